Background: an optimization exercise with open tools, aiming at small area, a short achievable clock period and few clock cycles. Do not read the settings as production practice.
Function was checked by simulation only, so behaviour that the tests miss may differ from the original.
Order is by start time. A run may have started before the one above it ended, and the first run may already hold edits.
Not every run is shown, and edits may drop behaviour that the tests do not exercise.
Power and IR drop assume default switching activity.

### design/flow/design.v
module core_bigint #(
    parameter W = 64
) (
    input  wire         clk,
    input  wire         rst,
    input  wire         start,
    input  wire [2:0]   op,
    input  wire [W-1:0] a,
    input  wire [W-1:0] b,
    input  wire [W-1:0] n,
    output wire         ready,
    output reg          done,
    output reg  [W-1:0] result,
    output reg          err,
    output reg  [2:0]   cause
);
    localparam OP_MONTMUL = 3'd1;
    localparam OP_MODEXP  = 3'd2;
    localparam OP_MODINV  = 3'd3;
    localparam OP_GCD     = 3'd4;
    localparam C_NONE    = 3'd0;
    localparam C_ARITH   = 3'd1;
    localparam C_INVALID = 3'd2;
    localparam C_UNSUP   = 3'd5;
    localparam S_IDLE    = 4'd0;
    localparam S_DECODE  = 4'd1;
    localparam S_MM_LOOP = 4'd2;
    localparam S_MM_FIN  = 4'd3;
    localparam S_RED     = 4'd4;
    localparam S_EXP_SQ  = 4'd5;
    localparam S_EXP_MUL = 4'd6;
    localparam S_EU_TEST = 4'd7;
    localparam S_EU_DIV  = 4'd8;
    localparam S_EU_UPD  = 4'd9;
    localparam CW = $clog2(W);
    reg [3:0]    state;
    reg [2:0]    opq;
    reg [W-1:0]  nq;      
    reg [W-1:0]  xq;      
    reg [W-1:0]  yq;      
    reg [W:0]    acc;     
    reg [W-1:0]  t1;      
    reg [W-1:0]  pq;      
    reg [W-1:0]  sh;      
    reg [W-1:0]  rem;     
    reg [CW-1:0] cnt;     
    reg [CW-1:0] ecnt;    
    assign ready = (state == S_IDLE);
    wire [W-1:0] mul_u = (state == S_EXP_SQ)  ? acc[W-1:0] :
                         (state == S_EXP_MUL) ? xq : t1;
    wire [W-1:0] div_d   = (state == S_RED) ? nq : yq;
    wire [W:0]   div_r   = {rem, sh[W-1]};
    wire         div_q   = (div_r >= {1'b0, div_d});
    wire [W:0]   div_sub = div_r - {1'b0, div_d};
    wire [W-1:0] div_rem = div_q ? div_sub[W-1:0] : div_r[W-1:0];
    wire         mul_bit = (state == S_EU_DIV) ? div_q : sh[W-1];
    wire [W:0]   mul_d   = {pq, 1'b0};
    wire [W:0]   mul_d2  = (mul_d >= {1'b0, nq}) ? mul_d - {1'b0, nq} : mul_d;
    wire [W:0]   mul_s   = mul_d2 + (mul_bit ? {1'b0, mul_u} : {(W+1){1'b0}});
    wire [W:0]   mul_s2  = (mul_s >= {1'b0, nq}) ? mul_s - {1'b0, nq} : mul_s;
    wire [W-1:0] mul_p   = mul_s2[W-1:0];
    wire [W+1:0] mm_s1 = {1'b0, acc} + (xq[0] ? {2'b00, yq} : {(W+2){1'b0}});
    wire [W+1:0] mm_s2 = mm_s1 + (mm_s1[0] ? {2'b00, nq} : {(W+2){1'b0}});
    wire [W-1:0] t_new = (acc[W-1:0] >= pq) ? acc[W-1:0] - pq
                                            : acc[W-1:0] + nq - pq;
    wire last = (cnt == W-1);
    always @(posedge clk) begin
        if (rst) begin
            state  <= S_IDLE;
            done   <= 1'b0;
            result <= {W{1'b0}};
            err    <= 1'b0;
            cause  <= C_NONE;
        end else begin
            done <= 1'b0;
            case (state)
            S_IDLE: begin
                if (start) begin
                    opq   <= op;
                    xq    <= a;
                    yq    <= b;
                    nq    <= n;
                    state <= S_DECODE;
                end
            end
            S_DECODE: begin
                cnt <= {CW{1'b0}};
                case (opq)
                OP_MONTMUL: begin
                    if (!nq[0] || xq >= nq || yq >= nq) begin
                        result <= {W{1'b0}};
                        err    <= 1'b1;
                        cause  <= C_INVALID;
                        done   <= 1'b1;
                        state  <= S_IDLE;
                    end else begin
                        acc   <= {(W+1){1'b0}};
                        state <= S_MM_LOOP;
                    end
                end
                OP_MODEXP, OP_MODINV: begin
                    if (nq == {W{1'b0}}) begin
                        result <= {W{1'b0}};
                        err    <= 1'b1;
                        cause  <= C_INVALID;
                        done   <= 1'b1;
                        state  <= S_IDLE;
                    end else begin
                        sh    <= xq;
                        rem   <= {W{1'b0}};
                        state <= S_RED;
                    end
                end
                OP_GCD: begin
                    state <= S_EU_TEST;
                end
                default: begin
                    result <= {W{1'b0}};
                    err    <= 1'b1;
                    cause  <= C_UNSUP;
                    done   <= 1'b1;
                    state  <= S_IDLE;
                end
                endcase
            end
            S_MM_LOOP: begin
                acc <= mm_s2[W+1:1];
                xq  <= xq >> 1;
                cnt <= cnt + 1'b1;
                if (last)
                    state <= S_MM_FIN;
            end
            S_MM_FIN: begin
                result <= (acc >= {1'b0, nq}) ? acc[W-1:0] - nq : acc[W-1:0];
                err    <= 1'b0;
                cause  <= C_NONE;
                done   <= 1'b1;
                state  <= S_IDLE;
            end
            S_RED: begin
                rem <= div_rem;
                sh  <= sh << 1;
                cnt <= cnt + 1'b1;
                if (last) begin
                    cnt <= {CW{1'b0}};
                    if (opq == OP_MODEXP) begin
                        xq    <= div_rem;
                        acc   <= {{W{1'b0}}, (nq != {{(W-1){1'b0}}, 1'b1})};
                        sh    <= {{(W-1){1'b0}}, (nq != {{(W-1){1'b0}}, 1'b1})};
                        pq    <= {W{1'b0}};
                        ecnt  <= {CW{1'b0}};
                        state <= S_EXP_SQ;
                    end else begin
                        xq    <= nq;
                        yq    <= div_rem;
                        acc   <= {(W+1){1'b0}};
                        t1    <= {{(W-1){1'b0}}, (nq != {{(W-1){1'b0}}, 1'b1})};
                        state <= S_EU_TEST;
                    end
                end
            end
            S_EXP_SQ: begin
                pq  <= mul_p;
                sh  <= sh << 1;
                cnt <= cnt + 1'b1;
                if (last) begin
                    acc <= {1'b0, mul_p};
                    cnt <= {CW{1'b0}};
                    pq  <= {W{1'b0}};
                    if (yq[W-1]) begin
                        sh    <= mul_p;
                        state <= S_EXP_MUL;
                    end else if (ecnt == W-1) begin
                        result <= mul_p;
                        err    <= 1'b0;
                        cause  <= C_NONE;
                        done   <= 1'b1;
                        state  <= S_IDLE;
                    end else begin
                        sh    <= mul_p;
                        yq    <= yq << 1;
                        ecnt  <= ecnt + 1'b1;
                    end
                end
            end
            S_EXP_MUL: begin
                pq  <= mul_p;
                sh  <= sh << 1;
                cnt <= cnt + 1'b1;
                if (last) begin
                    acc <= {1'b0, mul_p};
                    cnt <= {CW{1'b0}};
                    pq  <= {W{1'b0}};
                    if (ecnt == W-1) begin
                        result <= mul_p;
                        err    <= 1'b0;
                        cause  <= C_NONE;
                        done   <= 1'b1;
                        state  <= S_IDLE;
                    end else begin
                        sh    <= mul_p;
                        yq    <= yq << 1;
                        ecnt  <= ecnt + 1'b1;
                        state <= S_EXP_SQ;
                    end
                end
            end
            S_EU_TEST: begin
                if (yq == {W{1'b0}}) begin
                    done  <= 1'b1;
                    state <= S_IDLE;
                    if (opq == OP_GCD) begin
                        result <= xq;
                        err    <= 1'b0;
                        cause  <= C_NONE;
                    end else if (xq != {{(W-1){1'b0}}, 1'b1}) begin
                        result <= {W{1'b0}};
                        err    <= 1'b1;
                        cause  <= C_ARITH;
                    end else begin
                        result <= acc[W-1:0];
                        err    <= 1'b0;
                        cause  <= C_NONE;
                    end
                end else begin
                    sh    <= xq;
                    rem   <= {W{1'b0}};
                    pq    <= {W{1'b0}};
                    cnt   <= {CW{1'b0}};
                    state <= S_EU_DIV;
                end
            end
            S_EU_DIV: begin
                rem <= div_rem;
                pq  <= mul_p;
                sh  <= sh << 1;
                cnt <= cnt + 1'b1;
                if (last)
                    state <= S_EU_UPD;
            end
            S_EU_UPD: begin
                xq    <= yq;
                yq    <= rem;
                acc   <= {1'b0, t1};
                t1    <= t_new;
                state <= S_EU_TEST;
            end
            default: state <= S_IDLE;
            endcase
        end
    end
endmodule
### design/flow/run.sh
#!/bin/bash
# synth_recipe.tcl (not shown) runs the flow's synth.tcl, then flattens the netlist and writes it again
# the make line also repeats each setting of config.mk as NAME=value (left out here)
make -C /OpenROAD-flow-scripts/flow DESIGN_CONFIG=/design/flow/config.mk WORK_HOME=/design/flow/orfs CLKGATE_MAP_FILE= SYNTH_SCRIPT=/design/flow/synth_recipe.tcl finish
### design/flow/config.mk
export PLATFORM = sky130hd
export DESIGN_NAME = core_bigint
export DESIGN_NICKNAME = core_bigint
export VERILOG_FILES = /design/flow/design.v
export SDC_FILE = /design/flow/constraint.sdc
export NUM_CORES = 4
export LEC_CHECK = 0
export CAP_MARGIN = 20
export CORE_MARGIN = 2
export CORE_UTILIZATION = 30
export PLACE_DENSITY = 0.5
export SLEW_MARGIN = 20
### design/flow/constraint.sdc
create_clock -name core_clock -period 12.5 [get_ports {clk}]
set_input_delay 2.5000 -clock core_clock [delete_from_list [all_inputs] [get_ports {clk}]]
set_output_delay 2.5000 -clock core_clock [all_outputs]
set_load 0.01 [all_outputs]
==> results_dict.tcl, run 1 <==
set metrics [dict create \
    cts_buffer_depth 3 \
    reg2reg_depth 48 \
    grt_pass1_wl_um 559000 \
    final_antenna_net_count 0 \
    cpPeakStageDelay_ns 0.61 \
    start_kind "flip-flop" \
    netlist_instances 8962 \
    cp.required_ns 13.02 \
    grt_pass1_vias 73502 \
    synth_seq_area_share 0.243 \
    r2r-start "state[2]" \
    maxSlewHeadroom 0.206 \
    rsz0062_at_grt "no" \
    worstReg2RegEnd "sh[56]" \
    cts_tree "done" \
    hpwl_um 332000 \
    power_w 0.0204 \
    ys_seq_elements 601 \
    cts_buffers 76 \
    cts-htree-levels 3 \
    ys.warnings.count 1 \
    rrSetupSlack_ns 0.47 \
    finalHoldViolations 0 \
    ios 268 \
    antenna_found_initial 11 \
    dr.pass1.iters 9 \
    grt_remaining_overflow 0 \
    setup_viol 0 \
    dp_cells 12473 \
    yosysTopAreaCell "edfxtp_1" \
    fin_util 0.354 \
    cts-resized-gates 0 \
    fin_nets 10375 \
    syn_to_final_growth_pct 17.2 \
    io_buffers 267 \
    post-route-period-util 0.962 \
    initial_utilization 0.302 \
    drive_gt1_frac 0.0866 \
    synth-edff-count 528 \
    min_from "cause[1]" \
    syn_area_um2 71200 \
    die_area_um2 241000 \
    final_cells 12622 \
    syn_area_per_cell_um2 7.94 \
    remaining_drc_errors 0 \
    cts_setup_buffers 0 \
    grt_max_degree 129 \
    ir_drop_v 0.000115 \
    worst_slew_pin_slew_ns 1.18 \
    fin_skew_ns 0.0490 \
    totalWireLength_um 406000 \
    worstSetupEndpointType "flip-flop" \
    viasPerCell 6.09 \
    gp_congestion 1.06 \
    outcome "complete, no violations" \
    wl_per_cell_um 32.1 \
    fin_crit_ns 12.03 \
    vias 76906 \
    synth_ff_type "edfxtp_1" \
    critPathSlowestCell "a2111oi_1" \
    die_w_um 491 \
    cts_hold_buf 0 \
    die_h_um 491 \
    criticalPathCategory "reg2reg" \
    synth_top_area_share 0.223 \
    cts.clk_slew.worst_paths_ns 0.07 \
    clk_latency_ns 0.72 \
    hp-class "reg2reg" \
    holdPathEnd "cause[1]" \
    worstPathMaxFanout 27 \
    drv_slew 0 \
    rows 178 \
    synthesis.nets 9935 \
    power_density_nw_per_um2 244 \
    p_leak_nw 34.2 \
    cts_sinks 601 \
    fmax_mhz 83.1 \
    synthTopCellsByArea "edfxtp_1, ha_1, a21oi_1" \
    arrival_ns 12.55 \
    hold_depth 2 \
    cp_common_cell "buf_4" \
    synth_cell_types 93 \
    root_buffer "clkbuf_16" \
    maxCapViolCount 0 \
    fp.coreArea_um2 236000 \
    grt_usage 0.321 \
    synthArstFlopShare 0 \
    first_iter_violations 10625 \
]
## cell type report
type                       count  area [um2]
sequential                   601       17300
multi-input combinational   7420       50600
antenna                       11        27.5
inverter                     465        1750
fill                       25064      152000
clock buffer                  99        2110
timing repair buffer         838        7150
tap                         3150        3940
clock inverter                38         498
## logic make-up (layout without fill, tap and decap cells)
group                      Yosys count  count (layout)  synth area share
buffers and inverters              941            1440            0.0505
DFF                                601             601             0.243
xor gates and xnor gates           543             543            0.0668
muxes                              161             161            0.0230
and+or+nand+nor                   2824            2824             0.184
adders and majority gates          775             775             0.144
AOI/OAI and AO/OA                 3117            3117             0.289
other                                0              11                 0
## worst max-delay path by stage
stage | start | end | slack [ns] | depth (start not counted)
floorplan | state[1] | acc[62] | 2.09 | 50
global placement | state[2] | sh[56] | -1.10 | 46
detailed placement | state[2] | sh[56] | 0.21 | 47
CTS | state[2] | sh[56] | 0.13 | 47
global route | state[2] | sh[51] | 0.06 | 50
finish | state[2] | sh[56] | 0.47 | 48
## cell usage after synthesis (all sizes together) (62+ instances only)
cell type    n
xnor2      319
a221oi     115
inv        465
a21oi      851
mux2i      145
a22oi      152
fa          71
a21o       361
a211oi      64
nor2       863
o21bai     110
edfxtp     528
nand4      148
a311oi      78
dfxtp       73
a222oi      77
and3        77
nor4        83
ha         704
and2       230
o21a       103
nor2b       78
clkbuf     427
nand3      169
nand2      885
xor2       224
nand2b      72
a31oi      150
o211ai      62
nor3       103
o21ai      581
## state kept, by name (all words and copies together), names as in the netlist
| signal | count |
|---|---|
| acc | 65 |
| nq | 64 |
| pq | 64 |
| rem | 64 |
| result | 64 |
| sh | 64 |
| t1 | 64 |
| xq | 64 |
| yq | 64 |
| cnt | 6 |
| ecnt | 6 |
| state | 4 |
| cause | 3 |
| opq | 3 |
| done | 1 |
| err | 1 |
## cell usage in the layout, fill, tap and decap left out, types with 152 or more instances in the layout
master / Yosys / layout
edfxtp_1: 528 / 528
nand2_1: 885 / 882
and2_1: 230 / 228
clkdlybuf4s50_1: 0 / 267
buf_4: 3 / 556
a22oi_1: 152 / 152
o21ai_0: 556 / 555
xor2_1: 224 / 223
ha_1: 704 / 702
inv_1: 465 / 465
xnor2_1: 319 / 319
a21oi_1: 851 / 846
nand3_1: 169 / 165
a21o_1: 361 / 361
nor2_1: 863 / 854
## per-layer routing
metal / share of wire / routed length, um / track usage / vias to the layer above
li1: - / - / - / 34274
met1: 0.44 / 177000 / 0.449 / 37797
met2: 0.40 / 163000 / 0.460 / 4320
met3: 0.11 / 45700 / 0.0870 / 513
met4: 0.049 / 19800 / 0.136 / 2
met5: 0.000030 / 12 / 0 / -
## through the flow
step | hold slack, ns | setup TNS (ns) | setup slack [ns] | cell area, um2
floorplan | 0.476 | 0 | 2.09 | 71200
global placement | 0.448 | -190.85 | -1.10 | 80700
detailed placement | 0.451 | 0 | 0.206 | 80700
CTS | 0.459 | 0 | 0.125 | 83300
global route | 0.492 | 0 | 0.0562 | 83400
finish | 0.455 | 0 | 0.470 | 83400
## worst max-delay path, delay by kind of cell, from the launching register on
kind	cells	cell delay (ns)
muxes	3	0.49
xor gates and xnor gates	1	0.57
buffers and inverters	10	1.87
DFF	1	0.49
AOI/OAI and AO/OA	18	4.57
and+or+nand+nor	12	2.21
adders and majority gates	4	1.53
## where the power goes
group,switching [W],leakage [nW],internal [W]
logic,0.00938,27.3,0.00523
registers,0.000633,5.61,0.00273
clock network,0.00101,1.25,0.00140
Testbench counts, summed over its fixed seeds: cycles 1,238,591.
==> run 2: changes to the inputs <==
==> design/flow/design.v (replaced) <==
module core_bigint #(
    parameter W = 64
) (
    input  wire         clk,
    input  wire         rst,
    input  wire         start,
    input  wire [2:0]   op,
    input  wire [W-1:0] a,
    input  wire [W-1:0] b,
    input  wire [W-1:0] n,
    output wire         ready,
    output reg          done,
    output wire [W-1:0] result,
    output reg          err,
    output reg  [2:0]   cause
);
    localparam K  = 8;             
    localparam NC = W / K;         
    localparam CW = $clog2(NC);
    localparam OP_MONTMUL = 3'd1;
    localparam OP_MODEXP  = 3'd2;
    localparam OP_MODINV  = 3'd3;
    localparam OP_GCD     = 3'd4;
    localparam C_NONE    = 3'd0;
    localparam C_ARITH   = 3'd1;
    localparam C_INVALID = 3'd2;
    localparam C_UNSUP   = 3'd5;
    localparam S_IDLE  = 4'd0;
    localparam S_DEC   = 4'd1;
    localparam S_ENG   = 4'd2;
    localparam S_FIN   = 4'd3;
    localparam S_YINIT = 4'd4;
    localparam S_DBL   = 4'd5;
    localparam S_SHN   = 4'd6;
    localparam S_EVN   = 4'd7;
    localparam S_ZN    = 4'd8;
    localparam S_GCD0  = 4'd9;
    localparam S_BIN   = 4'd10;
    localparam S_BINF  = 4'd11;
    localparam S_GSH   = 4'd12;
    localparam S_CRT   = 4'd13;
    localparam S_QW    = 4'd14;
    localparam S_MMW   = 4'd15;
    localparam A_MM   = 4'd0;
    localparam A_R2   = 4'd1;
    localparam A_XT   = 4'd2;
    localparam A_SQ   = 4'd3;
    localparam A_MUL  = 4'd4;
    localparam A_CONV = 4'd5;
    localparam A_INV2 = 4'd6;
    localparam A_CRT1 = 4'd7;
    localparam A_CRT2 = 4'd8;
    localparam A_R2A  = 4'd9;
    localparam A_P2   = 4'd10;
    localparam A_P3   = 4'd11;
    localparam A_SQ2  = 4'd12;
    localparam A_MUL2 = 4'd13;
    localparam M_MONT  = 2'd0;
    localparam M_PLAIN = 2'd1;
    localparam M_QY    = 2'd2;
    localparam O_NOP = 3'd0;
    localparam O_H1  = 3'd1;
    localparam O_H2  = 3'd2;
    localparam O_S12 = 3'd3;
    localparam O_S21 = 3'd4;
    reg [3:0]    st;
    reg [3:0]    aft;
    reg [1:0]    mode;
    reg [2:0]    opq;
    reg [2:0]    op_q;
    reg          evn;     
    reg          pl;      
    reg          nrm;     
    reg [CW-1:0] cnt;
    reg          sw;      
    reg          mmf;     
    reg [6:0]    dcnt;
    reg [5:0]    ecnt;
    reg [5:0]    s;       
    reg [W-1:0]  U, V, N, X, Y, E, T;
    reg [W:0]    SS, SC;
    assign ready  = (st == S_IDLE);
    assign result = X;
    wire [W-1:0] smask;
    genvar gi;
    generate for (gi = 0; gi < W; gi = gi + 1) begin : g_mask
        assign smask[gi] = (gi < s);
    end endgenerate
    wire [W-1:0] mask = pl ? smask : {W{1'b1}};
    localparam TW = W + K + 2;
    function [K-1:0] ninv;           
        input [K-2:0] v;             
        begin
            case (v)
            7'd0: ninv = 8'd255;
            7'd1: ninv = 8'd85;
            7'd2: ninv = 8'd51;
            7'd3: ninv = 8'd73;
            7'd4: ninv = 8'd199;
            7'd5: ninv = 8'd93;
            7'd6: ninv = 8'd59;
            7'd7: ninv = 8'd17;
            7'd8: ninv = 8'd15;
            7'd9: ninv = 8'd229;
            7'd10: ninv = 8'd195;
            7'd11: ninv = 8'd89;
            7'd12: ninv = 8'd215;
            7'd13: ninv = 8'd237;
            7'd14: ninv = 8'd203;
            7'd15: ninv = 8'd33;
            7'd16: ninv = 8'd31;
            7'd17: ninv = 8'd117;
            7'd18: ninv = 8'd83;
            7'd19: ninv = 8'd105;
            7'd20: ninv = 8'd231;
            7'd21: ninv = 8'd125;
            7'd22: ninv = 8'd91;
            7'd23: ninv = 8'd49;
            7'd24: ninv = 8'd47;
            7'd25: ninv = 8'd5;
            7'd26: ninv = 8'd227;
            7'd27: ninv = 8'd121;
            7'd28: ninv = 8'd247;
            7'd29: ninv = 8'd13;
            7'd30: ninv = 8'd235;
            7'd31: ninv = 8'd65;
            7'd32: ninv = 8'd63;
            7'd33: ninv = 8'd149;
            7'd34: ninv = 8'd115;
            7'd35: ninv = 8'd137;
            7'd36: ninv = 8'd7;
            7'd37: ninv = 8'd157;
            7'd38: ninv = 8'd123;
            7'd39: ninv = 8'd81;
            7'd40: ninv = 8'd79;
            7'd41: ninv = 8'd37;
            7'd42: ninv = 8'd3;
            7'd43: ninv = 8'd153;
            7'd44: ninv = 8'd23;
            7'd45: ninv = 8'd45;
            7'd46: ninv = 8'd11;
            7'd47: ninv = 8'd97;
            7'd48: ninv = 8'd95;
            7'd49: ninv = 8'd181;
            7'd50: ninv = 8'd147;
            7'd51: ninv = 8'd169;
            7'd52: ninv = 8'd39;
            7'd53: ninv = 8'd189;
            7'd54: ninv = 8'd155;
            7'd55: ninv = 8'd113;
            7'd56: ninv = 8'd111;
            7'd57: ninv = 8'd69;
            7'd58: ninv = 8'd35;
            7'd59: ninv = 8'd185;
            7'd60: ninv = 8'd55;
            7'd61: ninv = 8'd77;
            7'd62: ninv = 8'd43;
            7'd63: ninv = 8'd129;
            7'd64: ninv = 8'd127;
            7'd65: ninv = 8'd213;
            7'd66: ninv = 8'd179;
            7'd67: ninv = 8'd201;
            7'd68: ninv = 8'd71;
            7'd69: ninv = 8'd221;
            7'd70: ninv = 8'd187;
            7'd71: ninv = 8'd145;
            7'd72: ninv = 8'd143;
            7'd73: ninv = 8'd101;
            7'd74: ninv = 8'd67;
            7'd75: ninv = 8'd217;
            7'd76: ninv = 8'd87;
            7'd77: ninv = 8'd109;
            7'd78: ninv = 8'd75;
            7'd79: ninv = 8'd161;
            7'd80: ninv = 8'd159;
            7'd81: ninv = 8'd245;
            7'd82: ninv = 8'd211;
            7'd83: ninv = 8'd233;
            7'd84: ninv = 8'd103;
            7'd85: ninv = 8'd253;
            7'd86: ninv = 8'd219;
            7'd87: ninv = 8'd177;
            7'd88: ninv = 8'd175;
            7'd89: ninv = 8'd133;
            7'd90: ninv = 8'd99;
            7'd91: ninv = 8'd249;
            7'd92: ninv = 8'd119;
            7'd93: ninv = 8'd141;
            7'd94: ninv = 8'd107;
            7'd95: ninv = 8'd193;
            7'd96: ninv = 8'd191;
            7'd97: ninv = 8'd21;
            7'd98: ninv = 8'd243;
            7'd99: ninv = 8'd9;
            7'd100: ninv = 8'd135;
            7'd101: ninv = 8'd29;
            7'd102: ninv = 8'd251;
            7'd103: ninv = 8'd209;
            7'd104: ninv = 8'd207;
            7'd105: ninv = 8'd165;
            7'd106: ninv = 8'd131;
            7'd107: ninv = 8'd25;
            7'd108: ninv = 8'd151;
            7'd109: ninv = 8'd173;
            7'd110: ninv = 8'd139;
            7'd111: ninv = 8'd225;
            7'd112: ninv = 8'd223;
            7'd113: ninv = 8'd53;
            7'd114: ninv = 8'd19;
            7'd115: ninv = 8'd41;
            7'd116: ninv = 8'd167;
            7'd117: ninv = 8'd61;
            7'd118: ninv = 8'd27;
            7'd119: ninv = 8'd241;
            7'd120: ninv = 8'd239;
            7'd121: ninv = 8'd197;
            7'd122: ninv = 8'd163;
            7'd123: ninv = 8'd57;
            7'd124: ninv = 8'd183;
            7'd125: ninv = 8'd205;
            7'd126: ninv = 8'd171;
            7'd127: ninv = 8'd1;
            default: ninv = {K{1'b0}};
            endcase
        end
    endfunction
    reg          cin;
    reg  [K-1:0] YM;                 
    wire [K-1:0] qv;
    reg  [K-1:0] MP;                 
    wire m_mont = (mode == M_MONT);
    wire m_qy   = (mode == M_QY);
    wire [K-1:0] xd  = X[K-1:0];     
    wire [W-1:0] nop = m_qy ? Y : N;
    always @(posedge clk)
        MP <= ninv(m_qy ? Y[K-1:1] : N[K-1:1]);
    wire [K-1:0] qmask;
    generate for (gi = 0; gi < K; gi = gi + 1) begin : g_qm
        wire [6:0] pos = cnt * K + gi;
        assign qmask[gi] = m_mont | (m_qy & (pos < {1'b0, s}));
    end endgenerate
    wire [TW-1:0] er [0:K+1];
    wire [TW-1:0] pr [0:K-1];
    assign er[0] = {{(TW-W-1){1'b0}}, SS};
    assign er[1] = {{(TW-W-1){1'b0}}, SC};
    generate for (gi = 0; gi < K; gi = gi + 1) begin : g_rows
        wire [TW-1:0] yr = {{(TW-W){1'b0}}, Y} << gi;
        wire [TW-1:0] nr = {{(TW-W){1'b0}}, nop} << gi;
        if (gi == 1)
            assign er[2+gi] = (xd[gi] ? yr : {TW{1'b0}}) | {{(TW-1){1'b0}}, cin};
        else
            assign er[2+gi] = xd[gi] ? yr : {TW{1'b0}};
        assign pr[gi] = qv[gi] ? nr : {TW{1'b0}};
    end endgenerate
    wire q0 = (SS[0] ^ SC[0] ^ cin ^ (xd[0] & Y[0])) & qmask[0];
    wire [TW-1:0] a0, a1, a2, a3, a4, a5, b0, b1, b2, b3, c0, c1, c2, c3, d0, d1, es, ec;
    core_bigint_csa #(TW) u_e1a (er[0], er[1], er[2], a0, a1);
    core_bigint_csa #(TW) u_e1b (er[3], er[4], er[5], a2, a3);
    core_bigint_csa #(TW) u_e1c (er[6], er[7], er[8], a4, a5);
    core_bigint_csa #(TW) u_e2a (a0, a1, a2, b0, b1);
    core_bigint_csa #(TW) u_e2b (a3, a4, a5, b2, b3);
    core_bigint_csa #(TW) u_e3a (b0, b1, b2, c0, c1);
    core_bigint_csa #(TW) u_e3b (b3, er[9], pr[0], c2, c3);
    core_bigint_csa #(TW) u_e4  (c0, c1, c2, d0, d1);
    core_bigint_csa #(TW) u_e5  (d0, d1, c3, es, ec);
    wire [K-1:0] ea = es[K-1:0] + ec[K-1:0];
    wire [K-1:0] sl;
    core_bigint_add8 u_sl (SS[K-1:0], SC[K-1:0], cin, sl);
    wire [K-1:0] xr [0:K-1];
    wire [K-1:0] mr [0:K-1];
    generate for (gi = 0; gi < K; gi = gi + 1) begin : g_mr
        wire [K-1:0] yms = YM << gi;
        wire [K-1:0] mps = MP << gi;
        assign xr[gi] = xd[gi] ? yms : {K{1'b0}};
        assign mr[gi] = sl[gi] ? mps : {K{1'b0}};
    end endgenerate
    wire [K-1:0] x0, x1, x2, x3, x4, x5, x6, x7, x8, x9, x10, x11;
    core_bigint_csa #(K) u_x1a (xr[0], xr[1], xr[2], x0, x1);
    core_bigint_csa #(K) u_x1b (xr[3], xr[4], xr[5], x2, x3);
    core_bigint_csa #(K) u_x2a (x0, x1, x2, x4, x5);
    core_bigint_csa #(K) u_x2b (x3, xr[6], xr[7], x6, x7);
    core_bigint_csa #(K) u_x3  (x4, x5, x6, x8, x9);
    core_bigint_csa #(K) u_x4  (x8, x9, x7, x10, x11);
    wire [K-1:0] m0, m1, m2, m3, m4, m5, m6, m7, m8, m9, m10, m11;
    core_bigint_csa #(K) u_m1a (mr[0], mr[1], mr[2], m0, m1);
    core_bigint_csa #(K) u_m1b (mr[3], mr[4], mr[5], m2, m3);
    core_bigint_csa #(K) u_m2a (m0, m1, m2, m4, m5);
    core_bigint_csa #(K) u_m2b (m3, mr[6], mr[7], m6, m7);
    core_bigint_csa #(K) u_m3a (m4, m5, m6, m8, m9);
    core_bigint_csa #(K) u_m3b (m7, x10, x11, m10, m11);
    wire [K-1:0] n0, n1, n2, n3;
    core_bigint_csa #(K) u_m4  (m8, m9, m10, n0, n1);
    core_bigint_csa #(K) u_m5  (n0, n1, m11, n2, n3);
    wire [K-1:0] qm;
    core_bigint_add8 u_qm (n2, n3, 1'b0, qm);
    assign qv = {qm[K-1:1] & qmask[K-1:1], q0};
    wire [TW-1:0] f0, f1, f2, f3, f4, f5, g0, g1, g2, g3, h0, h1, ts, tc;
    core_bigint_csa #(TW) u_l1a (pr[1], pr[2], pr[3], f0, f1);
    core_bigint_csa #(TW) u_l1b (pr[4], pr[5], pr[6], f2, f3);
    core_bigint_csa #(TW) u_l1c (pr[7], es, ec, f4, f5);
    core_bigint_csa #(TW) u_l2a (f0, f1, f2, g0, g1);
    core_bigint_csa #(TW) u_l2b (f3, f4, f5, g2, g3);
    core_bigint_csa #(TW) u_l3  (g0, g1, g2, h0, h1);
    core_bigint_csa #(TW) u_l4  (h0, h1, g3, ts, tc);
    wire [K:0]   tlo  = {1'b0, ts[K-1:0]} + {1'b0, tc[K-1:0]};
    wire         cin_n = tlo[K];
    wire [W:0]   ss_n  = ts[K+W:K];
    wire [W:0]   sc_n  = tc[K+W:K];
    wire [K-1:0] eout  = m_qy ? qv : ea;
    localparam F_RED  = 2'd0;    
    localparam F_SUB  = 2'd1;    
    localparam F_HALF = 2'd2;    
    reg       fpsel, fqsel, fqinv, fqz, frinv;
    reg [1:0] fmode;
    always @(*) begin
        fpsel = 1'b0; fqsel = 1'b0; fqinv = 1'b0; fqz = 1'b0; frinv = 1'b1;
        fmode = F_RED;
        if (st == S_DBL) begin
            fqsel = 1'b1;                        
        end else if (st == S_BIN) begin
            frinv = 1'b0;
            case (op_q)
            O_H1:  begin fqz = 1'b1; fmode = F_HALF; end
            O_H2:  begin fpsel = 1'b1; fqz = 1'b1; fmode = F_HALF; end
            O_S12: begin fqinv = 1'b1; fmode = F_SUB; end
            O_S21: begin fpsel = 1'b1; fqsel = 1'b1; fqinv = 1'b1; fmode = F_SUB; end
            default: begin fqz = 1'b1; fmode = F_SUB; end
            endcase
        end else if (st == S_BINF) begin
            fpsel = ~sw; fqz = 1'b1; frinv = 1'b0; fmode = F_SUB;    
        end
    end
    wire [W:0]   fP  = fpsel ? SC : SS;
    wire [W:0]   fQ0 = fqsel ? SS : SC;
    wire [W+2:0] fQ  = fqz   ? {(W+3){1'b0}} :
                       fqinv ? {2'b11, ~fQ0} : {2'b00, fQ0};
    wire [W+2:0] fR  = frinv ? {3'b111, ~N} : {3'b000, N};
    wire [W+2:0] fPx = {2'b00, fP};
    wire         fc1 = fqinv | (cin & (st == S_FIN));
    wire [W+2:0] sum1 = fPx + fQ + {{(W+2){1'b0}}, fc1};
    wire [W+2:0] sum2 = sum1 + fR + {{(W+2){1'b0}}, frinv};
    function [K-1:0] ymul;
        input [K-1:0] v;
        input [K-1:0] m;
        begin
            ymul = v * m;
        end
    endfunction
    wire [K-1:0] ym_s1  = ymul(sum1[K-1:0], MP);
    wire [K-1:0] ym_bus = sum2[W+2] ? ym_s1 : ym_s1 + 1'b1;
    wire [K-1:0] ym_r   = ymul((st == S_MMW) ? Y[K-1:0] : (aft == A_SQ2) ? T[K-1:0] : U[K-1:0], MP);
    wire [K-1:0] ym_u   = ym_r;
    wire [K-1:0] ym_t   = ym_r;
    wire [K-1:0] ym_y   = ym_r;
    wire         sqd   = (aft == A_SQ) || (aft == A_P3);
    wire [W-1:0] la    = (aft == A_P3) ? Y : bus;
    wire [K-1:0] la_ym = (aft == A_P3) ? YM : ym_bus;
    reg [W-1:0] fin_out;
    always @(*) begin
        case (fmode)
        F_RED:   fin_out = sum2[W+2] ? sum1[W-1:0] : sum2[W-1:0];
        F_SUB:   fin_out = sum1[W+2] ? sum2[W-1:0] : sum1[W-1:0];
        default: fin_out = fP[0] ? sum2[W:1] : sum1[W:1];
        endcase
    end
    wire [W:0]   duv  = {1'b0, U} - {1'b0, V};
    wire         u_ge_v = ~duv[W];
    wire         u_z  = (U == {W{1'b0}});
    wire         v_z  = (V == {W{1'b0}});
    wire         v_one = (V == {{(W-1){1'b0}}, 1'b1});
    wire         n_one = (N == {{(W-1){1'b0}}, 1'b1});
    wire         n_z   = (N == {W{1'b0}});
    wire         is_gcd = (opq == OP_GCD);
    wire         e_ge_s = (V[W-1:6] != {(W-6){1'b0}}) || (V[5:0] >= s);
    wire [W-1:0] e_m    = V & smask;
    localparam B_FIN = 3'd0;
    localparam B_XM  = 3'd1;
    localparam B_UM  = 3'd2;
    localparam B_SUB = 3'd3;
    localparam B_V   = 3'd4;
    reg [2:0] bsel;
    always @(*) begin
        case (st)
        S_FIN:   bsel = (aft == A_CRT1) ? B_UM : (mode == M_MONT) ? B_FIN : B_XM;
        S_ZN:    bsel = B_UM;
        S_CRT:   bsel = B_SUB;
        S_GSH:   bsel = B_V;
        S_DEC:   bsel = is_gcd ? (u_z ? B_V : B_UM) : B_FIN;
        default: bsel = B_FIN;
        endcase
    end
    reg [W-1:0] bus;
    always @(*) begin
        case (bsel)
        B_XM:    bus = X & mask;
        B_UM:    bus = U & mask;
        B_SUB:   bus = duv[W-1:0];
        B_V:     bus = V;
        default: bus = fin_out;
        endcase
    end
    wire last = (cnt == NC-1);
    task finish_ok;
        input [W-1:0] val;
        begin
            X      <= val;
            err    <= 1'b0;
            cause  <= C_NONE;
            done   <= 1'b1;
            st     <= S_IDLE;
        end
    endtask
    task finish_err;
        input [2:0] c;
        begin
            X      <= {W{1'b0}};
            err    <= 1'b1;
            cause  <= c;
            done   <= 1'b1;
            st     <= S_IDLE;
        end
    endtask
    task pass;
        input [1:0] m;
        input [3:0] af;
        begin
            mode <= m;
            aft  <= af;
            cin  <= 1'b0;
            cnt  <= {CW{1'b0}};
            st   <= S_ENG;
        end
    endtask
    always @(posedge clk) begin
        if (rst) begin
            st     <= S_IDLE;
            done   <= 1'b0;
            nrm    <= 1'b0;
            err    <= 1'b0;
            cause  <= C_NONE;
        end else begin
            done <= 1'b0;
            if (nrm) begin
                E <= E << 1;
                if (E[W-1])
                    nrm <= 1'b0;
                else
                    ecnt <= ecnt - 1'b1;
            end
            case (st)
            S_IDLE: begin
                if (start) begin
                    opq   <= op;
                    pl    <= 1'b0;
                    U     <= a;
                    V     <= b;
                    N     <= n;
                    st    <= S_DEC;
                end
                nrm  <= 1'b0;
                mode <= M_MONT;
            end
            S_DEC: begin
                s    <= 6'd0;
                sw   <= 1'b0;
                mmf  <= 1'b0;
                evn  <= 1'b0;
                pl   <= 1'b0;
                op_q <= O_NOP;
                case (opq)
                OP_MONTMUL: begin
                    if (!N[0])
                        finish_err(C_INVALID);
                    else begin
                        X  <= U;
                        Y  <= V;
                        V  <= N;
                        SS <= {(W+1){1'b0}};
                        SC <= {(W+1){1'b0}};
                        st <= S_MMW;         
                    end
                end
                OP_MODEXP: begin
                    if (n_z)
                        finish_err(C_INVALID);
                    else if (v_z)
                        finish_ok({{(W-1){1'b0}}, ~n_one});
                    else if (!N[0]) begin
                        evn <= 1'b1;
                        st  <= S_SHN;
                    end else begin
                        E  <= V;
                        st <= S_YINIT;
                    end
                end
                OP_MODINV: begin
                    if (n_z)
                        finish_err(C_INVALID);
                    else if (!N[0] && !U[0])
                        finish_err(C_ARITH);
                    else if (!N[0]) begin
                        evn <= 1'b1;
                        st  <= S_SHN;
                    end else begin
                        V  <= N;
                        SS <= {{W{1'b0}}, ~n_one};
                        SC <= {(W+1){1'b0}};
                        st <= S_BIN;
                    end
                end
                OP_GCD: begin
                    if (u_z || v_z)
                        finish_ok(bus);
                    else
                        st <= S_GCD0;
                end
                default: finish_err(C_UNSUP);
                endcase
            end
            S_ENG: begin
                cnt <= cnt + 1'b1;
                if (last)
                    st <= S_FIN;
                if (aft == A_MM && cnt == {CW{1'b0}}) begin
                    mmf <= u_ge_v;           
                    U   <= Y;
                end
                if (aft == A_MM && cnt == {{(CW-1){1'b0}}, 1'b1})
                    mmf <= mmf | u_ge_v;     
            end
            S_FIN: begin
                case (aft)
                A_MM: begin
                    if (mmf)
                        finish_err(C_INVALID);
                    else
                        finish_ok(bus);
                end
                A_R2: begin
                    X  <= U;
                    Y  <= bus;
                    YM <= ym_bus;
                    SS <= {(W+1){1'b0}};
                    SC <= {(W+1){1'b0}};
                    pass(M_MONT, A_XT);
                end
                A_R2A: begin                
                    X  <= bus;
                    Y  <= bus;
                    YM <= ym_bus;
                    SS <= {(W+1){1'b0}};
                    SC <= {(W+1){1'b0}};
                    pass(M_MONT, A_R2);
                end
                A_XT: if (!nrm) begin        
                    U  <= bus;               
                    SS <= {(W+1){1'b0}};
                    SC <= {(W+1){1'b0}};
                    Y  <= bus;
                    YM <= ym_bus;
                    if (ecnt == 6'd0) begin
                        X <= {{(W-1){1'b0}}, 1'b1};
                        pass(M_MONT, A_CONV);
                    end else begin
                        X <= bus;
                        pass(M_MONT, A_P2);
                    end
                end
                A_P2: begin                  
                    X  <= U;
                    Y  <= bus;
                    YM <= ym_bus;
                    SS <= {(W+1){1'b0}};
                    SC <= {(W+1){1'b0}};
                    pass(M_MONT, A_P3);
                end
                A_SQ2: begin
                    X  <= bus;
                    Y  <= T;
                    YM <= ym_t;
                    SS <= {(W+1){1'b0}};
                    SC <= {(W+1){1'b0}};
                    pass(M_MONT, A_MUL2);
                end
                A_P3, A_SQ, A_MUL, A_MUL2: begin
                    if (aft == A_P3)
                        T <= bus;
                    SS <= {(W+1){1'b0}};
                    SC <= {(W+1){1'b0}};
                    X  <= la;
                    if (sqd && E[W-1] && E[W-2] && !pl && ecnt >= 6'd2) begin
                        Y <= la;
                        YM <= la_ym;
                        pass(M_MONT, A_SQ2);
                    end else if (sqd && E[W-1]) begin
                        Y <= U;
                        YM <= ym_u;
                        pass(pl ? M_PLAIN : M_MONT, A_MUL);
                    end else begin
                        if (aft == A_MUL2) begin
                            E    <= E << 2;
                            ecnt <= ecnt - 2'd2;
                        end else begin
                            E    <= E << 1;
                            ecnt <= ecnt - 1'b1;
                        end
                        if (ecnt == ((aft == A_MUL2) ? 6'd2 : 6'd1)) begin
                            if (pl) begin
                                E  <= V;
                                V  <= bus;
                                pl <= 1'b0;
                                st <= S_YINIT;
                            end else begin
                                X <= {{(W-1){1'b0}}, 1'b1};
                                Y <= la;
                                YM <= la_ym;
                                pass(M_MONT, A_CONV);
                            end
                        end else begin
                            Y <= la;
                            YM <= la_ym;
                            pass(pl ? M_PLAIN : M_MONT, A_SQ);
                        end
                    end
                end
                A_CONV: begin
                    if (evn) begin
                        U  <= bus;
                        st <= S_CRT;
                    end else
                        finish_ok(bus);
                end
                A_INV2: begin
                    V    <= bus;
                    mode <= M_PLAIN;         
                    st   <= S_CRT;
                end
                A_CRT1: begin
                    SS <= {1'b0, bus};
                    SC <= {(W+1){1'b0}};
                    pass(M_PLAIN, A_CRT2);
                end
                default: finish_ok(bus);    
                endcase
            end
            S_YINIT: begin
                SS   <= N[W-1] ? {2'b01, {(W-1){1'b0}}} : {{W{1'b0}}, 1'b1};
                dcnt <= N[W-1] ? 7'd17 : 7'd80;
                ecnt <= 6'd63;
                nrm  <= 1'b1;
                st   <= S_DBL;
            end
            S_DBL: begin
                SS   <= {1'b0, bus};
                dcnt <= dcnt - 1'b1;
                if (dcnt == 7'd1) begin
                    X  <= bus;
                    Y  <= bus;
                    YM <= ym_bus;
                    SS <= {(W+1){1'b0}};
                    SC <= {(W+1){1'b0}};
                    pass(M_MONT, A_R2A);
                end
            end
            S_SHN: begin
                N <= N >> 1;
                s <= s + 1'b1;
                if (N[1])
                    st <= S_EVN;
            end
            S_EVN: begin
                if (opq == OP_MODINV) begin
                    Y  <= U;
                    YM <= ym_u;
                    V  <= N;
                    SS <= {{W{1'b0}}, ~n_one};
                    SC <= {(W+1){1'b0}};
                    st <= S_BIN;
                end else if (!U[0] && e_ge_s) begin
                    E  <= V;
                    V  <= {W{1'b0}};
                    st <= S_YINIT;
                end else if (e_m == {W{1'b0}}) begin
                    E  <= V;
                    V  <= {{(W-1){1'b0}}, 1'b1};
                    st <= S_YINIT;
                end else begin
                    E    <= e_m;
                    ecnt <= 6'd63;
                    nrm  <= 1'b1;
                    pl   <= 1'b1;
                    st   <= S_ZN;
                end
            end
            S_ZN: begin
                if (!nrm) begin
                    if (ecnt == 6'd0) begin
                        E  <= V;
                        V  <= bus;         
                        pl <= 1'b0;
                        st <= S_YINIT;
                    end else begin
                        X  <= U;
                        Y  <= U;
                        YM <= ym_u;
                        SS <= {(W+1){1'b0}};
                        SC <= {(W+1){1'b0}};
                        pass(M_PLAIN, A_SQ);
                    end
                end
            end
            S_CRT: begin
                SS <= {1'b0, bus};
                SC <= {(W+1){1'b0}};
                Y  <= N;
                X  <= {W{1'b0}};
                pass(M_QY, A_CRT1);
            end
            S_GCD0: begin
                if (!U[0] && !V[0]) begin
                    U <= U >> 1;
                    V <= V >> 1;
                    s <= s + 1'b1;
                end else
                    st <= S_BIN;
            end
            S_BIN: begin
                case (op_q)
                O_H1, O_S12: SS <= {1'b0, fin_out};
                O_H2, O_S21: SC <= {1'b0, fin_out};
                default: ;
                endcase
                if (u_z) begin
                    op_q <= O_NOP;
                    st   <= S_BINF;
                end else if (!U[0]) begin
                    U    <= U >> 1;
                    op_q <= sw ? O_H2 : O_H1;
                end else if (!V[0]) begin
                    V    <= V >> 1;
                    op_q <= sw ? O_H1 : O_H2;
                end else if (u_ge_v) begin
                    U    <= is_gcd ? duv[W-1:1] : duv[W-1:0];
                    op_q <= sw ? O_S21 : O_S12;
                end else begin
                    U    <= V;
                    V    <= U;
                    sw   <= ~sw;
                    op_q <= O_NOP;
                end
            end
            S_BINF: begin
                if (is_gcd)
                    st <= S_GSH;
                else if (!v_one)
                    finish_err(C_ARITH);
                else if (!evn)
                    finish_ok(fin_out);
                else begin
                    U    <= fin_out;
                    SS   <= {1'b0, {W{1'b1}}};
                    SC   <= {(W+1){1'b0}};
                    mode <= M_QY;        
                    st   <= S_QW;
                end
            end
            S_MMW: begin
                YM <= ym_y;
                pass(M_MONT, A_MM);
            end
            S_QW: begin
                X <= {W{1'b0}};
                pass(M_QY, A_INV2);
            end
            S_GSH: begin
                if (s == 6'd0)
                    finish_ok(bus);
                else begin
                    V <= V << 1;
                    s <= s - 1'b1;
                end
            end
            default: st <= S_IDLE;
            endcase
            if (st == S_ENG) begin
                SS  <= ss_n;
                SC  <= sc_n;
                cin <= cin_n;
                X   <= {eout, X[W-1:K]};
            end
        end
    end
endmodule
module core_bigint_csa #(
    parameter N = 8
) (
    input  wire [N-1:0] a,
    input  wire [N-1:0] b,
    input  wire [N-1:0] c,
    output wire [N-1:0] s,
    output wire [N-1:0] k
);
    wire [N-1:0] m = (a & b) | (a & c) | (b & c);
    assign s = a ^ b ^ c;
    assign k = {m[N-2:0], 1'b0};
endmodule
module core_bigint_add8 (
    input  wire [7:0] a,
    input  wire [7:0] b,
    input  wire       ci,
    output wire [7:0] s
);
    wire [7:0] p0 = a ^ b;
    wire [7:0] g0 = a & b;
    wire [7:0] g1a = {g0[7:1], g0[0] | (p0[0] & ci)};
    wire [7:0] p1a = p0;
    wire [7:0] g1 = {g1a[7:1] | (p1a[7:1] & g1a[6:0]), g1a[0]};
    wire [7:0] p1 = {p1a[7:1] & p1a[6:0], p1a[0]};
    wire [7:0] g2 = {g1[7:2] | (p1[7:2] & g1[5:0]), g1[1:0]};
    wire [7:0] p2 = {p1[7:2] & p1[5:0], p1[1:0]};
    wire [7:0] g3 = {g2[7:4] | (p2[7:4] & g2[3:0]), g2[3:0]};
    wire [7:0] c  = {g3[6:0], ci};    
    assign s = p0 ^ c;
endmodule
==> results_dict.tcl, run 2 <==
set metrics [dict create \
    outcome "complete, no violations" \
    worstSetupEndpointType "flip-flop" \
    hp-class "reg2reg" \
    initial_utilization 0.302 \
    gp_congestion 1.08 \
    synth_seq_area_share 0.190 \
    syn_area_um2 101000 \
    critPathSlowestCell "fa_1" \
    grt_usage 0.344 \
    first_iter_violations 15332 \
    met3_usage 0.151 \
    syn_to_final_growth_pct 12.2 \
    cts_tree "done" \
    ys_seq_elements 642 \
    dr.pass1.iters 13 \
    yosysTopAreaCell "fa_1" \
    grt_remaining_overflow 0 \
    cts_buffer_depth 4 \
    yosysMostFrequentCell "inv_1" \
    fp.coreArea_um2 334000 \
    fin_crit_ns 11.06 \
    dpl-instance-area_um2 110000 \
    cts_buffers 94 \
    clk_latency_ns 0.93 \
    rows 212 \
    fin_ws_ns 1.44 \
    synth-edff-count 625 \
    worstReg2RegEnd "SS[43]" \
    cp_common_cell "fa_1" \
    holdPathEnd "cause[0]" \
    cts.clk_slew.worst_paths_ns 0.06 \
    drive_gt1_frac 0.0845 \
    synthesis.nets 13751 \
    cp.required_ns 12.88 \
    rrSetupSlack_ns 1.44 \
    maxSlewHeadroom 0.0729 \
    cts_sinks 642 \
    synth_top_area_share 0.214 \
    setup_viol 0 \
    arrival_ns 11.44 \
    post-route-period-util 0.885 \
    layout_common_cells "inv_1, nor2_1, fa_1, nand2_1, a21oi_1" \
    nFillCells 35287 \
    die_area_um2 340000 \
    cts-resized-gates 0 \
    synthArstFlopShare 0 \
    drv_slew 0 \
    synth_cell_types 123 \
    ios 268 \
    die_w_um 583 \
    cts-htree-levels 3 \
    use_met2 0.456 \
    startpoint "SS[0]" \
    reg2reg_depth 32 \
    rsz0062_at_grt "no" \
    start_kind "flip-flop" \
    synth_common_cells "inv_1, nor2_1, nand2_1, fa_1, a21oi_1" \
    criticalPathCategory "reg2reg" \
    grt_pass1_vias 98887 \
    wl_per_cell_um 36.2 \
    fin_tns_setup_ns 0 \
    worstPathMaxFanout 29 \
    io_buffers 267 \
    cpPeakStageDelay_ns 0.57 \
    netlist_instances 12123 \
    synth_ff_type "edfxtp_1" \
    grt_max_degree 98 \
    syn_area_per_cell_um2 8.30 \
    ys.warnings.count 1 \
    worst_slew_pin_slew_ns 1.39 \
    remaining_drc_errors 0 \
    final_antenna_net_count 0 \
    cts_setup_buffers 0 \
    fin_nets 13686 \
    met1_usage 0.454 \
    dp_slack_ns 1.59 \
    top_regs "SC: 65 flops, SS: 65 flops" \
    totalWireLength_um 601000 \
    hold_depth 2 \
    viasPerCell 6.27 \
    top_usage_layer "met2" \
    min_from "cause[0]" \
    maxCapViolCount 0 \
    design_area_um2 113000 \
    vias 104043 \
    grt_pass1_wl_um 826000 \
    fmax_mhz 90.4 \
    fin_skew_ns 0.167 \
    cts_hold_buf 0 \
    synthTopCellsByArea "fa_1, edfxtp_1, inv_1" \
    hpwl_um 467000 \
    finalHoldViolations 0 \
    die_h_um 583 \
    antenna_found_initial 71 \
    final_common_cell "inv_1" \
    root_buffer "clkbuf_16" \
    r2r-start "SS[0]" \
]
-- run 2: cell types whose count changed in the layout (fill, tap and decap cells not counted), moves of 189 or more --
cell / delta
and2_1: +212
nor2_1: +477
fa_1: +1005
a21o_1: -219
nand2_1: +189
ha_1: -348
inv_1: +893
-- run 2: layout make-up --
type	instances	area, um2	share of cell area
inverter	1371	5150	0.0456
tap	4387	5490	0.0486
sequential	642	19100	0.169
timing repair buffer	779	6580	0.0582
antenna	69	173	0.00153
multi-input combinational	9170	73400	0.650
clock inverter	55	598	0.00529
clock buffer	108	2450	0.0216
-- run 2: per-stage QoR --
step / hold slack (ns) / instances / util
after floorplan: 0.526 / 12123 / -
after global placement: 0.502 / 16343 / 0.329
after detailed placement: 0.500 / 16346 / 0.329
final: 0.503 / 16581 / 0.339
after global routing: 0.534 / 16535 / 0.338
after CTS: 0.514 / 16509 / 0.338
-- run 2: layer usage --
layer | routed length [um] | vias to the layer above
met3 | 85300 | 1802
met5 | 822 | -
met4 | 44500 | 50
li1 | - | 42299
met1 | 241000 | 51942
met2 | 229000 | 7950
-- run 2: cells by family (layout without fill, tap and decap cells) --
kind of cell	Yosys count	count (layout)	share of synthesized area
simple gates	3618	3618	0.163
compound gates	3365	3365	0.229
buf+inv	2311	2313	0.0873
fa+ha+maj	1430	1430	0.258
flops	642	642	0.190
mux	420	420	0.0437
xor+xnor	337	337	0.0295
other cells	0	69	0
-- run 2: worst max-delay path by stage --
stage             end
2_1_floorplan   SS[0]
3_3_place_gp   SS[40]
3_5_place_dp   SS[40]
4_1_cts        SS[40]
5_1_grt        SS[40]
6_report       SS[43]
-- run 2: worst max-delay path, delay by kind of cell, from the launching register on --
family                     cells  cell delay (ns)
buffers and inverters          4             0.57
xor gates and xnor gates       8             1.91
AOI/OAI and AO/OA              6             2.16
DFF                            1             0.48
adders and majority gates     10             4.84
and+or+nand+nor                4             0.54
Testbench counts for the RTL of run 2, summed over its fixed seeds: cycles 144,036.
Power of run 2 is left out: the tool's default activity adds up to more than one toggle a clock period on the data nets, which glitch-free logic cannot reach.
==> run 3: changes to the inputs <==
--- a/design/flow/design.v
+++ b/design/flow/design.v
@@ -310,35 +310,25 @@
     localparam F_RED  = 2'd0;    
     localparam F_SUB  = 2'd1;    
     localparam F_HALF = 2'd2;    
-    reg       fpsel, fqsel, fqinv, fqz, frinv;
+    reg       fpsel, fqsel, fqinv, fqz, frinv, fcin;
     reg [1:0] fmode;
-    always @(*) begin
-        fpsel = 1'b0; fqsel = 1'b0; fqinv = 1'b0; fqz = 1'b0; frinv = 1'b1;
-        fmode = F_RED;
-        if (st == S_DBL) begin
-            fqsel = 1'b1;                        
-        end else if (st == S_BIN) begin
-            frinv = 1'b0;
-            case (op_q)
-            O_H1:  begin fqz = 1'b1; fmode = F_HALF; end
-            O_H2:  begin fpsel = 1'b1; fqz = 1'b1; fmode = F_HALF; end
-            O_S12: begin fqinv = 1'b1; fmode = F_SUB; end
-            O_S21: begin fpsel = 1'b1; fqsel = 1'b1; fqinv = 1'b1; fmode = F_SUB; end
-            default: begin fqz = 1'b1; fmode = F_SUB; end
-            endcase
-        end else if (st == S_BINF) begin
-            fpsel = ~sw; fqz = 1'b1; frinv = 1'b0; fmode = F_SUB;    
-        end
-    end
+    reg [3:0] st_nx;
+    reg [2:0] opq_nx;
+    reg       sw_nx;
     wire [W:0]   fP  = fpsel ? SC : SS;
     wire [W:0]   fQ0 = fqsel ? SS : SC;
     wire [W+2:0] fQ  = fqz   ? {(W+3){1'b0}} :
                        fqinv ? {2'b11, ~fQ0} : {2'b00, fQ0};
     wire [W+2:0] fR  = frinv ? {3'b111, ~N} : {3'b000, N};
     wire [W+2:0] fPx = {2'b00, fP};
-    wire         fc1 = fqinv | (cin & (st == S_FIN));
-    wire [W+2:0] sum1 = fPx + fQ + {{(W+2){1'b0}}, fc1};
-    wire [W+2:0] sum2 = sum1 + fR + {{(W+2){1'b0}}, frinv};
+    wire         fc1 = fqinv | (cin & fcin);
+    wire         fc2 = fqinv | frinv;
+    wire [W+3:0] s1w  = {fPx, 1'b1} + {fQ, fc1};
+    wire [W+2:0] sum1 = s1w[W+3:1];
+    wire [W+2:0] fcs  = fPx ^ fQ ^ fR;
+    wire [W+2:0] fcc  = {((fPx[W+1:0] & fQ[W+1:0]) | (fPx[W+1:0] & fR[W+1:0]) | (fQ[W+1:0] & fR[W+1:0])), cin & fcin};
+    wire [W+3:0] s2w  = {fcs, 1'b1} + {fcc, fc2};
+    wire [W+2:0] sum2 = s2w[W+3:1];
     function [K-1:0] ymul;
         input [K-1:0] v;
         input [K-1:0] m;
@@ -407,7 +397,7 @@
             err    <= 1'b0;
             cause  <= C_NONE;
             done   <= 1'b1;
-            st     <= S_IDLE;
+            st_nx      = S_IDLE;
         end
     endtask
     task finish_err;
@@ -417,7 +407,7 @@
             err    <= 1'b1;
             cause  <= c;
             done   <= 1'b1;
-            st     <= S_IDLE;
+            st_nx      = S_IDLE;
         end
     endtask
     task pass;
@@ -428,17 +418,23 @@
             aft  <= af;
             cin  <= 1'b0;
             cnt  <= {CW{1'b0}};
-            st   <= S_ENG;
+            st_nx    = S_ENG;
         end
     endtask
     always @(posedge clk) begin
         if (rst) begin
             st     <= S_IDLE;
+            st_nx   = S_IDLE;
+            opq_nx  = op_q;
+            sw_nx   = sw;
             done   <= 1'b0;
             nrm    <= 1'b0;
             err    <= 1'b0;
             cause  <= C_NONE;
         end else begin
+            st_nx  = st;
+            opq_nx = op_q;
+            sw_nx  = sw;
             done <= 1'b0;
             if (nrm) begin
                 E <= E << 1;
@@ -455,18 +451,18 @@
                     U     <= a;
                     V     <= b;
                     N     <= n;
-                    st    <= S_DEC;
+                    st_nx     = S_DEC;
                 end
                 nrm  <= 1'b0;
                 mode <= M_MONT;
             end
             S_DEC: begin
                 s    <= 6'd0;
-                sw   <= 1'b0;
+                sw_nx    = 1'b0;
                 mmf  <= 1'b0;
                 evn  <= 1'b0;
                 pl   <= 1'b0;
-                op_q <= O_NOP;
+                opq_nx  = O_NOP;
                 case (opq)
                 OP_MONTMUL: begin
                     if (!N[0])
@@ -477,7 +473,7 @@
                         V  <= N;
                         SS <= {(W+1){1'b0}};
                         SC <= {(W+1){1'b0}};
-                        st <= S_MMW;         
+                        st_nx  = S_MMW;         
                     end
                 end
                 OP_MODEXP: begin
@@ -487,10 +483,10 @@
                         finish_ok({{(W-1){1'b0}}, ~n_one});
                     else if (!N[0]) begin
                         evn <= 1'b1;
-                        st  <= S_SHN;
+                        st_nx   = S_SHN;
                     end else begin
                         E  <= V;
-                        st <= S_YINIT;
+                        st_nx  = S_YINIT;
                     end
                 end
                 OP_MODINV: begin
@@ -500,19 +496,19 @@
                         finish_err(C_ARITH);
                     else if (!N[0]) begin
                         evn <= 1'b1;
-                        st  <= S_SHN;
+                        st_nx   = S_SHN;
                     end else begin
                         V  <= N;
                         SS <= {{W{1'b0}}, ~n_one};
                         SC <= {(W+1){1'b0}};
-                        st <= S_BIN;
+                        st_nx  = S_BIN;
                     end
                 end
                 OP_GCD: begin
                     if (u_z || v_z)
                         finish_ok(bus);
                     else
-                        st <= S_GCD0;
+                        st_nx  = S_GCD0;
                 end
                 default: finish_err(C_UNSUP);
                 endcase
@@ -520,7 +516,7 @@
             S_ENG: begin
                 cnt <= cnt + 1'b1;
                 if (last)
-                    st <= S_FIN;
+                    st_nx  = S_FIN;
                 if (aft == A_MM && cnt == {CW{1'b0}}) begin
                     mmf <= u_ge_v;           
                     U   <= Y;
@@ -609,7 +605,7 @@
                                 E  <= V;
                                 V  <= bus;
                                 pl <= 1'b0;
-                                st <= S_YINIT;
+                                st_nx  = S_YINIT;
                             end else begin
                                 X <= {{(W-1){1'b0}}, 1'b1};
                                 Y <= la;
@@ -626,14 +622,14 @@
                 A_CONV: begin
                     if (evn) begin
                         U  <= bus;
-                        st <= S_CRT;
+                        st_nx  = S_CRT;
                     end else
                         finish_ok(bus);
                 end
                 A_INV2: begin
                     V    <= bus;
                     mode <= M_PLAIN;         
-                    st   <= S_CRT;
+                    st_nx    = S_CRT;
                 end
                 A_CRT1: begin
                     SS <= {1'b0, bus};
@@ -648,7 +644,7 @@
                 dcnt <= N[W-1] ? 7'd17 : 7'd80;
                 ecnt <= 6'd63;
                 nrm  <= 1'b1;
-                st   <= S_DBL;
+                st_nx    = S_DBL;
             end
             S_DBL: begin
                 SS   <= {1'b0, bus};
@@ -666,7 +662,7 @@
                 N <= N >> 1;
                 s <= s + 1'b1;
                 if (N[1])
-                    st <= S_EVN;
+                    st_nx  = S_EVN;
             end
             S_EVN: begin
                 if (opq == OP_MODINV) begin
@@ -675,21 +671,21 @@
                     V  <= N;
                     SS <= {{W{1'b0}}, ~n_one};
                     SC <= {(W+1){1'b0}};
-                    st <= S_BIN;
+                    st_nx  = S_BIN;
                 end else if (!U[0] && e_ge_s) begin
                     E  <= V;
                     V  <= {W{1'b0}};
-                    st <= S_YINIT;
+                    st_nx  = S_YINIT;
                 end else if (e_m == {W{1'b0}}) begin
                     E  <= V;
                     V  <= {{(W-1){1'b0}}, 1'b1};
-                    st <= S_YINIT;
+                    st_nx  = S_YINIT;
                 end else begin
                     E    <= e_m;
                     ecnt <= 6'd63;
                     nrm  <= 1'b1;
                     pl   <= 1'b1;
-                    st   <= S_ZN;
+                    st_nx    = S_ZN;
                 end
             end
             S_ZN: begin
@@ -698,7 +694,7 @@
                         E  <= V;
                         V  <= bus;         
                         pl <= 1'b0;
-                        st <= S_YINIT;
+                        st_nx  = S_YINIT;
                     end else begin
                         X  <= U;
                         Y  <= U;
@@ -722,7 +718,7 @@
                     V <= V >> 1;
                     s <= s + 1'b1;
                 end else
-                    st <= S_BIN;
+                    st_nx  = S_BIN;
             end
             S_BIN: begin
                 case (op_q)
@@ -731,27 +727,27 @@
                 default: ;
                 endcase
                 if (u_z) begin
-                    op_q <= O_NOP;
-                    st   <= S_BINF;
+                    opq_nx  = O_NOP;
+                    st_nx    = S_BINF;
                 end else if (!U[0]) begin
                     U    <= U >> 1;
-                    op_q <= sw ? O_H2 : O_H1;
+                    opq_nx  = sw ? O_H2 : O_H1;
                 end else if (!V[0]) begin
                     V    <= V >> 1;
-                    op_q <= sw ? O_H1 : O_H2;
+                    opq_nx  = sw ? O_H1 : O_H2;
                 end else if (u_ge_v) begin
                     U    <= is_gcd ? duv[W-1:1] : duv[W-1:0];
-                    op_q <= sw ? O_S21 : O_S12;
+                    opq_nx  = sw ? O_S21 : O_S12;
                 end else begin
                     U    <= V;
                     V    <= U;
-                    sw   <= ~sw;
-                    op_q <= O_NOP;
+                    sw_nx    = ~sw;
+                    opq_nx  = O_NOP;
                 end
             end
             S_BINF: begin
                 if (is_gcd)
-                    st <= S_GSH;
+                    st_nx  = S_GSH;
                 else if (!v_one)
                     finish_err(C_ARITH);
                 else if (!evn)
@@ -761,7 +757,7 @@
                     SS   <= {1'b0, {W{1'b1}}};
                     SC   <= {(W+1){1'b0}};
                     mode <= M_QY;        
-                    st   <= S_QW;
+                    st_nx    = S_QW;
                 end
             end
             S_MMW: begin
@@ -780,8 +776,28 @@
                     s <= s - 1'b1;
                 end
             end
-            default: st <= S_IDLE;
+            default: st_nx  = S_IDLE;
             endcase
+            st   <= st_nx;
+            op_q <= opq_nx;
+            sw   <= sw_nx;
+            fpsel <= 1'b0; fqsel <= 1'b0; fqinv <= 1'b0; fqz <= 1'b0; frinv <= 1'b1;
+            fcin  <= (st_nx == S_FIN);
+            fmode <= F_RED;
+            if (st_nx == S_DBL) begin
+                fqsel <= 1'b1;                       
+            end else if (st_nx == S_BIN) begin
+                frinv <= 1'b0;
+                case (opq_nx)
+                O_H1:  begin fqz <= 1'b1; fmode <= F_HALF; end
+                O_H2:  begin fpsel <= 1'b1; fqz <= 1'b1; fmode <= F_HALF; end
+                O_S12: begin fqinv <= 1'b1; fmode <= F_SUB; end
+                O_S21: begin fpsel <= 1'b1; fqsel <= 1'b1; fqinv <= 1'b1; fmode <= F_SUB; end
+                default: begin fqz <= 1'b1; fmode <= F_SUB; end
+                endcase
+            end else if (st_nx == S_BINF) begin
+                fpsel <= ~sw_nx; fqz <= 1'b1; frinv <= 1'b0; fmode <= F_SUB;    
+            end
             if (st == S_ENG) begin
                 SS  <= ss_n;
                 SC  <= sc_n;
==> results_dict.tcl, run 3 <==
set metrics [dict create \
    vias 106428 \
    finalHoldViolations 0 \
    antenna_found_initial 98 \
    fin_nets 13933 \
    wl_per_cell_um 38.4 \
    fin_crit_ns 10.05 \
    cts-htree-levels 3 \
    totalWireLength_um 648000 \
    synth_seq_area_share 0.190 \
    rsz0062_at_grt "no" \
    netlist_instances 12349 \
    hp-class "reg2reg" \
    outcome "complete, no violations" \
    design_area_um2 114000 \
    remaining_drc_errors 0 \
    start_kind "flip-flop" \
    synth-edff-count 633 \
    critPathSlowestCell "fa_1" \
    worstPathMaxFanout 37 \
    setup_viol 0 \
    first_iter_violations 18276 \
    ys.warnings.count 1 \
    synthesis.nets 14046 \
    yosysMostFrequentCell "nand2_1" \
    cts.clk_slew.worst_paths_ns 0.06 \
    initial_utilization 0.302 \
    cp.required_ns 13.02 \
    drv_slew 0 \
    syn_to_final_growth_pct 12.2 \
    grt_remaining_overflow 0 \
    io_buffers 267 \
    top_regs "SC: 65 flops, SS: 65 flops" \
    maxSlewHeadroom 0.0283 \
    cts_buffer_depth 4 \
    fp.coreArea_um2 337000 \
    dr.pass1.iters 15 \
    grt_usage 0.365 \
    cts_hold_buf 0 \
    final_common_cell "nand2_1" \
    reg2reg_depth 33 \
    gp_congestion 1.11 \
    synth_cell_types 114 \
    cts-resized-gates 0 \
    maxCapViolCount 0 \
    cts_buffers 100 \
    cts_setup_buffers 0 \
    synth_top_area_share 0.224 \
    root_buffer "clkbuf_16" \
    cts_tree "done" \
    fmax_mhz 99.5 \
    syn_area_um2 102000 \
    yosysTopAreaCell "fa_1" \
    layout_common_cells "nand2_1, inv_1, fa_1, nor2_1, a21oi_1" \
    rows 213 \
    synthArstFlopShare 0 \
    die_area_um2 344000 \
    clk_latency_ns 0.96 \
    post-route-period-util 0.804 \
    die_h_um 587 \
    cts_sinks 650 \
    grt_max_degree 127 \
    grt_pass1_wl_um 877000 \
    dpl-instance-area_um2 111000 \
    worst_slew_pin_slew_ns 1.46 \
    synth_ff_type "edfxtp_1" \
    fin_skew_ns 0.145 \
    ys_seq_elements 650 \
    fin_tns_setup_ns 0 \
    hpwl_um 495000 \
    arrival_ns 10.57 \
    cpPeakStageDelay_ns 0.61 \
    final_antenna_net_count 0 \
    drive_gt1_frac 0.0769 \
    ios 268 \
    synth_common_cells "nand2_1, inv_1, fa_1, nor2_1, clkbuf_1" \
    synthTopCellsByArea "fa_1, edfxtp_1, nand2_1" \
    criticalPathCategory "reg2reg" \
    worstSetupEndpointType "flip-flop" \
    grt_pass1_vias 101167 \
    viasPerCell 6.30 \
    nFillCells 36050 \
    cp_common_cell "fa_1" \
    syn_area_per_cell_um2 8.25 \
    die_w_um 587 \
    hold_depth 2 \
]
-- run 3: cell types whose count changed in the layout (fill, tap and decap cells not counted), sizes merged, moves of 56 or more --
| cell | change |
|---|---|
| a21oi | -95 |
| nand2 | +549 |
| o21ai | -91 |
| a221oi | -69 |
| xnor2 | +132 |
| nand2b | +58 |
| fa | +64 |
| nor2 | -289 |
| mux2 | -58 |
| a222oi | +61 |
| xor2 | -56 |
| a211oi | -62 |
| inv | +116 |
-- run 3: kinds of logic after synthesis --
family,share of synthesized area
AO/OA/AOI/OAI,0.200
AND/OR/NAND/NOR,0.173
adder cells (fa/ha/maj),0.268
flip-flops,0.190
XOR/XNOR,0.0354
buffers and inverters,0.0926
multiplexers,0.0414
-- run 3: final timing paths --
path         startpoint       end  slack, ns
min reg2reg    cause[1]  cause[1]       0.52
max               SS[0]    SS[28]       2.45
min            cause[1]  cause[1]       0.52
max reg2reg       SS[0]    SS[28]       2.45
-- run 3: per-layer routing --
metal | share of wire | GRT usage | routed length, um
met1 | 0.38 | 0.453 | 244000
met2 | 0.39 | 0.499 | 253000
met3 | 0.14 | 0.156 | 91600
met4 | 0.090 | 0.259 | 58000
met5 | 0.0023 | 0.0275 | 1470
-- run 3: cell type report --
| class | count | area (um2) | share of cell area |
|---|---|---|---|
| Sequential cell | 650 | 19400 | 0.169 |
| Multi-Input combinational cell | 9222 | 73700 | 0.645 |
| Clock buffer | 115 | 2560 | 0.0224 |
| Timing Repair Buffer | 773 | 6610 | 0.0578 |
| Antenna cell | 68 | 170 | 0.00149 |
| Inverter | 1489 | 5590 | 0.0489 |
| Clock inverter | 65 | 698 | 0.00611 |
| Tap cell | 4515 | 5650 | 0.0494 |
-- run 3: critical path, delay by kind of cell (launching register included) --
kind,cells,cell delay (ns)
flops,1,0.51
simple gates,4,0.68
xor+xnor,7,1.17
fa+ha+maj,11,5.15
compound gates,5,1.13
buf+inv,6,0.89
-- run 3: stage by stage --
step / util / hold WS, ns / instances / setup WS, ns
after global placement: 0.328 / 0.483 / 16641 / 2.82
after CTS: 0.338 / 0.520 / 16823 / 2.57
after floorplan: - / 0.524 / 12349 / 1.87
after detailed placement: 0.328 / 0.487 / 16643 / 2.66
after global routing: 0.338 / 0.529 / 16846 / 2.02
final: 0.339 / 0.518 / 16897 / 2.45
Testbench counts for the RTL of run 3, summed over its fixed seeds: cycles 144,036.
Power of run 3 is left out for the same reason.
==> run 4: changes to the inputs <==
--- a/design/flow/config.mk
+++ b/design/flow/config.mk
@@ -9,4 +9,5 @@
 export CORE_MARGIN = 2
 export CORE_UTILIZATION = 30
 export PLACE_DENSITY = 0.5
+export SETUP_SLACK_MARGIN = 2.5
 export SLEW_MARGIN = 20
==> results_dict.tcl, run 4 <==
set metrics [dict create \
    top_usage_layer "met2" \
    worstReg2RegEnd "SS[9]" \
    root_buffer "clkbuf_16" \
    cts_buffers 103 \
    die_h_um 587 \
    initial_utilization 0.302 \
    synth_top_area_share 0.224 \
    met1_usage 0.457 \
    synth_seq_area_share 0.190 \
    rrSetupSlack_ns 2.84 \
    fin_nets 13937 \
    cpPeakStageDelay_ns 0.62 \
    dr.pass1.iters 13 \
    rows 213 \
    min_from "cause[1]" \
    synthTopCellsByArea "fa_1, edfxtp_1, nand2_1" \
    die_w_um 587 \
    fin_skew_ns 0.127 \
    synth_ff_type "edfxtp_1" \
    grt_pass1_wl_um 878000 \
    die_area_um2 344000 \
    synth-edff-count 633 \
    grt_pass1_vias 100862 \
    netlist_instances 12349 \
    maxSlewHeadroom 0.112 \
    synth_xor_area_frac 0.0354 \
    use_met2 0.501 \
    synth_cell_types 114 \
    cts_buffer_depth 4 \
    synth_compound_area_frac 0.200 \
    synthArstFlopShare 0 \
    setup_viol 0 \
    nFillCells 35943 \
    worst_slew_pin_slew_ns 1.30 \
    clk_latency_ns 0.97 \
    criticalPathCategory "reg2reg" \
    synth-adder-area-share 0.268 \
    rsz0062_at_grt "yes" \
    met3_usage 0.149 \
    cp_common_cell "fa_1" \
    syn_area_um2 102000 \
    totalWireLength_um 649000 \
    fin_crit_ns 9.66 \
    drv_slew 0 \
    ios 268 \
    wl_per_cell_um 38.4 \
    synthesis.nets 14046 \
    worstPathMaxFanout 13 \
    first_iter_violations 18351 \
    final_antenna_net_count 0 \
    maxCapViolCount 0 \
    hp-class "reg2reg" \
    synth_comb_area_leader "adder cells" \
    synth_common_cells "nand2_1, inv_1, fa_1, nor2_1, clkbuf_1" \
    yosysMostFrequentCell "nand2_1" \
    grt_usage 0.365 \
    ys_seq_elements 650 \
    reg2reg_depth 33 \
    fmax_mhz 104 \
    finalHoldViolations 0 \
    remaining_drc_errors 0 \
    worstSetupEndpointType "flip-flop" \
    yosys.area_share.simple 0.173 \
    r2r-start "SS[0]" \
    cts_sinks 650 \
    post-route-period-util 0.773 \
    yosysTopAreaCell "fa_1" \
    grt_remaining_overflow 0 \
    cts_tree "done" \
    grt_max_degree 123 \
    syn_area_per_cell_um2 8.25 \
    hold_depth 2 \
    final_common_cell "nand2_1" \
    hpwl_um 496000 \
    fp.coreArea_um2 337000 \
    layout_common_cells "nand2_1, inv_1, fa_1, nor2_1, a21oi_1" \
    outcome "complete, no violations" \
    arrival_ns 10.26 \
    fin_tns_setup_ns 0 \
    holdPathEnd "cause[1]" \
    top_regs "SC: 65 flops, SS: 65 flops" \
    critPathSlowestCell "a211o_2" \
    ys.warnings.count 1 \
    drive_gt1_frac 0.0780 \
    final_cells 16894 \
    start_kind "flip-flop" \
    dp_cells 16638 \
    io_buffers 267 \
    cts-htree-levels 3 \
    gp_congestion 1.09 \
    vias 106017 \
    cp.required_ns 13.11 \
    antenna_found_initial 99 \
    syn_to_final_growth_pct 12.3 \
    cts.clk_slew.worst_paths_ns 0.06 \
    viasPerCell 6.28 \
    synth_mux_area_frac 0.0414 \
]
## run 4: cell families after synthesis
group	Yosys count
AOI/OAI and AO/OA	2973
xor gates and xnor gates	412
adders and majority gates	1501
buffers and inverters	2477
DFF	650
muxes	410
and+or+nand+nor	3926
## run 4: per-layer routing
layer	vias up	share of wire
li1	42140	-
met1	53290	0.38
met2	8296	0.39
met3	2243	0.14
met4	48	0.089
met5	-	0.0011
## run 4: critical path, delay by kind of cell (launching register included)
| family | cells | cell delay [ns] |
|---|---|---|
| buffers and inverters | 6 | 0.52 |
| AOI/OAI and AO/OA | 6 | 1.61 |
| xor gates and xnor gates | 8 | 1.49 |
| and+or+nand+nor | 3 | 0.47 |
| adders and majority gates | 10 | 4.76 |
| DFF | 1 | 0.50 |
## run 4: final cells by class
type	count	area (um2)	area share
inverter	1489	5590	0.0489
sequential	650	19400	0.169
timing repair buffer	773	6630	0.0579
clock inverter	57	544	0.00476
multi-input combinational	9223	73800	0.645
antenna	64	160	0.00140
tap	4515	5650	0.0494
clock buffer	123	2650	0.0232
## run 4: what timing repair did
action | CTS | global route
setup endpoints to repair | 0 | 59
hold buffers | 0 | 0
resized for setup | 0 | 3
setup buffers | 0 | 3
## run 4: how the worst max path moves through the flow
stage / start / endpoint / slack, ns / cells after the start
finish: SS[0] / SS[9] / 2.84 / 33
detailed placement: SS[0] / SS[40] / 2.74 / 32
global placement: SS[0] / SS[32] / 2.75 / 33
CTS: SS[0] / SS[26] / 2.61 / 33
floorplan: SS[0] / cin / 3.72 / 35
global route: SS[0] / SS[6] / 2.48 / 33
## run 4: metrics by stage
stage	area [um2]	util	hold slack [ns]	setup slack, ns
5_1_grt	114000	0.339	0.527	2.48
3_5_place_dp	111000	0.328	0.488	2.74
3_3_place_gp	111000	0.328	0.486	2.75
6_report	114000	0.339	0.516	2.84
4_1_cts	114000	0.338	0.508	2.61
2_1_floorplan	102000	-	0.524	3.72
Power of run 4 is left out for the same reason.

separate check: timing with driven ports:
The results above use ideal ports. As a check the final layouts listed here were re-extracted and re-timed, cells and wires unchanged.
Step 1 assumes that a clkbuf_16 drives the clock port and a buf_2 every other input.
Step 2 moves the port delays by t, midway between the first and last clock arrival at a register: inputs arrive t later, outputs are due t later. That takes back most of the time a late clock gives input paths.
Slacks: no drivers / after step 1 / after step 2; pairs: no drivers / after step 1.
run	t, ns	setup slack, ns	clock arrival spread, ns	worst data-port slew with drivers (ns)	cell pins on the clock port's net
run 1	0.786	0.470 / 0.470 / 0.470	0.049 / 0.049	0.12	1
run 2	0.960	1.439 / 1.439 / 1.439	0.166 / 0.167	0.16	1
run 3	1.004	2.451 / 2.451 / 2.451	0.145 / 0.145	0.19	1
run 4	1.019	2.844 / 2.844 / 2.844	0.127 / 0.127	0.21	1
After both steps setup and hold are still met in every run listed.
